This design comes from an exercise in tuning for small area, a short achievable clock period and few clock cycles on the open sky130 flow, not from production work. RTL that was checked went through simulation tests only; none was proved equivalent to the original. Order is by start time. A run may have started before the one above it ended, and the first run may already hold edits. The series may have gaps, and a smaller design here may also do less where the tests do not look. No functional check of the RTL was part of runs 3 and 4. Power and IR drop assume default switching activity.

<file path="design/flow/constraint.sdc">
create_clock -name core_clock -period 10.0 [get_ports {clk}]
set_input_delay 2.0000 -clock core_clock [delete_from_list [all_inputs] [get_ports {clk}]]
set_output_delay 2.0000 -clock core_clock [all_outputs]
set_load 0.01 [all_outputs]
</file>
<file path="design/flow/config.mk">
export PLATFORM = sky130hd
export DESIGN_NAME = hpng_core
export DESIGN_NICKNAME = hpng_core
export VERILOG_FILES = /design/flow/design.v
export SDC_FILE = /design/flow/constraint.sdc
export NUM_CORES = 4
export LEC_CHECK = 0
export CAP_MARGIN = 20
export CORE_MARGIN = 2
export CORE_UTILIZATION = 25
export PLACE_DENSITY = 0.45
export SLEW_MARGIN = 20
</file>
<file path="design/flow/design.v">
module hpng_core (
    input  wire         clk,
    input  wire         rst,
    input  wire         h_req,
    input  wire         h_we,
    input  wire         h_size,
    input  wire [31:0]  h_addr,
    input  wire [31:0]  h_wdata,
    output reg  [31:0]  h_rdata,
    output reg          h_err,
    output wire         irq,
    output reg          cph_req,
    output reg          cph_dec,
    output wire [127:0] cph_key,
    output reg  [127:0] cph_blk,
    input  wire         cph_ack,
    input  wire [127:0] cph_rdata,
    output reg          rng_req,
    output reg  [31:0]  rng_bound,
    input  wire         rng_ack,
    input  wire [31:0]  rng_val
);
    localparam [15:0] NBLK    = 16'd2;
    localparam        BUF_CAP = 32;
    localparam        CAR_CAP = 256;
    localparam [3:0] OP_NOP = 4'h0, OP_ENCB = 4'h1, OP_DECB = 4'h2, OP_PAD = 4'h3,
                     OP_UNPAD = 4'h4, OP_ENC = 4'h5, OP_DEC = 4'h6, OP_EMBED = 4'h7,
                     OP_EXTRACT = 4'h8, OP_HIDE = 4'h9, OP_REVEAL = 4'hA;
    localparam [3:0] E_OK = 4'h0, E_KEY = 4'h1, E_CTLEN = 4'h3, E_PADDING = 4'h4,
                     E_SMALL = 4'h5, E_MISSING = 4'h6, E_ILLEGAL = 4'h8,
                     E_RANGE = 4'h9, E_OFFSET = 4'hA;
    localparam [4:0] S_IDLE     = 5'd0,
                     S_CHECK    = 5'd1,
                     S_BLK_CPH  = 5'd2,    
                     S_PAD      = 5'd3,    
                     S_UP_CHK   = 5'd4,    
                     S_UP_COPY  = 5'd5,    
                     S_E_FILL   = 5'd6,    
                     S_E_CPH    = 5'd7,    
                     S_E_WR     = 5'd8,    
                     S_RNG      = 5'd9,    
                     S_EMB      = 5'd10,   
                     S_EXT      = 5'd11,   
                     S_D_LDCT   = 5'd12,   
                     S_D_LDCAR  = 5'd13,   
                     S_D_WRCT   = 5'd14,   
                     S_D_CPH    = 5'd15,   
                     S_D_CHK    = 5'd16,   
                     S_D_WRMSG  = 5'd17,   
                     S_FINISH   = 5'd18;
    reg [31:0] msg_len, ct_len, car_len, offset;
    reg [31:0] cmd;
    reg        busy, done, off_valid, len_valid, busywr, done_ie;
    reg [3:0]  errcode;
    reg [3:0]  keymask;
    reg [31:0] key0, key1, key2, key3;
    reg [31:0] blkin0, blkin1, blkin2, blkin3;
    reg [31:0] blkout0, blkout1, blkout2, blkout3;
    reg [8*BUF_CAP-1:0] msg_buf;
    reg [8*BUF_CAP-1:0] ct_buf;
    reg [8*CAR_CAP-1:0] car_buf;
    assign cph_key = {key3, key2, key1, key0};
    assign irq     = done & done_ie;
    wire in_reg = (h_addr[31:8] == 24'h000000);
    wire in_msg = (h_addr[31:5] == 27'h0000800);    
    wire in_ct  = (h_addr[31:5] == 27'h0001000);    
    wire in_car = (h_addr[31:8] == 24'h800000);     
    wire in_win = in_msg | in_ct | in_car;
    wire bus_err = !(in_reg | in_win) ||
                   (in_reg && (!h_size || h_addr[1:0] != 2'b00)) ||
                   (in_win && h_size && h_addr[1:0] != 2'b00);
    wire       acc_ok   = h_req && !bus_err;
    wire       wr_ok    = acc_ok && h_we;
    wire [7:0] reg_off  = h_addr[7:0];
    wire       wr_ctl   = in_reg && (reg_off == 8'h10 || reg_off == 8'h14);
    wire       wr_do    = wr_ok && (!busy || wr_ctl);
    wire       wr_drop  = wr_ok && busy && !wr_ctl;
    wire [31:0] status_word = {7'd0, busywr, 2'd0, len_valid, off_valid, keymask,
                               4'd0, errcode, 6'd0, done, busy};
    reg [31:0] reg_rdata;
    always @(*) begin
        case (reg_off)
            8'h00: reg_rdata = 32'h48504E47;
            8'h04: reg_rdata = {16'd0, NBLK};
            8'h08: reg_rdata = CAR_CAP;
            8'h0C: reg_rdata = cmd;
            8'h10: reg_rdata = status_word;
            8'h14: reg_rdata = {31'd0, done_ie};
            8'h18: reg_rdata = msg_len;
            8'h1C: reg_rdata = ct_len;
            8'h20: reg_rdata = car_len;
            8'h24: reg_rdata = offset;
            8'h40: reg_rdata = blkin0;
            8'h44: reg_rdata = blkin1;
            8'h48: reg_rdata = blkin2;
            8'h4C: reg_rdata = blkin3;
            8'h50: reg_rdata = blkout0;
            8'h54: reg_rdata = blkout1;
            8'h58: reg_rdata = blkout2;
            8'h5C: reg_rdata = blkout3;
            default: reg_rdata = 32'd0;
        endcase
    end
    wire [7:0] win_idx  = h_addr[7:0];
    wire [7:0] win_widx = {h_addr[7:2], 2'b00};
    reg [31:0] win_rdata;
    always @(*) begin
        win_rdata = 32'd0;
        if (in_msg) begin
            if (h_size) win_rdata = msg_buf[8*win_widx[4:0] +: 32];
            else        win_rdata = {24'd0, msg_buf[8*win_idx[4:0] +: 8]};
        end else if (in_ct) begin
            if (h_size) win_rdata = ct_buf[8*win_widx[4:0] +: 32];
            else        win_rdata = {24'd0, ct_buf[8*win_idx[4:0] +: 8]};
        end else begin
            if (h_size) win_rdata = car_buf[8*win_widx +: 32];
            else        win_rdata = {24'd0, car_buf[8*win_idx +: 8]};
        end
    end
    always @(posedge clk) begin
        if (rst) begin
            h_rdata <= 32'd0;
            h_err   <= 1'b0;
        end else if (h_req) begin
            h_err   <= bus_err;
            h_rdata <= in_reg ? reg_rdata : win_rdata;
        end
    end
    reg [4:0]   state;
    reg [3:0]   op;
    reg [5:0]   m_r;       
    reg [5:0]   c_r;       
    reg [7:0]   o_r;       
    reg [4:0]   pv;        
    reg         bi;        
    reg         last_bi;   
    reg [3:0]   bj;        
    reg [6:0]   bk;        
    reg [8:0]   n;         
    reg [7:0]   acc;       
    reg [127:0] blk;       
    reg         pass_a;    
    reg [3:0]   code;      
    reg        eng_msg_we, eng_ct_we, eng_car_we;
    reg [4:0]  eng_msg_idx, eng_ct_idx;
    reg [7:0]  eng_car_idx;
    reg [7:0]  eng_msg_d, eng_ct_d;
    reg        eng_car_bit;
    wire [3:0] c_op      = cmd[3:0];
    wire       illegal   = (cmd[31:4] != 28'd0) || (c_op > OP_REVEAL);
    wire       needs_key = (c_op == OP_ENCB) || (c_op == OP_DECB) || (c_op == OP_ENC) ||
                           (c_op == OP_DEC) || (c_op == OP_HIDE) || (c_op == OP_REVEAL);
    wire       needs_ol  = (c_op == OP_EMBED) || (c_op == OP_EXTRACT) || (c_op == OP_REVEAL);
    wire       uses_msg  = (c_op == OP_PAD) || (c_op == OP_ENC) || (c_op == OP_HIDE);
    wire       uses_ct   = (c_op == OP_UNPAD) || (c_op == OP_DEC) || (c_op == OP_EMBED) ||
                           (c_op == OP_EXTRACT) || (c_op == OP_REVEAL);
    wire       uses_car  = (c_op == OP_EMBED) || (c_op == OP_EXTRACT) || (c_op == OP_HIDE) ||
                           (c_op == OP_REVEAL);
    wire       is_decr   = (c_op == OP_DEC) || (c_op == OP_REVEAL);
    wire       range_bad = (uses_msg && msg_len > BUF_CAP - 1) ||
                           (uses_ct  && ct_len  > BUF_CAP) ||
                           (uses_car && car_len > CAR_CAP);
    wire       ctlen_bad = (ct_len == 32'd0) || (ct_len[3:0] != 4'd0);
    wire [5:0] hide_c    = msg_len[4] ? 6'd32 : 6'd16;      
    wire [8:0] hide_bits = {hide_c, 3'b000};
    wire [8:0] ct_bits   = {ct_len[5:0], 3'b000};
    wire [8:0] car_s     = car_len[8:0];
    wire       small_bad = (c_op == OP_HIDE) ? (hide_bits > car_s) : (ct_bits > car_s);
    wire [8:0] room      = car_s - ct_bits;
    wire       off_bad   = (offset > {23'd0, room});
    reg [3:0] chk_code;
    always @(*) begin
        if (illegal)                              chk_code = E_ILLEGAL;
        else if (needs_key && keymask != 4'hF)    chk_code = E_KEY;
        else if (needs_ol && !(off_valid && len_valid)) chk_code = E_MISSING;
        else if (range_bad)                       chk_code = E_RANGE;
        else if (is_decr && ctlen_bad)            chk_code = E_CTLEN;
        else if (uses_car && small_bad)           chk_code = E_SMALL;
        else if (needs_ol && off_bad)             chk_code = E_OFFSET;
        else                                      chk_code = E_OK;
    end
    wire [4:0] blk_byte_idx = {bi, bj};                     
    wire [7:0] msg_rd       = msg_buf[8*blk_byte_idx +: 8];
    wire [7:0] ct_rd        = ct_buf[8*blk_byte_idx +: 8];
    wire [7:0] pad_byte     = ({1'b0, blk_byte_idx} < m_r) ? msg_rd : {3'd0, pv};
    wire [7:0] ind = blk[127:120];
    reg        blk_pad_ok;
    integer    t;
    always @(*) begin
        blk_pad_ok = (ind >= 8'd1) && (ind <= 8'd16);
        for (t = 0; t < 16; t = t + 1)
            if (t >= 16 - ind && blk[8*t +: 8] != ind) blk_pad_ok = 1'b0;
    end
    wire [7:0] car_emb_idx = o_r + n[7:0];
    wire [7:0] car_rev_idx = o_r + {bi, bk};
    wire       car_emb_lsb = car_buf[8*car_emb_idx];
    wire       car_rev_lsb = car_buf[8*car_rev_idx];
    wire [7:0] up_last = ct_buf[8*(c_r - 6'd1) +: 8];
    wire [7:0] up_byte = ct_buf[8*n[4:0] +: 8];
    always @(posedge clk) begin
        eng_msg_we <= 1'b0;
        eng_ct_we  <= 1'b0;
        eng_car_we <= 1'b0;
        if (rst) begin
            msg_len   <= 32'd0;
            ct_len    <= 32'd0;
            car_len   <= 32'd0;
            offset    <= 32'd0;
            cmd       <= 32'd0;
            busy      <= 1'b0;
            done      <= 1'b0;
            errcode   <= 4'd0;
            keymask   <= 4'd0;
            off_valid <= 1'b0;
            len_valid <= 1'b0;
            busywr    <= 1'b0;
            done_ie   <= 1'b0;
            key0 <= 32'd0; key1 <= 32'd0; key2 <= 32'd0; key3 <= 32'd0;
            blkin0 <= 32'd0; blkin1 <= 32'd0; blkin2 <= 32'd0; blkin3 <= 32'd0;
            blkout0 <= 32'd0; blkout1 <= 32'd0; blkout2 <= 32'd0; blkout3 <= 32'd0;
            state     <= S_IDLE;
            cph_req   <= 1'b0;
            cph_dec   <= 1'b0;
            cph_blk   <= 128'd0;
            rng_req   <= 1'b0;
            rng_bound <= 32'd0;
        end else begin
            if (wr_drop)
                busywr <= 1'b1;
            if (wr_do && in_reg) begin
                case (reg_off)
                    8'h0C: begin
                        cmd     <= h_wdata;
                        busy    <= 1'b1;
                        done    <= 1'b0;
                        errcode <= 4'd0;
                        state   <= S_CHECK;
                    end
                    8'h10: begin
                        if (h_wdata[1])  done   <= 1'b0;
                        if (h_wdata[24]) busywr <= 1'b0;
                    end
                    8'h14: done_ie <= h_wdata[0];
                    8'h18: msg_len <= h_wdata;
                    8'h1C: begin ct_len <= h_wdata; len_valid <= 1'b1; end
                    8'h20: car_len <= h_wdata;
                    8'h24: begin offset <= h_wdata; off_valid <= 1'b1; end
                    8'h30: begin key0 <= h_wdata; keymask[0] <= 1'b1; end
                    8'h34: begin key1 <= h_wdata; keymask[1] <= 1'b1; end
                    8'h38: begin key2 <= h_wdata; keymask[2] <= 1'b1; end
                    8'h3C: begin key3 <= h_wdata; keymask[3] <= 1'b1; end
                    8'h40: blkin0 <= h_wdata;
                    8'h44: blkin1 <= h_wdata;
                    8'h48: blkin2 <= h_wdata;
                    8'h4C: blkin3 <= h_wdata;
                    default: ;
                endcase
            end
            case (state)
                S_IDLE: ;
                S_CHECK: begin
                    op   <= c_op;
                    code <= chk_code;
                    if (chk_code != E_OK) begin
                        state   <= S_FINISH;
                    end else begin
                        m_r     <= msg_len[5:0];
                        o_r     <= offset[7:0];
                        pv      <= 5'd16 - {1'b0, msg_len[3:0]};
                        bi      <= 1'b0;
                        bj      <= 4'd0;
                        bk      <= 7'd0;
                        n       <= 9'd0;
                        pass_a  <= 1'b1;
                        case (c_op)
                            OP_NOP: state <= S_FINISH;
                            OP_ENCB, OP_DECB: begin
                                cph_req <= 1'b1;
                                cph_dec <= (c_op == OP_DECB);
                                cph_blk <= {blkin3, blkin2, blkin1, blkin0};
                                state   <= S_BLK_CPH;
                            end
                            OP_PAD: begin
                                c_r   <= hide_c;
                                state <= S_PAD;
                            end
                            OP_UNPAD: begin
                                c_r   <= ct_len[5:0];
                                state <= S_UP_CHK;
                            end
                            OP_ENC, OP_HIDE: begin
                                c_r     <= hide_c;
                                last_bi <= msg_len[4];
                                state   <= S_E_FILL;
                            end
                            OP_DEC: begin
                                c_r     <= ct_len[5:0];
                                last_bi <= ct_len[5];
                                bi      <= ct_len[5];
                                state   <= S_D_LDCT;
                            end
                            OP_REVEAL: begin
                                c_r     <= ct_len[5:0];
                                last_bi <= ct_len[5];
                                bi      <= ct_len[5];
                                state   <= S_D_LDCAR;
                            end
                            OP_EMBED: begin
                                c_r   <= ct_len[5:0];
                                state <= (ct_len[5:0] == 6'd0) ? S_FINISH : S_EMB;
                            end
                            default: begin  
                                c_r   <= ct_len[5:0];
                                state <= (ct_len[5:0] == 6'd0) ? S_FINISH : S_EXT;
                            end
                        endcase
                    end
                end
                S_BLK_CPH: begin
                    if (cph_ack) begin
                        cph_req <= 1'b0;
                        {blkout3, blkout2, blkout1, blkout0} <= cph_rdata;
                        state <= S_FINISH;
                    end
                end
                S_PAD: begin
                    eng_ct_we  <= 1'b1;
                    eng_ct_idx <= n[4:0];
                    eng_ct_d   <= (n[5:0] < m_r) ? msg_buf[8*n[4:0] +: 8] : {3'd0, pv};
                    if (n[5:0] == c_r - 6'd1) begin
                        ct_len    <= {26'd0, c_r};
                        len_valid <= 1'b1;
                        state     <= S_FINISH;
                    end
                    n <= n + 9'd1;
                end
                S_UP_CHK: begin
                    if (pass_a) begin
                        pass_a <= 1'b0;
                        if (c_r == 6'd0 || up_last < 8'd1 || up_last > 8'd16 ||
                            up_last > {2'd0, c_r}) begin
                            code    <= E_PADDING;
                            state   <= S_FINISH;
                        end else begin
                            m_r <= c_r - up_last[5:0];
                            n   <= {3'd0, c_r - up_last[5:0]};
                        end
                    end else begin
                        if (up_byte != up_last) begin
                            code    <= E_PADDING;
                            state   <= S_FINISH;
                        end else if (n[5:0] == c_r - 6'd1) begin
                            n     <= 9'd0;
                            state <= S_UP_COPY;
                        end else begin
                            n <= n + 9'd1;
                        end
                    end
                end
                S_UP_COPY: begin
                    if (n[5:0] == m_r) begin
                        msg_len <= {26'd0, m_r};
                        state   <= S_FINISH;
                    end else begin
                        eng_msg_we  <= 1'b1;
                        eng_msg_idx <= n[4:0];
                        eng_msg_d   <= up_byte;
                        n           <= n + 9'd1;
                    end
                end
                S_E_FILL: begin
                    blk[8*bj +: 8] <= pad_byte;
                    bj <= bj + 4'd1;
                    if (bj == 4'd15)
                        state <= S_E_CPH;
                end
                S_E_CPH: begin
                    if (!cph_req) begin
                        cph_req <= 1'b1;
                        cph_dec <= 1'b0;
                        cph_blk <= blk;
                    end else if (cph_ack) begin
                        cph_req <= 1'b0;
                        blk     <= cph_rdata;
                        state   <= S_E_WR;
                    end
                end
                S_E_WR: begin
                    eng_ct_we  <= 1'b1;
                    eng_ct_idx <= blk_byte_idx;
                    eng_ct_d   <= blk[8*bj +: 8];
                    bj <= bj + 4'd1;
                    if (bj == 4'd15) begin
                        if (bi != last_bi) begin
                            bi    <= bi + 1'b1;
                            state <= S_E_FILL;
                        end else begin
                            ct_len    <= {26'd0, c_r};
                            len_valid <= 1'b1;
                            if (op == OP_HIDE) begin
                                if (car_len[8:0] == {c_r, 3'b000}) begin
                                    o_r   <= 8'd0;
                                    state <= S_EMB;
                                end else begin
                                    rng_req   <= 1'b1;
                                    rng_bound <= {23'd0, car_len[8:0] - {c_r, 3'b000}};
                                    state     <= S_RNG;
                                end
                            end else begin
                                state <= S_FINISH;
                            end
                        end
                    end
                end
                S_RNG: begin
                    if (rng_ack) begin
                        rng_req <= 1'b0;
                        o_r     <= rng_val[7:0];
                        state   <= S_EMB;
                    end
                end
                S_EMB: begin
                    if (n == 9'd0 && op == OP_HIDE) begin
                        offset    <= {24'd0, o_r};
                        off_valid <= 1'b1;
                    end
                    eng_car_we  <= 1'b1;
                    eng_car_idx <= car_emb_idx;
                    eng_car_bit <= ct_buf[8*n[8:3] + n[2:0]];
                    n <= n + 9'd1;
                    if (n == {c_r, 3'b000} - 9'd1)
                        state <= S_FINISH;
                end
                S_EXT: begin
                    acc[n[2:0]] <= car_emb_lsb;
                    if (n[2:0] == 3'd7) begin
                        eng_ct_we  <= 1'b1;
                        eng_ct_idx <= n[7:3];
                        eng_ct_d   <= {car_emb_lsb, acc[6:0]};
                    end
                    n <= n + 9'd1;
                    if (n == {c_r, 3'b000} - 9'd1)
                        state <= S_FINISH;
                end
                S_D_LDCT: begin
                    blk[8*bj +: 8] <= ct_rd;
                    bj <= bj + 4'd1;
                    if (bj == 4'd15)
                        state <= S_D_CPH;
                end
                S_D_LDCAR: begin
                    blk[bk] <= car_rev_lsb;
                    bk <= bk + 7'd1;
                    if (bk == 7'd127) begin
                        if (pass_a) begin
                            state <= S_D_CPH;
                        end else begin
                            bj    <= 4'd0;
                            state <= S_D_WRCT;
                        end
                    end
                end
                S_D_WRCT: begin
                    eng_ct_we  <= 1'b1;
                    eng_ct_idx <= blk_byte_idx;
                    eng_ct_d   <= blk[8*bj +: 8];
                    bj <= bj + 4'd1;
                    if (bj == 4'd15)
                        state <= S_D_CPH;
                end
                S_D_CPH: begin
                    if (!cph_req) begin
                        cph_req <= 1'b1;
                        cph_dec <= 1'b1;
                        cph_blk <= blk;
                    end else if (cph_ack) begin
                        cph_req <= 1'b0;
                        blk     <= cph_rdata;
                        bj      <= 4'd0;
                        state   <= pass_a ? S_D_CHK : S_D_WRMSG;
                    end
                end
                S_D_CHK: begin
                    if (!blk_pad_ok) begin
                        code    <= E_PADDING;
                        state   <= S_FINISH;
                    end else begin
                        m_r    <= c_r - ind[5:0];
                        pass_a <= 1'b0;
                        bi     <= 1'b0;
                        bj     <= 4'd0;
                        bk     <= 7'd0;
                        state  <= (op == OP_REVEAL) ? S_D_LDCAR : S_D_LDCT;
                    end
                end
                S_D_WRMSG: begin
                    if ({1'b0, blk_byte_idx} < m_r) begin
                        eng_msg_we  <= 1'b1;
                        eng_msg_idx <= blk_byte_idx;
                        eng_msg_d   <= blk[8*bj +: 8];
                    end
                    bj <= bj + 4'd1;
                    if (bj == 4'd15) begin
                        if (bi != last_bi) begin
                            bi    <= bi + 1'b1;
                            bk    <= 7'd0;
                            state <= (op == OP_REVEAL) ? S_D_LDCAR : S_D_LDCT;
                        end else begin
                            msg_len <= {26'd0, m_r};
                            state   <= S_FINISH;
                        end
                    end
                end
                S_FINISH: begin
                    errcode <= code;
                    busy  <= 1'b0;
                    done  <= 1'b1;
                    state <= S_IDLE;
                end
                default: state <= S_IDLE;
            endcase
        end
    end
    wire host_buf_wr = wr_do && in_win && !rst;
    integer b;
    always @(posedge clk) begin
        for (b = 0; b < BUF_CAP; b = b + 1) begin
            if (host_buf_wr && in_msg &&
                (h_size ? ((b >> 2) == h_addr[4:2]) : (b == h_addr[4:0])))
                msg_buf[8*b +: 8] <= h_size ? h_wdata[8*(b % 4) +: 8] : h_wdata[7:0];
            else if (!rst && eng_msg_we && eng_msg_idx == b)
                msg_buf[8*b +: 8] <= eng_msg_d;
            if (host_buf_wr && in_ct &&
                (h_size ? ((b >> 2) == h_addr[4:2]) : (b == h_addr[4:0])))
                ct_buf[8*b +: 8] <= h_size ? h_wdata[8*(b % 4) +: 8] : h_wdata[7:0];
            else if (!rst && eng_ct_we && eng_ct_idx == b)
                ct_buf[8*b +: 8] <= eng_ct_d;
        end
        for (b = 0; b < CAR_CAP; b = b + 1) begin
            if (host_buf_wr && in_car &&
                (h_size ? ((b >> 2) == h_addr[7:2]) : (b == h_addr[7:0])))
                car_buf[8*b +: 8] <= h_size ? h_wdata[8*(b % 4) +: 8] : h_wdata[7:0];
            else if (!rst && eng_car_we && eng_car_idx == b)
                car_buf[8*b] <= eng_car_bit;
        end
    end
endmodule
</file>
<file path="design/flow/run.sh">
#!/bin/bash
# synth_recipe.tcl (not shown) runs the flow's synth.tcl, then flattens the netlist and writes it again
# the make line also repeats each setting of config.mk as NAME=value (left out here)
make -C /OpenROAD-flow-scripts/flow DESIGN_CONFIG=/design/flow/config.mk WORK_HOME=/design/flow/orfs CLKGATE_MAP_FILE= SYNTH_SCRIPT=/design/flow/synth_recipe.tcl finish
</file>
==> results.py, run 1 <==
metrics = {
    "status": {
        "status": "no timing/DRC/antenna violations",
    },
    "routing": {
        "drt_pass1_iterations": 10,
        "routed_wl_um": 929000,
        "drc": 0,
        "vias": 136000,
        "post_drt_wl_per_cell_um": 39.1,
        "ant_nets": 0,
        "drtIter0Drc": 21800,
        "routed_via_density": 5.73,
    },
    "floorplanning": {
        "fp-row-count": 310,
        "die_area_um2": 723000,
        "core_um2": 713000,
        "start_util_pct": 25.1,
        "dieHeight_um": 850,
        "dieWidth_um": 850,
        "io_pins": 556,
    },
    "clock_network": {
        "cts_tree": "built",
        "cts_root_buffer": "clkbuf_16",
        "path_clk_slew_ns": 0.06,
        "cts_setup_buffers": 0,
        "numCtsBuffers": 398,
        "h-tree-depth": 5,
        "cts_sinks": 3525,
        "cts_buffer_depth": 4,
        "postCtsResizedCells": 0,
        "postCtsHoldBufs": 0,
        "clock_latency_ns": 1.11,
    },
    "timing": {
        "drv_slew": 0,
        "relSlewSlack_pct": 7.80,
        "fin_worst_skew_ns": 0.123,
        "period_needed_ns": 7.66,
        "rsz0062_at_grt": "no",
        "max_clock_freq_ghz": 0.131,
        "setup_tns_ns": 0,
        "setup_viol": 0,
        "period_share_pct": 76.6,
        "worstMarginPinSlew_ns": 1.37,
        "hold_violations": 0,
    },
    "place": {
        "place.port_buffers": 508,
        "gp_congestion": 1.01,
        "dp_cells": 22900,
        "placed_cell_area_um2": 197000,
        "dp_hpwl_um": 672000,
    },
    "yosys": {
        "synth_area_leaders": "edfxtp_1, mux4_2, dfxtp_1, mux2_2, nand2_1",
        "ys_types": 95,
        "synth_seq_area_share_pct": 55.0,
        "yosysMostFrequentCell": "edfxtp_1",
        "synth_edf_count": 2786,
        "synthArstFlopShare_pct": 0,
        "yosys_warnings": 1,
        "synth_top_area_share_pct": 46.7,
        "synthCells": 13500,
        "synth_ff_type": "edfxtp_1",
        "netlist_area_um2": 179000,
        "yosys_register_bits": 3525,
        "synth_top_area_cell": "edfxtp_1",
        "syn_area_per_cell_um2": 13.3,
        "synth_commonest_cells": "edfxtp_1, nand2_1, mux4_2, nor2_1, a21oi_1",
    },
    "pwr": {
        "ir_drop_v": 0.000151,
        "p_leak_nw": 63.4,
        "power_density_nw_per_um2": 158,
    },
    "layout": {
        "finalNonFillerCells": 23800,
        "syn2layout_area_growth_pct": 17.3,
        "fillers": 72300,
        "drive_above_1_share_pct": 24.8,
        "finalNetCount": 14200,
        "design_area_um2": 210000,
    },
    "global_route": {
        "first_global_vias": 128000,
        "grt_pass1_wl_um": 1220000,
        "gr-total-overflow": 0,
        "antenna_found_initial": 115,
        "grt_max_degree": 162,
        "gr-usage-all-layers_pct": 24.6,
    },
    "job": {
        "drv_cap": 0,
    },
    "setup_path": {
        "path_max_fanout": 65,
        "path_class": "input pin to flip-flop",
        "end_kind": "flip-flop",
        "arrival_ns": 8.49,
        "crit_required_ns": 10.83,
        "critPathLaunchType": "input pin",
    },
    "min_path": {
        "min-delay-path-class": "flip-flop to flip-flop",
    },
}
[logic make-up (layout without fill, tap and decap cells)]
group                      Yosys count  count (layout)  synth area share (%)
DFF                               3525            3525                  55.0
buffers and inverters             1335            1994                  3.24
and+or+nand+nor                   3499            3499                  8.25
adders and majority gates           92              92                 0.668
other                                1             103               0.00209
AOI/OAI and AO/OA                 2561            2561                  9.26
xor gates and xnor gates           209             209                  1.03
muxes                             2271            2271                  22.6
[sequential cells by signal, summed over array words and instances, names as in the netlist, 128 cells and up]
name and cells:
ct_buf 256, msg_buf 256, blk 128, cph_blk 128, car_buf 2048
[per-stage QoR]
step                      total power [mW]  hold slack (ns)  setup WS, ns  util (%)
after CTS                             33.3            0.449          2.62      29.4
after floorplan                       17.2            0.406          3.87         -
after global placement                18.4            0.446          1.46      27.6
after global routing                  33.9            0.467          2.37      29.4
final                                 33.2            0.409          2.34      29.5
after detailed placement              18.4            0.446          1.46      27.6
[path summary, 6_finish.rpt]
| path | to | start | cells past startpoint | slack, ns |
|---|---|---|---|---|
| worst max-delay path | car_buf[1088]$_DFFE_PP_ | h_addr[22] | 14 | 2.34 |
| worst min-delay path | cph_blk[117]$_SDFFE_PP0P_ | blkin3[21]$_SDFFE_PP0P_ | 2 | 0.41 |
| worst max register to register | blk[76]$_DFFE_PP_ | bk[0]$_SDFFCE_PN0P_ | 14 | 2.75 |
| worst min register to register | cph_blk[117]$_SDFFE_PP0P_ | blkin3[21]$_SDFFE_PP0P_ | 2 | 0.41 |
[layout by cell type, fill, tap and decap left out, drive strengths merged, types with 86 or more instances in the layout]
| master | n |
|---|---|
| clkbuf | 508 |
| o22ai | 332 |
| a221oi | 141 |
| clkdlybuf4s50 | 483 |
| o21ai | 378 |
| xor2 | 93 |
| nor2 | 951 |
| inv | 93 |
| nand2 | 1888 |
| mux2 | 685 |
| mux4 | 1349 |
| ha | 86 |
| nor3 | 86 |
| buf | 685 |
| a311oi | 156 |
| a22oi | 151 |
| edfxtp | 2786 |
| mux2i | 237 |
| a21oi | 830 |
| clkinv | 180 |
| dfxtp | 739 |
| nand3 | 211 |
| xnor2 | 116 |
[final cells by class]
type                            instances  area [um^2]  share of cell area, %
Sequential cell                      3525        98500                   46.8
Multi-Input combinational cell       8655        75800                   36.1
Tap cell                             9516        11900                   5.67
Clock buffer                          504        10600                   5.06
Timing Repair Buffer                 1172        10400                   4.97
Clock inverter                        231         2330                   1.11
Inverter                               87          345                  0.164
Antenna cell                           80          200                 0.0953
[where the power goes]
group          internal, mW  total [mW]  switching [mW]
registers              15.8        15.9          0.0486
logic                 0.632        2.32            1.69
clock network          8.39        15.0            6.66
total                  24.8        33.2            8.40
[critical path: stages]
cell and delay, ns:
clkdlybuf4s50_1 0.40, nor4_1 0.29, nand4_1 0.62, buf_4 0.45, nor4_2 0.43, nand2b_1 0.45, o41ai_2 0.48, and4_1 0.35
nor2b_1 0.51, buf_4 0.29, nand2_4 0.40, buf_4 0.45, nor2_1 0.82, mux2_2 0.41
[per-layer routing]
layer	GRT usage [%]	vias up	wire [um]
met1	30.3	70800	340000
li1	-	53700	-
met3	6.89	2264	100000
met5	0	-	252
met4	17.3	38	81700
met2	37.5	9516	407000
Testbench counts, summed over its fixed seeds: cycles 28,731.
==> run 2: changes to the inputs <==
==> design/flow/design.v (replaced) <==
module hpng_core (
    input  wire         clk,
    input  wire         rst,
    input  wire         h_req,
    input  wire         h_we,
    input  wire         h_size,
    input  wire [31:0]  h_addr,
    input  wire [31:0]  h_wdata,
    output reg  [31:0]  h_rdata,
    output reg          h_err,
    output wire         irq,
    output reg          cph_req,
    output reg          cph_dec,
    output wire [127:0] cph_key,
    output reg  [127:0] cph_blk,
    input  wire         cph_ack,
    input  wire [127:0] cph_rdata,
    output reg          rng_req,
    output wire [31:0]  rng_bound,
    input  wire         rng_ack,
    input  wire [31:0]  rng_val
);
    localparam [15:0] NBLK    = 16'd2;
    localparam        BUF_CAP = 32;
    localparam        CAR_CAP = 256;
    localparam [3:0] OP_NOP = 4'h0, OP_ENCB = 4'h1, OP_DECB = 4'h2, OP_PAD = 4'h3,
                     OP_UNPAD = 4'h4, OP_ENC = 4'h5, OP_DEC = 4'h6, OP_EMBED = 4'h7,
                     OP_EXTRACT = 4'h8, OP_HIDE = 4'h9, OP_REVEAL = 4'hA;
    localparam [3:0] E_OK = 4'h0, E_KEY = 4'h1, E_CTLEN = 4'h3, E_PADDING = 4'h4,
                     E_SMALL = 4'h5, E_MISSING = 4'h6, E_ILLEGAL = 4'h8,
                     E_RANGE = 4'h9, E_OFFSET = 4'hA;
    localparam [2:0] S_IDLE = 3'd0,
                     S_EXEC = 3'd1,    
                     S_BLK  = 3'd2,    
                     S_ENC  = 3'd3,    
                     S_EMB  = 3'd4,    
                     S_DEC  = 3'd5;    
    reg [31:0] msg_len, ct_len, car_len, offset;
    reg [31:0] cmd;
    reg        busy, done, off_valid, len_valid, busywr, done_ie;
    reg [3:0]  errcode;
    reg [3:0]  keymask;
    reg [31:0] key0, key1, key2, key3;
    reg [31:0] blkin0, blkin1, blkin2, blkin3;
    reg [31:0] blkout0, blkout1, blkout2, blkout3;
    reg [8*BUF_CAP-1:0] msg_buf;
    reg [8*BUF_CAP-1:0] ct_buf;
    reg [8*CAR_CAP-1:0] car_buf;
    assign cph_key = {key3, key2, key1, key0};
    assign irq     = done & done_ie;
    wire in_reg = (h_addr[31:8] == 24'h000000);
    wire in_msg = (h_addr[31:5] == 27'h0000800);    
    wire in_ct  = (h_addr[31:5] == 27'h0001000);    
    wire in_car = (h_addr[31:8] == 24'h800000);     
    wire in_win = in_msg | in_ct | in_car;
    wire bus_err = !(in_reg | in_win) ||
                   (in_reg && (!h_size || h_addr[1:0] != 2'b00)) ||
                   (in_win && h_size && h_addr[1:0] != 2'b00);
    wire       acc_ok   = h_req && !bus_err;
    wire       wr_ok    = acc_ok && h_we;
    wire [7:0] reg_off  = h_addr[7:0];
    wire       wr_ctl   = in_reg && (reg_off == 8'h10 || reg_off == 8'h14);
    wire       wr_do    = wr_ok && (!busy || wr_ctl);
    wire       wr_drop  = wr_ok && busy && !wr_ctl;
    wire [31:0] status_word = {7'd0, busywr, 2'd0, len_valid, off_valid, keymask,
                               4'd0, errcode, 6'd0, done, busy};
    reg [31:0] reg_rdata;
    always @(*) begin
        case (reg_off)
            8'h00: reg_rdata = 32'h48504E47;
            8'h04: reg_rdata = {16'd0, NBLK};
            8'h08: reg_rdata = CAR_CAP;
            8'h0C: reg_rdata = cmd;
            8'h10: reg_rdata = status_word;
            8'h14: reg_rdata = {31'd0, done_ie};
            8'h18: reg_rdata = msg_len;
            8'h1C: reg_rdata = ct_len;
            8'h20: reg_rdata = car_len;
            8'h24: reg_rdata = offset;
            8'h40: reg_rdata = blkin0;
            8'h44: reg_rdata = blkin1;
            8'h48: reg_rdata = blkin2;
            8'h4C: reg_rdata = blkin3;
            8'h50: reg_rdata = blkout0;
            8'h54: reg_rdata = blkout1;
            8'h58: reg_rdata = blkout2;
            8'h5C: reg_rdata = blkout3;
            default: reg_rdata = 32'd0;
        endcase
    end
    wire [7:0] win_idx  = h_addr[7:0];
    wire [7:0] win_widx = {h_addr[7:2], 2'b00};
    reg [31:0] win_rdata;
    always @(*) begin
        win_rdata = 32'd0;
        if (in_msg) begin
            if (h_size) win_rdata = msg_buf[8*win_widx[4:0] +: 32];
            else        win_rdata = {24'd0, msg_buf[8*win_idx[4:0] +: 8]};
        end else if (in_ct) begin
            if (h_size) win_rdata = ct_buf[8*win_widx[4:0] +: 32];
            else        win_rdata = {24'd0, ct_buf[8*win_idx[4:0] +: 8]};
        end else begin
            if (h_size) win_rdata = car_buf[8*win_widx +: 32];
            else        win_rdata = {24'd0, car_buf[8*win_idx +: 8]};
        end
    end
    always @(posedge clk) begin
        if (rst) begin
            h_rdata <= 32'd0;
            h_err   <= 1'b0;
        end else if (h_req) begin
            h_err   <= bus_err;
            h_rdata <= in_reg ? reg_rdata : win_rdata;
        end
    end
    reg [2:0]   state;
    reg [5:0]   c_r;       
    reg [7:0]   o_r;       
    reg         bi;        
    reg         last_bi;   
    reg         pass_a;    
    reg [3:0]   code;      
    wire [3:0] op = cmd[3:0];
    wire       cmd_wr    = wr_do && in_reg && reg_off == 8'h0C;
    wire [3:0] c_op      = h_wdata[3:0];
    wire       illegal   = (h_wdata[31:4] != 28'd0) || (c_op > OP_REVEAL);
    wire       needs_key = (c_op == OP_ENCB) || (c_op == OP_DECB) || (c_op == OP_ENC) ||
                           (c_op == OP_DEC) || (c_op == OP_HIDE) || (c_op == OP_REVEAL);
    wire       needs_ol  = (c_op == OP_EMBED) || (c_op == OP_EXTRACT) || (c_op == OP_REVEAL);
    wire       uses_msg  = (c_op == OP_PAD) || (c_op == OP_ENC) || (c_op == OP_HIDE);
    wire       uses_ct   = (c_op == OP_UNPAD) || (c_op == OP_DEC) || (c_op == OP_EMBED) ||
                           (c_op == OP_EXTRACT) || (c_op == OP_REVEAL);
    wire       uses_car  = (c_op == OP_EMBED) || (c_op == OP_EXTRACT) || (c_op == OP_HIDE) ||
                           (c_op == OP_REVEAL);
    wire       is_decr   = (c_op == OP_DEC) || (c_op == OP_REVEAL);
    wire       msg_big   = msg_len > BUF_CAP - 1;
    wire       ct_big    = ct_len  > BUF_CAP;
    wire       car_big   = car_len > CAR_CAP;
    wire       range_bad = (uses_msg && msg_big) || (uses_ct && ct_big) || (uses_car && car_big);
    wire       ctlen_bad = (ct_len == 32'd0) || (ct_len[3:0] != 4'd0);
    wire [5:0] hide_c    = msg_len[4] ? 6'd32 : 6'd16;      
    wire [8:0] hide_bits = {hide_c, 3'b000};
    wire [8:0] ct_bits   = {ct_len[5:0], 3'b000};
    wire [8:0] car_s     = car_len[8:0];
    wire       hsmall    = hide_bits > car_s;
    wire       csmall    = ct_bits > car_s;
    wire       small_bad = (c_op == OP_HIDE) ? hsmall : csmall;
    wire [8:0] room      = car_s - ct_bits;
    wire       off_bad   = (offset > {23'd0, room});
    wire [8:0] hide_b    = car_s - hide_bits;                
    reg [3:0] chk_code;
    always @(*) begin
        if (illegal)                              chk_code = E_ILLEGAL;
        else if (needs_key && keymask != 4'hF)    chk_code = E_KEY;
        else if (needs_ol && !(off_valid && len_valid)) chk_code = E_MISSING;
        else if (range_bad)                       chk_code = E_RANGE;
        else if (is_decr && ctlen_bad)            chk_code = E_CTLEN;
        else if (uses_car && small_bad)           chk_code = E_SMALL;
        else if (needs_ol && off_bad)             chk_code = E_OFFSET;
        else                                      chk_code = E_OK;
    end
    wire chk_ok = (chk_code == E_OK);
    assign rng_bound = {23'd0, hide_b};
    wire [4:0]   m5 = msg_len[4:0];
    wire [7:0]   pv = {3'd0, 5'd16 - {1'b0, msg_len[3:0]}};
    wire [255:0] pmsg;
    genvar gi;
    generate
        for (gi = 0; gi < 32; gi = gi + 1) begin : g_pad
            assign pmsg[8*gi +: 8] = (gi < m5) ? msg_buf[8*gi +: 8] : pv;
        end
    endgenerate
    wire [255:0] car_lsb;
    wire [255:0] ct_rev;
    generate
        for (gi = 0; gi < 256; gi = gi + 1) begin : g_lsb
            assign car_lsb[gi] = car_buf[8*gi];
            assign ct_rev[gi]  = ct_buf[255 - gi];
        end
    endgenerate
    wire         emb_mode = (state == S_EMB) || (state == S_EXEC && op == OP_EMBED);
    wire [7:0]   sh       = (state == S_EMB) ? o_r : offset[7:0];
    wire [255:0] sh_in    = emb_mode ? ct_rev : car_lsb;
    wire [255:0] sh_out   = sh_in >> sh;
    wire [255:0] y        = sh_out;
    wire [255:0] emb_bits;
    generate
        for (gi = 0; gi < 256; gi = gi + 1) begin : g_rev
            assign emb_bits[gi] = sh_out[255 - gi];
        end
    endgenerate
    wire [8:0]   emb_end = {1'b0, sh} + {c_r, 3'b000};
    wire [255:0] emb_mask;
    generate
        for (gi = 0; gi < 256; gi = gi + 1) begin : g_mask
            assign emb_mask[gi] = (gi >= sh) && (gi < emb_end);
        end
    endgenerate
    wire [5:0] cl      = ct_len[5:0];
    wire [7:0] up_last = ct_buf[8*(cl - 6'd1) +: 8];
    wire [5:0] up_m    = cl - up_last[5:0];
    reg        up_ok;
    integer    t;
    always @(*) begin
        up_ok = (cl != 6'd0) && (up_last >= 8'd1) && (up_last <= 8'd16) &&
                (up_last <= {2'd0, cl});
        for (t = 0; t < 32; t = t + 1)
            if (t >= up_m && t < cl && ct_buf[8*t +: 8] != up_last) up_ok = 1'b0;
    end
    wire [7:0] ind = cph_rdata[127:120];
    reg        q_ok;
    always @(*) begin
        q_ok = (ind >= 8'd1) && (ind <= 8'd16);
        for (t = 0; t < 16; t = t + 1)
            if (t >= 16 - ind && cph_rdata[8*t +: 8] != ind) q_ok = 1'b0;
    end
    wire [4:0] q_keep = 5'd16 - ind[4:0];        
    wire is_reveal = (op == OP_REVEAL);
    wire ack_enc   = (state == S_ENC) && cph_ack;
    wire ack_dec   = (state == S_DEC) && cph_ack;
    wire dec_ok    = ack_dec && (!pass_a || q_ok);
    wire exec_ok   = (state == S_EXEC) && (code == E_OK);
    wire do_pad    = exec_ok && op == OP_PAD;
    wire do_unpad  = exec_ok && op == OP_UNPAD && up_ok;
    wire do_ext    = (exec_ok && op == OP_EXTRACT) ||
                     (ack_dec && pass_a && q_ok && is_reveal);
    wire do_emb    = (exec_ok && op == OP_EMBED) || (state == S_EMB && !rng_req);
    always @(posedge clk) begin
        if (rst) begin
            msg_len   <= 32'd0;
            ct_len    <= 32'd0;
            car_len   <= 32'd0;
            offset    <= 32'd0;
            cmd       <= 32'd0;
            busy      <= 1'b0;
            done      <= 1'b0;
            errcode   <= 4'd0;
            keymask   <= 4'd0;
            off_valid <= 1'b0;
            len_valid <= 1'b0;
            busywr    <= 1'b0;
            done_ie   <= 1'b0;
            key0 <= 32'd0; key1 <= 32'd0; key2 <= 32'd0; key3 <= 32'd0;
            blkin0 <= 32'd0; blkin1 <= 32'd0; blkin2 <= 32'd0; blkin3 <= 32'd0;
            blkout0 <= 32'd0; blkout1 <= 32'd0; blkout2 <= 32'd0; blkout3 <= 32'd0;
            state     <= S_IDLE;
            cph_req   <= 1'b0;
            cph_dec   <= 1'b0;
            cph_blk   <= 128'd0;
            rng_req   <= 1'b0;
        end else begin
            if (wr_drop)
                busywr <= 1'b1;
            if (wr_do && in_reg) begin
                case (reg_off)
                    8'h10: begin
                        if (h_wdata[1])  done   <= 1'b0;
                        if (h_wdata[24]) busywr <= 1'b0;
                    end
                    8'h14: done_ie <= h_wdata[0];
                    8'h18: msg_len <= h_wdata;
                    8'h1C: begin ct_len <= h_wdata; len_valid <= 1'b1; end
                    8'h20: car_len <= h_wdata;
                    8'h24: begin offset <= h_wdata; off_valid <= 1'b1; end
                    8'h30: begin key0 <= h_wdata; keymask[0] <= 1'b1; end
                    8'h34: begin key1 <= h_wdata; keymask[1] <= 1'b1; end
                    8'h38: begin key2 <= h_wdata; keymask[2] <= 1'b1; end
                    8'h3C: begin key3 <= h_wdata; keymask[3] <= 1'b1; end
                    8'h40: blkin0 <= h_wdata;
                    8'h44: blkin1 <= h_wdata;
                    8'h48: blkin2 <= h_wdata;
                    8'h4C: blkin3 <= h_wdata;
                    default: ;
                endcase
            end
            if (cmd_wr) begin
                cmd     <= h_wdata;
                busy    <= 1'b1;
                done    <= 1'b0;
                errcode <= 4'd0;
                code    <= chk_code;
                c_r     <= (c_op == OP_PAD || c_op == OP_ENC || c_op == OP_HIDE) ?
                           hide_c : ct_len[5:0];
                o_r     <= 8'd0;
                bi      <= 1'b0;
                last_bi <= msg_len[4];
                pass_a  <= 1'b1;
                state   <= S_EXEC;
                if (chk_ok) begin
                    case (c_op)
                        OP_ENCB, OP_DECB: begin
                            cph_req <= 1'b1;
                            cph_dec <= (c_op == OP_DECB);
                            cph_blk <= {blkin3, blkin2, blkin1, blkin0};
                            state   <= S_BLK;
                        end
                        OP_ENC, OP_HIDE: begin
                            cph_req <= 1'b1;
                            cph_dec <= 1'b0;
                            cph_blk <= pmsg[127:0];
                            state   <= S_ENC;
                            if (c_op == OP_HIDE && hide_b != 9'd0)
                                rng_req <= 1'b1;
                        end
                        OP_DEC: begin
                            cph_req <= 1'b1;
                            cph_dec <= 1'b1;
                            cph_blk <= ct_len[5] ? ct_buf[255:128] : ct_buf[127:0];
                            bi      <= ct_len[5];
                            state   <= S_DEC;
                        end
                        OP_REVEAL: begin
                            cph_req <= 1'b1;
                            cph_dec <= 1'b1;
                            cph_blk <= ct_len[5] ? y[255:128] : y[127:0];
                            bi      <= ct_len[5];
                            state   <= S_DEC;
                        end
                        default: ;
                    endcase
                end
            end
            if (rng_req && rng_ack) begin
                rng_req <= 1'b0;
                o_r     <= rng_val[7:0];
            end
            case (state)
                S_IDLE: ;
                S_EXEC: begin
                    if (code == E_OK) begin
                        case (op)
                            OP_PAD: begin
                                ct_len    <= {26'd0, c_r};
                                len_valid <= 1'b1;
                            end
                            OP_UNPAD: begin
                                if (up_ok) msg_len <= {26'd0, up_m};
                            end
                            default: ;
                        endcase
                    end
                    errcode <= (code == E_OK && op == OP_UNPAD && !up_ok) ? E_PADDING : code;
                    busy    <= 1'b0;
                    done    <= 1'b1;
                    state   <= S_IDLE;
                end
                S_BLK: begin
                    if (cph_ack) begin
                        cph_req <= 1'b0;
                        {blkout3, blkout2, blkout1, blkout0} <= cph_rdata;
                        errcode <= code;
                        busy    <= 1'b0;
                        done    <= 1'b1;
                        state   <= S_IDLE;
                    end
                end
                S_ENC: begin
                    if (cph_ack) begin
                        if (bi != last_bi) begin
                            bi      <= 1'b1;
                            cph_blk <= pmsg[255:128];
                        end else begin
                            cph_req   <= 1'b0;
                            ct_len    <= {26'd0, c_r};
                            len_valid <= 1'b1;
                            if (op == OP_HIDE) begin
                                state <= S_EMB;
                            end else begin
                                errcode <= code;
                                busy    <= 1'b0;
                                done    <= 1'b1;
                                state   <= S_IDLE;
                            end
                        end
                    end
                end
                S_EMB: begin
                    if (!rng_req) begin
                        offset    <= {24'd0, o_r};
                        off_valid <= 1'b1;
                        errcode   <= code;
                        busy      <= 1'b0;
                        done      <= 1'b1;
                        state     <= S_IDLE;
                    end
                end
                S_DEC: begin
                    if (cph_ack) begin
                        if (pass_a && !q_ok) begin
                            cph_req <= 1'b0;
                            errcode <= E_PADDING;
                            busy    <= 1'b0;
                            done    <= 1'b1;
                            state   <= S_IDLE;
                        end else begin
                            if (pass_a)
                                msg_len <= {26'd0, c_r - {1'b0, ind[4:0]}};
                            pass_a <= 1'b0;
                            if (bi) begin
                                bi      <= 1'b0;
                                cph_blk <= is_reveal ? y[127:0] : ct_buf[127:0];
                            end else begin
                                cph_req <= 1'b0;
                                errcode <= code;
                                busy    <= 1'b0;
                                done    <= 1'b1;
                                state   <= S_IDLE;
                            end
                        end
                    end
                end
                default: state <= S_IDLE;
            endcase
        end
    end
    wire host_buf_wr = wr_do && in_win && !rst;
    integer b;
    always @(posedge clk) begin
        for (b = 0; b < BUF_CAP; b = b + 1) begin
            if (host_buf_wr && in_msg &&
                (h_size ? ((b >> 2) == h_addr[4:2]) : (b == h_addr[4:0])))
                msg_buf[8*b +: 8] <= h_size ? h_wdata[8*(b % 4) +: 8] : h_wdata[7:0];
            else if (!rst && do_unpad && b < up_m)
                msg_buf[8*b +: 8] <= ct_buf[8*b +: 8];
            else if (!rst && dec_ok && (b >> 4) == bi &&
                     (!pass_a || (b % 16) < q_keep))
                msg_buf[8*b +: 8] <= cph_rdata[8*(b % 16) +: 8];
            if (host_buf_wr && in_ct &&
                (h_size ? ((b >> 2) == h_addr[4:2]) : (b == h_addr[4:0])))
                ct_buf[8*b +: 8] <= h_size ? h_wdata[8*(b % 4) +: 8] : h_wdata[7:0];
            else if (!rst && do_pad && b < c_r)
                ct_buf[8*b +: 8] <= pmsg[8*b +: 8];
            else if (!rst && ack_enc && (b >> 4) == bi)
                ct_buf[8*b +: 8] <= cph_rdata[8*(b % 16) +: 8];
            else if (!rst && do_ext && b < c_r)
                ct_buf[8*b +: 8] <= y[8*b +: 8];
        end
        for (b = 0; b < CAR_CAP; b = b + 1) begin
            if (host_buf_wr && in_car &&
                (h_size ? ((b >> 2) == h_addr[7:2]) : (b == h_addr[7:0])))
                car_buf[8*b +: 8] <= h_size ? h_wdata[8*(b % 4) +: 8] : h_wdata[7:0];
            else if (!rst && do_emb && emb_mask[b])
                car_buf[8*b] <= emb_bits[b];
        end
    end
endmodule
==> results.py, run 2 <==
metrics = {
    "floorplanning": {
        "core_um2": 822000,
        "die_area_um2": 832000,
        "io_pins": 556,
        "dieWidth_um": 912,
        "start_util_pct": 25.1,
        "dieHeight_um": 912,
        "fp-row-count": 333,
    },
    "setup_path": {
        "crit_family": "compound AO/OA/AOI/OAI gates",
        "reg2reg_depth": 28,
        "cp.depth": 28,
        "crit_slowest_cell": "ha_2",
        "critPathLaunchType": "flip-flop",
        "path_max_fanout": 22,
        "startpoint": "ct_len[0]$_SDFF_PP0_",
        "path_class": "flip-flop to flip-flop",
        "end_kind": "flip-flop",
        "crit_required_ns": 10.80,
        "arrival_ns": 10.16,
        "crit_top_cell": "buf_4",
        "rr_endpoint": "msg_buf[136]$_DFFE_PP_",
        "max_stage_delay_ns": 0.96,
        "cp-endpoint": "msg_buf[136]$_DFFE_PP_",
        "rrSetupSlack_ns": 0.64,
        "r2r_start": "ct_len[0]$_SDFF_PP0_",
        "path_buf_inv": 10,
    },
    "layout": {
        "final_common_cell": "edfxtp_1",
        "multi_input_area_um2": 109000,
        "final-seq-area_um2": 92000,
        "layout_common_cells": "edfxtp_1, buf_4, nand2_1",
        "finalNonFillerCells": 34200,
        "syn2layout_area_growth_pct": 26.5,
        "finalNetCount": 21800,
        "largest_reg_flops": 2048,
        "drive_above_1_share_pct": 24.3,
        "largest-register": "car_buf",
        "largestRegisters": "car_buf (2048), ct_buf (256), msg_buf (256)",
        "fillers": 85000,
    },
    "clock_network": {
        "path_clk_slew_ns": 0.06,
        "cts_setup_buffers": 0,
        "postCtsResizedCells": 0,
        "numCtsBuffers": 407,
        "cts_tree": "built",
        "clock_latency_ns": 1.30,
        "cts_root_buffer": "clkbuf_16",
        "postCtsHoldBufs": 0,
        "cts_sinks": 3306,
        "cts_buffer_depth": 4,
        "h-tree-depth": 5,
    },
    "yosys": {
        "synth_commonest_cells": "edfxtp_1, nand2_1, nor2_1, a21oi_1, clkbuf_1",
        "synth_seq_area_share_pct": 44.6,
        "netlist_area_um2": 206000,
        "yosys_register_bits": 3306,
        "synth_top_area_share_pct": 37.6,
        "ys_types": 122,
        "yosys_warnings": 1,
        "synth_edf_count": 2581,
        "synth_area_leaders": "edfxtp_1, mux4_2, dfxtp_1, mux2i_1, nand2_1",
        "syn_area_per_cell_um2": 10.3,
        "yosysMostFrequentCell": "edfxtp_1",
        "synth_top_area_cell": "edfxtp_1",
        "synth_ff_type": "edfxtp_1",
        "synthCells": 20000,
        "synthArstFlopShare_pct": 0,
    },
    "pwr": {
        "power_density_nw_per_um2": 131,
        "p_leak_nw": 84.4,
        "ir_drop_v": 0.000185,
        "finalPower_mw": 34.2,
    },
    "status": {
        "violations": "antenna rules, capacitance limit, slew limit",
        "status": "failed layout checks",
    },
    "global_route": {
        "grt_pass1_wl_um": 2950000,
        "gr-total-overflow": 0,
        "grt_max_degree": 96,
        "antenna_found_initial": 863,
        "gr-usage-all-layers_pct": 56.9,
        "first_global_vias": 205000,
    },
    "timing": {
        "period_share_pct": 93.6,
        "hold_violations": 0,
        "fin_worst_skew_ns": 0.264,
        "max_clock_freq_ghz": 0.107,
        "setup_tns_ns": 0,
        "worstMarginPinSlew_ns": 1.67,
        "relSlewSlack_pct": -11.5,
        "period_needed_ns": 9.36,
        "rsz0062_at_grt": "no",
        "setup_viol": 0,
        "drv_slew": 20,
    },
    "place": {
        "place.port_buffers": 508,
        "gp_congestion": 1.19,
        "dp_hpwl_um": 1970000,
        "dp_cells": 32000,
    },
    "routing": {
        "drc": 0,
        "drt_pass1_iterations": 13,
        "ant_nets": 3,
        "drtIter0Drc": 51300,
        "routed_wl_um": 2480000,
        "routed_via_density": 7.30,
        "vias": 250000,
        "post_drt_wl_per_cell_um": 72.5,
    },
    "min_path": {
        "min-delay-path-class": "flip-flop to flip-flop",
    },
    "job": {
        "drv_cap": 3,
    },
}
## run 2: area by class of cell
cell class | instances | area share, %
Multi-Input combinational cell | 14500 | 41.7
Sequential cell | 3306 | 35.3
Tap cell | 10900 | 5.22
Clock buffer | 496 | 4.16
Timing Repair Buffer | 3152 | 10.8
Inverter | 179 | 0.274
Antenna cell | 1402 | 1.35
Clock inverter | 256 | 1.21
## run 2: logic make-up after synthesis
kind of cell,Yosys count,synth area share (%)
DFF,3306,44.6
other,1,0.00182
AOI/OAI and AO/OA,5835,18.7
adders and majority gates,49,0.316
muxes,2544,18.5
and+or+nand+nor,5846,12.5
buffers and inverters,2201,4.46
xor gates and xnor gates,223,0.951
## run 2: tightest hold or removal path: stages, from the launching register on
cell	delay (ns)
dfxtp_1	0.31
nand2_1	0.05
a21oi_1	0.05
## run 2: through the flow
step | hold WS [ns] | instance area (um^2) | util (%) | worst slack (ns)
finish | 0.455 | 261000 | 31.7 | 0.635
detailed placement | 0.447 | 242000 | 29.5 | 1.23
floorplan | 0.436 | 206000 | - | 2.49
global placement | 0.443 | 242000 | 29.4 | 1.14
CTS | 0.454 | 256000 | 31.2 | 1.17
global route | 0.465 | 258000 | 31.4 | 0.940
## run 2: worst min-delay path by stage
stage	from	to	slack, ns	cells past startpoint
6_report	blkout3[4]$_SDFFE_PP0P_	blkout3[4]$_SDFFE_PP0P_	0.45	2
5_1_grt	blkout3[24]$_SDFFE_PP0P_	blkout3[24]$_SDFFE_PP0P_	0.47	2
4_1_cts	key1[6]$_SDFFE_PP0P_	key1[6]$_SDFFE_PP0P_	0.45	2
3_5_place_dp	blkout1[15]$_SDFFE_PP0P_	blkout1[15]$_SDFFE_PP0P_	0.45	2
3_3_place_gp	blkout3[21]$_SDFFE_PP0P_	blkout3[21]$_SDFFE_PP0P_	0.44	2
2_1_floorplan	blkout2[13]$_SDFFE_PP0P_	blkout2[13]$_SDFFE_PP0P_	0.44	2
## run 2: routing by layer
metal  global-route usage, %  up-vias  wire, um
met5                    5.97        -      6980
met4                    59.7      149    316000
met3                    32.7     9364    350000
met2                    74.4    29200    951000
met1                    61.0   129000    854000
li1                        -    82400         -
## run 2: where the power goes
part           switching, mW  total, mW  leakage (nW)  internal [mW]
logic                   2.40       3.13          49.0          0.731
registers            0.00995       14.8          28.6           14.8
clock network           7.34       16.3          6.77           8.96
total                   9.75       34.2          84.4           24.5
Testbench counts for the RTL of run 2, summed over its fixed seeds: cycles 1,821.
==> run 3: changes to the inputs <==
--- a/design/flow/design.v
+++ b/design/flow/design.v
@@ -34,7 +34,8 @@
                      S_BLK  = 3'd2,    
                      S_ENC  = 3'd3,    
                      S_EMB  = 3'd4,    
-                     S_DEC  = 3'd5;    
+                     S_DEC  = 3'd5,    
+                     S_COPY = 3'd6;    
     reg [31:0] msg_len, ct_len, car_len, offset;
     reg [31:0] cmd;
     reg        busy, done, off_valid, len_valid, busywr, done_ie;
@@ -88,34 +89,20 @@
             default: reg_rdata = 32'd0;
         endcase
     end
-    wire [7:0] win_idx  = h_addr[7:0];
-    wire [7:0] win_widx = {h_addr[7:2], 2'b00};
-    reg [31:0] win_rdata;
-    always @(*) begin
-        win_rdata = 32'd0;
-        if (in_msg) begin
-            if (h_size) win_rdata = msg_buf[8*win_widx[4:0] +: 32];
-            else        win_rdata = {24'd0, msg_buf[8*win_idx[4:0] +: 8]};
-        end else if (in_ct) begin
-            if (h_size) win_rdata = ct_buf[8*win_widx[4:0] +: 32];
-            else        win_rdata = {24'd0, ct_buf[8*win_idx[4:0] +: 8]};
-        end else begin
-            if (h_size) win_rdata = car_buf[8*win_widx +: 32];
-            else        win_rdata = {24'd0, car_buf[8*win_idx +: 8]};
-        end
-    end
+    wire [31:0] msg_word = msg_buf[32*h_addr[4:2] +: 32];
+    wire [31:0] ct_word  = ct_buf[32*h_addr[4:2] +: 32];
+    wire [31:0] car_word = car_buf[32*h_addr[7:2] +: 32];
+    wire [31:0] win_word = in_msg ? msg_word : in_ct ? ct_word : car_word;
+    wire [7:0]  win_byte = win_word[8*h_addr[1:0] +: 8];
+    wire [31:0] win_rdata = h_size ? win_word : {24'd0, win_byte};
     always @(posedge clk) begin
-        if (rst) begin
-            h_rdata <= 32'd0;
-            h_err   <= 1'b0;
-        end else if (h_req) begin
+        if (h_req) begin
             h_err   <= bus_err;
             h_rdata <= in_reg ? reg_rdata : win_rdata;
         end
     end
     reg [2:0]   state;
     reg [5:0]   c_r;       
-    reg [7:0]   o_r;       
     reg         bi;        
     reg         last_bi;   
     reg         pass_a;    
@@ -179,7 +166,7 @@
         end
     endgenerate
     wire         emb_mode = (state == S_EMB) || (state == S_EXEC && op == OP_EMBED);
-    wire [7:0]   sh       = (state == S_EMB) ? o_r : offset[7:0];
+    wire [7:0]   sh       = offset[7:0];
     wire [255:0] sh_in    = emb_mode ? ct_rev : car_lsb;
     wire [255:0] sh_out   = sh_in >> sh;
     wire [255:0] y        = sh_out;
@@ -207,6 +194,12 @@
         for (t = 0; t < 32; t = t + 1)
             if (t >= up_m && t < cl && ct_buf[8*t +: 8] != up_last) up_ok = 1'b0;
     end
+    reg        up_ok_r;
+    reg [5:0]  up_m_r;
+    always @(posedge clk) begin
+        up_ok_r <= up_ok;
+        up_m_r  <= up_m;
+    end
     wire [7:0] ind = cph_rdata[127:120];
     reg        q_ok;
     always @(*) begin
@@ -220,10 +213,9 @@
     wire ack_dec   = (state == S_DEC) && cph_ack;
     wire dec_ok    = ack_dec && (!pass_a || q_ok);
     wire exec_ok   = (state == S_EXEC) && (code == E_OK);
-    wire do_pad    = exec_ok && op == OP_PAD;
-    wire do_unpad  = exec_ok && op == OP_UNPAD && up_ok;
-    wire do_ext    = (exec_ok && op == OP_EXTRACT) ||
-                     (ack_dec && pass_a && q_ok && is_reveal);
+    wire do_unpad  = exec_ok && op == OP_UNPAD && up_ok_r;
+    wire do_copy   = (state == S_COPY) ||
+                     (ack_dec && is_reveal && (!pass_a || q_ok));
     wire do_emb    = (exec_ok && op == OP_EMBED) || (state == S_EMB && !rng_req);
     always @(posedge clk) begin
         if (rst) begin
@@ -246,7 +238,6 @@
             state     <= S_IDLE;
             cph_req   <= 1'b0;
             cph_dec   <= 1'b0;
-            cph_blk   <= 128'd0;
             rng_req   <= 1'b0;
         end else begin
             if (wr_drop)
@@ -281,9 +272,9 @@
                 code    <= chk_code;
                 c_r     <= (c_op == OP_PAD || c_op == OP_ENC || c_op == OP_HIDE) ?
                            hide_c : ct_len[5:0];
-                o_r     <= 8'd0;
                 bi      <= 1'b0;
-                last_bi <= msg_len[4];
+                last_bi <= (c_op == OP_PAD || c_op == OP_ENC || c_op == OP_HIDE) ?
+                           msg_len[4] : (ct_len[5:0] > 6'd16);
                 pass_a  <= 1'b1;
                 state   <= S_EXEC;
                 if (chk_ok) begin
@@ -294,13 +285,24 @@
                             cph_blk <= {blkin3, blkin2, blkin1, blkin0};
                             state   <= S_BLK;
                         end
+                        OP_PAD: begin
+                            cph_blk <= pmsg[127:0];
+                            state   <= S_COPY;
+                        end
+                        OP_EXTRACT: begin
+                            cph_blk <= y[127:0];
+                            state   <= S_COPY;
+                        end
                         OP_ENC, OP_HIDE: begin
                             cph_req <= 1'b1;
                             cph_dec <= 1'b0;
                             cph_blk <= pmsg[127:0];
                             state   <= S_ENC;
-                            if (c_op == OP_HIDE && hide_b != 9'd0)
-                                rng_req <= 1'b1;
+                            if (c_op == OP_HIDE) begin
+                                offset <= 32'd0;
+                                if (hide_b != 9'd0)
+                                    rng_req <= 1'b1;
+                            end
                         end
                         OP_DEC: begin
                             cph_req <= 1'b1;
@@ -322,28 +324,35 @@
             end
             if (rng_req && rng_ack) begin
                 rng_req <= 1'b0;
-                o_r     <= rng_val[7:0];
+                offset  <= rng_val;
             end
             case (state)
                 S_IDLE: ;
                 S_EXEC: begin
                     if (code == E_OK) begin
-                        case (op)
-                            OP_PAD: begin
-                                ct_len    <= {26'd0, c_r};
-                                len_valid <= 1'b1;
-                            end
-                            OP_UNPAD: begin
-                                if (up_ok) msg_len <= {26'd0, up_m};
-                            end
-                            default: ;
-                        endcase
+                        if (op == OP_UNPAD && up_ok_r)
+                            msg_len <= {26'd0, up_m_r};
                     end
-                    errcode <= (code == E_OK && op == OP_UNPAD && !up_ok) ? E_PADDING : code;
+                    errcode <= (code == E_OK && op == OP_UNPAD && !up_ok_r) ? E_PADDING : code;
                     busy    <= 1'b0;
                     done    <= 1'b1;
                     state   <= S_IDLE;
                 end
+                S_COPY: begin
+                    if (bi != last_bi) begin
+                        bi      <= 1'b1;
+                        cph_blk <= (op == OP_PAD) ? pmsg[255:128] : y[255:128];
+                    end else begin
+                        if (op == OP_PAD) begin
+                            ct_len    <= {26'd0, c_r};
+                            len_valid <= 1'b1;
+                        end
+                        errcode <= code;
+                        busy    <= 1'b0;
+                        done    <= 1'b1;
+                        state   <= S_IDLE;
+                    end
+                end
                 S_BLK: begin
                     if (cph_ack) begin
                         cph_req <= 1'b0;
@@ -376,7 +385,6 @@
                 end
                 S_EMB: begin
                     if (!rng_req) begin
-                        offset    <= {24'd0, o_r};
                         off_valid <= 1'b1;
                         errcode   <= code;
                         busy      <= 1'b0;
@@ -386,6 +394,8 @@
                 end
                 S_DEC: begin
                     if (cph_ack) begin
+                        if (bi)
+                            cph_blk <= is_reveal ? y[127:0] : ct_buf[127:0];
                         if (pass_a && !q_ok) begin
                             cph_req <= 1'b0;
                             errcode <= E_PADDING;
@@ -398,7 +408,6 @@
                             pass_a <= 1'b0;
                             if (bi) begin
                                 bi      <= 1'b0;
-                                cph_blk <= is_reveal ? y[127:0] : ct_buf[127:0];
                             end else begin
                                 cph_req <= 1'b0;
                                 errcode <= code;
@@ -413,33 +422,31 @@
             endcase
         end
     end
-    wire host_buf_wr = wr_do && in_win && !rst;
+    wire host_buf_wr = wr_do && in_win;
     integer b;
     always @(posedge clk) begin
         for (b = 0; b < BUF_CAP; b = b + 1) begin
             if (host_buf_wr && in_msg &&
                 (h_size ? ((b >> 2) == h_addr[4:2]) : (b == h_addr[4:0])))
                 msg_buf[8*b +: 8] <= h_size ? h_wdata[8*(b % 4) +: 8] : h_wdata[7:0];
-            else if (!rst && do_unpad && b < up_m)
+            else if (do_unpad && b < up_m_r)
                 msg_buf[8*b +: 8] <= ct_buf[8*b +: 8];
-            else if (!rst && dec_ok && (b >> 4) == bi &&
+            else if (dec_ok && (b >> 4) == bi &&
                      (!pass_a || (b % 16) < q_keep))
                 msg_buf[8*b +: 8] <= cph_rdata[8*(b % 16) +: 8];
             if (host_buf_wr && in_ct &&
                 (h_size ? ((b >> 2) == h_addr[4:2]) : (b == h_addr[4:0])))
                 ct_buf[8*b +: 8] <= h_size ? h_wdata[8*(b % 4) +: 8] : h_wdata[7:0];
-            else if (!rst && do_pad && b < c_r)
-                ct_buf[8*b +: 8] <= pmsg[8*b +: 8];
-            else if (!rst && ack_enc && (b >> 4) == bi)
+            else if (ack_enc && (b >> 4) == bi)
                 ct_buf[8*b +: 8] <= cph_rdata[8*(b % 16) +: 8];
-            else if (!rst && do_ext && b < c_r)
-                ct_buf[8*b +: 8] <= y[8*b +: 8];
+            else if (do_copy && (b >> 4) == bi && b < c_r)
+                ct_buf[8*b +: 8] <= cph_blk[8*(b % 16) +: 8];
         end
         for (b = 0; b < CAR_CAP; b = b + 1) begin
             if (host_buf_wr && in_car &&
                 (h_size ? ((b >> 2) == h_addr[7:2]) : (b == h_addr[7:0])))
                 car_buf[8*b +: 8] <= h_size ? h_wdata[8*(b % 4) +: 8] : h_wdata[7:0];
-            else if (!rst && do_emb && emb_mask[b])
+            else if (do_emb && emb_mask[b])
                 car_buf[8*b] <= emb_bits[b];
         end
     end
--- a/design/flow/config.mk
+++ b/design/flow/config.mk
@@ -7,6 +7,7 @@
 export LEC_CHECK = 0
 export CAP_MARGIN = 20
 export CORE_MARGIN = 2
-export CORE_UTILIZATION = 25
-export PLACE_DENSITY = 0.45
+export CORE_UTILIZATION = 45
+export PLACE_DENSITY = 0.6
+export SETUP_SLACK_MARGIN = 4
 export SLEW_MARGIN = 20
==> results.py, run 3 <==
metrics = {
    "yosys": {
        "synth_edf_count": 2734,
        "syn_area_per_cell_um2": 10.6,
        "muxShareOfSynthArea_pct": 20.1,
        "synth_ff_type": "edfxtp_1",
        "synth_seq_area_share_pct": 45.0,
        "netlist_area_um2": 208000,
        "synth_comb_area_leader": "multiplexers",
        "yosys_register_bits": 3305,
        "ys_types": 113,
        "synth_area_leaders": "edfxtp_1, mux4_2, mux2i_1, dfxtp_1, nand2_1",
        "synth_xor_area_share_pct": 1.75,
        "yosys_warnings": 1,
        "synth-simple-area-share_pct": 11.1,
        "synth-compound-area-share_pct": 17.6,
        "synthAdderAreaFrac_pct": 0.337,
        "synth_top_area_cell": "edfxtp_1",
        "synth_top_area_share_pct": 39.5,
        "synth_commonest_cells": "edfxtp_1, nand2_1, a21oi_1, nor2_1, clkbuf_1",
        "yosysMostFrequentCell": "edfxtp_1",
        "synthCells": 19600,
        "synthArstFlopShare_pct": 0,
    },
    "floorplanning": {
        "dieHeight_um": 684,
        "io_pins": 556,
        "start_util_pct": 45.2,
        "fp-row-count": 249,
        "dieWidth_um": 684,
    },
    "clock_network": {
        "numCtsBuffers": 355,
        "cts_root_buffer": "clkbuf_16",
        "h-tree-depth": 5,
        "cts_buffer_depth": 4,
        "postCtsHoldBufs": 0,
        "cts_sinks": 3305,
    },
    "global_route": {
        "gr-total-overflow": 15100,
        "gr-usage-all-layers_pct": 92.8,
        "grt_pass1_wl_um": 3020000,
        "first_global_vias": 262000,
        "grt_max_degree": 210,
    },
    "place": {
        "dp_hpwl_um": 1450000,
        "placed_cell_area_um2": 227000,
        "place.port_buffers": 532,
        "gp_congestion": 1.39,
    },
    "status": {
        "first-error": "[ERROR GRT-0116] Global routing finished with congestion. Check the congestion regions in the DRC Viewer.",
        "status": "stopped before the end",
        "lastStage": "global routing (5_1_grt)",
    },
}
==> run 3: stage by stage <==
step	worst slack, ns	std cells	util (%)	power (mW)	hold slack [ns]
global placement	0.768	25800	49.4	17.9	0.442
detailed placement	1.85	25900	49.4	17.9	0.442
floorplan	4.00	19600	-	16.4	0.430
CTS	3.94	26600	52.6	31.9	0.451
==> run 3: repair_timing <==
item / in CTS
endpoints found under the setup margin: 1899
setup buffers: 80
pin swaps: 42
endpoints found under the hold margin: 0
gates resized for setup: 322
cloned: 9
==> run 3: per-layer routing <==
layer  GRT usage [%]  GRT overflow
met1            91.0           706
met2             105          9639
met3            84.3           749
met4            90.8          3888
met5            66.6           119
==> run 3: cells by family after synthesis <==
family / after synthesis
buf+inv: 2096
xor+xnor: 415
flops: 3305
mux: 2755
simple gates: 5378
other cells: 1
fa+ha+maj: 53
compound gates: 5588
==> run 3: how the worst max path moves through the flow <==
stage	from	to	slack, ns	cells after the start
floorplan	cph_rdata[121]	ct_buf[128]$_DFFE_PP_	4.00	16
global placement	ct_len[1]$_SDFF_PP0_	up_ok_r$_SDFF_PP0_	0.77	17
detailed placement	cph_rdata[123]	ct_buf[87]$_DFFE_PP_	1.85	13
CTS	h_addr[7]	msg_buf[251]$_DFFE_PP_	3.94	9
==> run 3: power by group through the flow <==
stage | Combinational [mW] | Clock [mW] | Sequential [mW]
2_1_floorplan | 1.11 | 0 | 15.3
3_3_place_gp | 2.55 | 0 | 15.3
3_5_place_dp | 2.60 | 0 | 15.3
4_1_cts | 2.66 | 14.2 | 15.0
==> run 4: changes to the inputs <==
--- a/design/flow/config.mk
+++ b/design/flow/config.mk
@@ -7,7 +7,7 @@
 export LEC_CHECK = 0
 export CAP_MARGIN = 20
 export CORE_MARGIN = 2
-export CORE_UTILIZATION = 45
-export PLACE_DENSITY = 0.6
+export CORE_UTILIZATION = 33
+export PLACE_DENSITY = 0.5
 export SETUP_SLACK_MARGIN = 4
 export SLEW_MARGIN = 20
==> results.py, run 4 <==
metrics = {
    "global_route": {
        "first_global_vias": 233000,
        "grt_pass1_wl_um": 3060000,
        "grt_max_degree": 174,
        "gr-usage-all-layers_pct": 73.6,
        "gr-total-overflow": 311,
    },
    "place": {
        "gp_congestion": 1.24,
        "dp_hpwl_um": 1700000,
        "dp_cells": 28300,
        "place.port_buffers": 532,
    },
    "status": {
        "first-error": "[ERROR GRT-0116] Global routing finished with congestion. Check the congestion regions in the DRC Viewer.",
        "status": "stopped before the end",
        "lastStage": "global routing (5_1_grt)",
    },
    "floorplanning": {
        "dieHeight_um": 798,
        "dieWidth_um": 798,
        "io_pins": 556,
        "start_util_pct": 33.1,
        "fp-row-count": 291,
    },
    "yosys": {
        "yosysMostFrequentCell": "edfxtp_1",
        "synth_top_area_cell": "edfxtp_1",
        "yosys_warnings": 1,
        "synthArstFlopShare_pct": 0,
        "synth_top_area_share_pct": 39.5,
        "netlist_area_um2": 208000,
        "synth_commonest_cells": "edfxtp_1, nand2_1, a21oi_1, nor2_1, clkbuf_1",
        "syn_area_per_cell_um2": 10.6,
        "synth_ff_type": "edfxtp_1",
        "yosys_register_bits": 3305,
        "synth_edf_count": 2734,
        "synthCells": 19600,
        "ys_types": 113,
        "synth_seq_area_share_pct": 45.0,
        "synth_area_leaders": "edfxtp_1, mux4_2, mux2i_1, dfxtp_1, nand2_1",
    },
    "clock_network": {
        "cts_sinks": 3305,
        "h-tree-depth": 5,
        "numCtsBuffers": 369,
        "cts_root_buffer": "clkbuf_16",
        "cts_buffer_depth": 4,
    },
}
==> run 4: cell counts after synthesis <==
No cell type changed its count.
==> run 4: kinds of logic after synthesis <==
kind of cell	Yosys count	share of synthesized area, %
other cells	1	0.00180
simple gates	5378	11.1
xor+xnor	415	1.75
fa+ha+maj	53	0.337
compound gates	5588	17.6
buf+inv	2096	4.12
flops	3305	45.0
mux	2755	20.1
==> run 4: power groups by stage <==
stage	logic [mW]	registers, mW	clock network [mW]
after CTS	2.82	15.1	14.6
after detailed placement	2.80	15.4	0
after global placement	2.79	15.4	0
after floorplan	1.11	15.3	0
==> run 4: worst max path at each step <==
stage,startpoint,end,slack (ns)
after floorplan,cph_rdata[121],ct_buf[128]$_DFFE_PP_,4.00
after global placement,cmd[0]$_SDFFE_PP0P_,cph_blk[5]$_DFFE_PN_,1.42
after detailed placement,h_addr[1],ct_buf[87]$_DFFE_PP_,1.59
after CTS,state[1]$_SDFF_PP0_,cph_blk[34]$_DFFE_PN_,3.92
==> run 4: timing repair <==
| action | in CTS |
|---|---|
| setup endpoints to repair | 2730 |
| resized for setup | 414 |
| setup buffers | 92 |
| gates cloned | 9 |
| pin swaps | 51 |
| hold buffers | 0 |
| hold endpoints to repair | 0 |
==> run 4: per-stage QoR <==
| step | hold slack (ns) | setup slack (ns) | power, mW | cell area [um^2] |
|---|---|---|---|---|
| after floorplan | 0.430 | 4.00 | 16.4 | 208000 |
| after global placement | 0.442 | 1.42 | 18.1 | 233000 |
| after detailed placement | 0.444 | 1.59 | 18.2 | 233000 |
| after CTS | 0.452 | 3.92 | 32.4 | 249000 |
==> run 4: per-layer routing <==
metal | GRT usage, % | GRT overflow
met1 | 76.6 | 3
met4 | 69.0 | 136
met2 | 85.9 | 165
met3 | 60.8 | 7
met5 | 32.7 | 0
==> run 5: changes to the inputs <==
--- a/design/flow/design.v
+++ b/design/flow/design.v
@@ -6,7 +6,7 @@
     input  wire         h_size,
     input  wire [31:0]  h_addr,
     input  wire [31:0]  h_wdata,
-    output reg  [31:0]  h_rdata,
+    output wire [31:0]  h_rdata,
     output reg          h_err,
     output wire         irq,
     output reg          cph_req,
@@ -29,13 +29,15 @@
     localparam [3:0] E_OK = 4'h0, E_KEY = 4'h1, E_CTLEN = 4'h3, E_PADDING = 4'h4,
                      E_SMALL = 4'h5, E_MISSING = 4'h6, E_ILLEGAL = 4'h8,
                      E_RANGE = 4'h9, E_OFFSET = 4'hA;
-    localparam [2:0] S_IDLE = 3'd0,
-                     S_EXEC = 3'd1,    
-                     S_BLK  = 3'd2,    
-                     S_ENC  = 3'd3,    
-                     S_EMB  = 3'd4,    
-                     S_DEC  = 3'd5,    
-                     S_COPY = 3'd6;    
+    localparam [3:0] S_IDLE = 4'd0,
+                     S_EXEC = 4'd1,    
+                     S_BLK  = 4'd2,    
+                     S_DEC  = 4'd3,    
+                     S_COPY = 4'd4,    
+                     S_UNP  = 4'd5,    
+                     S_PREP = 4'd6,    
+                     S_ENC  = 4'd8,    
+                     S_EMB  = 4'd9;    
     reg [31:0] msg_len, ct_len, car_len, offset;
     reg [31:0] cmd;
     reg        busy, done, off_valid, len_valid, busywr, done_ie;
@@ -89,37 +91,56 @@
             default: reg_rdata = 32'd0;
         endcase
     end
+    localparam [1:0] RG_MSG = 2'd0, RG_CT = 2'd1, RG_CAR = 2'd2;
+    reg         pw_v;          
+    reg  [1:0]  pw_rg;         
+    reg  [5:0]  pw_w;          
+    reg  [3:0]  pw_be;         
+    reg  [31:0] pw_d;          
     wire [31:0] msg_word = msg_buf[32*h_addr[4:2] +: 32];
     wire [31:0] ct_word  = ct_buf[32*h_addr[4:2] +: 32];
     wire [31:0] car_word = car_buf[32*h_addr[7:2] +: 32];
-    wire [31:0] win_word = in_msg ? msg_word : in_ct ? ct_word : car_word;
-    wire [7:0]  win_byte = win_word[8*h_addr[1:0] +: 8];
-    wire [31:0] win_rdata = h_size ? win_word : {24'd0, win_byte};
+    wire [31:0] buf_word = in_msg ? msg_word : in_ct ? ct_word : car_word;
+    wire [1:0]  rd_rg    = in_msg ? RG_MSG : in_ct ? RG_CT : RG_CAR;
+    wire        pw_hit   = pw_v && pw_rg == rd_rg &&
+                           pw_w == (in_car ? h_addr[7:2] : {3'd0, h_addr[4:2]});
+    reg  [31:0] win_word;
+    integer     k;
+    always @(*) begin
+        win_word = buf_word;
+        for (k = 0; k < 4; k = k + 1)
+            if (pw_hit && pw_be[k])
+                win_word[8*k +: 8] = pw_d[8*k +: 8];
+    end
+    reg  [31:0] rd_word;
+    reg         rd_byte;       
+    reg  [1:0]  rd_lane;
     always @(posedge clk) begin
-        if (h_req) begin
-            h_err   <= bus_err;
-            h_rdata <= in_reg ? reg_rdata : win_rdata;
-        end
+        h_err   <= bus_err;
+        rd_word <= in_reg ? reg_rdata : win_word;
+        rd_byte <= !in_reg && !h_size;
+        rd_lane <= h_addr[1:0];
     end
-    reg [2:0]   state;
+    assign h_rdata = rd_byte ? {24'd0, rd_word[8*rd_lane +: 8]} : rd_word;
+    reg [3:0]   state;
     reg [5:0]   c_r;       
     reg         bi;        
-    reg         last_bi;   
+    reg [1:0]   epend;     
     reg         pass_a;    
     reg [3:0]   code;      
     wire [3:0] op = cmd[3:0];
     wire       cmd_wr    = wr_do && in_reg && reg_off == 8'h0C;
-    wire [3:0] c_op      = h_wdata[3:0];
-    wire       illegal   = (h_wdata[31:4] != 28'd0) || (c_op > OP_REVEAL);
-    wire       needs_key = (c_op == OP_ENCB) || (c_op == OP_DECB) || (c_op == OP_ENC) ||
-                           (c_op == OP_DEC) || (c_op == OP_HIDE) || (c_op == OP_REVEAL);
-    wire       needs_ol  = (c_op == OP_EMBED) || (c_op == OP_EXTRACT) || (c_op == OP_REVEAL);
-    wire       uses_msg  = (c_op == OP_PAD) || (c_op == OP_ENC) || (c_op == OP_HIDE);
-    wire       uses_ct   = (c_op == OP_UNPAD) || (c_op == OP_DEC) || (c_op == OP_EMBED) ||
-                           (c_op == OP_EXTRACT) || (c_op == OP_REVEAL);
-    wire       uses_car  = (c_op == OP_EMBED) || (c_op == OP_EXTRACT) || (c_op == OP_HIDE) ||
-                           (c_op == OP_REVEAL);
-    wire       is_decr   = (c_op == OP_DEC) || (c_op == OP_REVEAL);
+    wire [3:0] w_op      = h_wdata[3:0];
+    wire       illegal   = (h_wdata[31:4] != 28'd0) || (w_op > OP_REVEAL);
+    wire       needs_key = (w_op == OP_ENCB) || (w_op == OP_DECB) || (w_op == OP_ENC) ||
+                           (w_op == OP_DEC) || (w_op == OP_HIDE) || (w_op == OP_REVEAL);
+    wire       needs_ol  = (w_op == OP_EMBED) || (w_op == OP_EXTRACT) || (w_op == OP_REVEAL);
+    wire       uses_msg  = (w_op == OP_PAD) || (w_op == OP_ENC) || (w_op == OP_HIDE);
+    wire       uses_ct   = (w_op == OP_UNPAD) || (w_op == OP_DEC) || (w_op == OP_EMBED) ||
+                           (w_op == OP_EXTRACT) || (w_op == OP_REVEAL);
+    wire       uses_car  = (w_op == OP_EMBED) || (w_op == OP_EXTRACT) || (w_op == OP_HIDE) ||
+                           (w_op == OP_REVEAL);
+    wire       is_decr   = (w_op == OP_DEC) || (w_op == OP_REVEAL);
     wire       msg_big   = msg_len > BUF_CAP - 1;
     wire       ct_big    = ct_len  > BUF_CAP;
     wire       car_big   = car_len > CAR_CAP;
@@ -131,7 +152,7 @@
     wire [8:0] car_s     = car_len[8:0];
     wire       hsmall    = hide_bits > car_s;
     wire       csmall    = ct_bits > car_s;
-    wire       small_bad = (c_op == OP_HIDE) ? hsmall : csmall;
+    wire       small_bad = (w_op == OP_HIDE) ? hsmall : csmall;
     wire [8:0] room      = car_s - ct_bits;
     wire       off_bad   = (offset > {23'd0, room});
     wire [8:0] hide_b    = car_s - hide_bits;                
@@ -147,6 +168,11 @@
         else                                      chk_code = E_OK;
     end
     wire chk_ok = (chk_code == E_OK);
+    wire       prep  = !busy || (state == S_PREP);
+    wire [3:0] c_op  = busy ? op : w_op;           
+    wire       go    = (cmd_wr && !pw_v) || (state == S_PREP);
+    wire [3:0] go_op = (state == S_PREP) ? op : w_op;
+    wire       go_ok = (state == S_PREP) ? (code == E_OK) : chk_ok;
     assign rng_bound = {23'd0, hide_b};
     wire [4:0]   m5 = msg_len[4:0];
     wire [7:0]   pv = {3'd0, 5'd16 - {1'b0, msg_len[3:0]}};
@@ -158,33 +184,44 @@
         end
     endgenerate
     wire [255:0] car_lsb;
-    wire [255:0] ct_rev;
     generate
         for (gi = 0; gi < 256; gi = gi + 1) begin : g_lsb
             assign car_lsb[gi] = car_buf[8*gi];
-            assign ct_rev[gi]  = ct_buf[255 - gi];
         end
     endgenerate
-    wire         emb_mode = (state == S_EMB) || (state == S_EXEC && op == OP_EMBED);
-    wire [7:0]   sh       = offset[7:0];
-    wire [255:0] sh_in    = emb_mode ? ct_rev : car_lsb;
-    wire [255:0] sh_out   = sh_in >> sh;
-    wire [255:0] y        = sh_out;
-    wire [255:0] emb_bits;
+    wire         rot_emb  = state[3];
+    reg          k_first;                          
+    wire         ek       = epend[1];                  
+    wire         kx       = prep ? k_first : 1'b0;     
+    wire         wk       = rot_emb ? ek : kx;
+    wire [6:0]   r        = offset[6:0];
+    wire         base_hi  = offset[7] | wk;
+    wire [127:0] gath;
     generate
-        for (gi = 0; gi < 256; gi = gi + 1) begin : g_rev
-            assign emb_bits[gi] = sh_out[255 - gi];
+        for (gi = 0; gi < 128; gi = gi + 1) begin : g_gath
+            assign gath[gi] = (!base_hi && gi >= r) ? car_lsb[gi] : car_lsb[128 + gi];
         end
     endgenerate
-    wire [8:0]   emb_end = {1'b0, sh} + {c_r, 3'b000};
+    wire [127:0] ct_blk   = ek ? ct_buf[255:128] : ct_buf[127:0];
+    wire [127:0] rot_in   = rot_emb ? {ct_blk[0], ct_blk[127:1]} : gath;
+    wire [6:0]   rot_amt  = r ^ {7{rot_emb}};
+    wire [255:0] rot_dbl  = {rot_in, rot_in} >> rot_amt;
+    wire [127:0] rot_out  = rot_dbl[127:0];
+    wire [127:0] y        = rot_out;                   
+    wire [8:0]   emb_s    = {1'b0, offset[7:0]} + {ek, 7'd0};
+    wire [8:0]   emb_e0   = {1'b0, offset[7:0]} + {c_r, 3'b000};
+    wire [8:0]   emb_e1   = emb_s + 9'd128;
+    wire [8:0]   emb_e    = (emb_e1 < emb_e0) ? emb_e1 : emb_e0;
     wire [255:0] emb_mask;
     generate
         for (gi = 0; gi < 256; gi = gi + 1) begin : g_mask
-            assign emb_mask[gi] = (gi >= sh) && (gi < emb_end);
+            assign emb_mask[gi] = (gi >= emb_s) && (gi < emb_e);
         end
     endgenerate
     wire [5:0] cl      = ct_len[5:0];
-    wire [7:0] up_last = ct_buf[8*(cl - 6'd1) +: 8];
+    reg  [7:0] up_last;
+    always @(posedge clk)
+        up_last <= ct_buf[8*(cl - 6'd1) +: 8];
     wire [5:0] up_m    = cl - up_last[5:0];
     reg        up_ok;
     integer    t;
@@ -216,11 +253,13 @@
     wire do_unpad  = exec_ok && op == OP_UNPAD && up_ok_r;
     wire do_copy   = (state == S_COPY) ||
                      (ack_dec && is_reveal && (!pass_a || q_ok));
-    wire do_emb    = (exec_ok && op == OP_EMBED) || (state == S_EMB && !rng_req);
+    wire do_emb    = rot_emb && (epend != 2'b00) && !rng_req &&
+                     (state == S_EMB || state == S_ENC);
     always @(posedge clk) begin
         if (rst) begin
             msg_len   <= 32'd0;
             ct_len    <= 32'd0;
+            k_first   <= 1'b0;
             car_len   <= 32'd0;
             offset    <= 32'd0;
             cmd       <= 32'd0;
@@ -232,7 +271,6 @@
             len_valid <= 1'b0;
             busywr    <= 1'b0;
             done_ie   <= 1'b0;
-            key0 <= 32'd0; key1 <= 32'd0; key2 <= 32'd0; key3 <= 32'd0;
             blkin0 <= 32'd0; blkin1 <= 32'd0; blkin2 <= 32'd0; blkin3 <= 32'd0;
             blkout0 <= 32'd0; blkout1 <= 32'd0; blkout2 <= 32'd0; blkout3 <= 32'd0;
             state     <= S_IDLE;
@@ -250,13 +288,17 @@
                     end
                     8'h14: done_ie <= h_wdata[0];
                     8'h18: msg_len <= h_wdata;
-                    8'h1C: begin ct_len <= h_wdata; len_valid <= 1'b1; end
+                    8'h1C: begin
+                        ct_len    <= h_wdata;
+                        k_first   <= (h_wdata[5:0] > 6'd16);
+                        len_valid <= 1'b1;
+                    end
                     8'h20: car_len <= h_wdata;
                     8'h24: begin offset <= h_wdata; off_valid <= 1'b1; end
-                    8'h30: begin key0 <= h_wdata; keymask[0] <= 1'b1; end
-                    8'h34: begin key1 <= h_wdata; keymask[1] <= 1'b1; end
-                    8'h38: begin key2 <= h_wdata; keymask[2] <= 1'b1; end
-                    8'h3C: begin key3 <= h_wdata; keymask[3] <= 1'b1; end
+                    8'h30: keymask[0] <= 1'b1;
+                    8'h34: keymask[1] <= 1'b1;
+                    8'h38: keymask[2] <= 1'b1;
+                    8'h3C: keymask[3] <= 1'b1;
                     8'h40: blkin0 <= h_wdata;
                     8'h44: blkin1 <= h_wdata;
                     8'h48: blkin2 <= h_wdata;
@@ -264,58 +306,59 @@
                     default: ;
                 endcase
             end
+            if (!busy)
+                code    <= chk_code;
+            if (prep) begin
+                c_r     <= (c_op == OP_PAD || c_op == OP_ENC || c_op == OP_HIDE) ?
+                           hide_c : ct_len[5:0];
+                bi      <= (c_op == OP_PAD || c_op == OP_ENC || c_op == OP_HIDE) ?
+                           msg_len[4] : k_first;
+                epend   <= (c_op == OP_EMBED) ? {k_first, ct_len[5:0] != 6'd0} : 2'b00;
+                pass_a  <= 1'b1;
+                cph_dec <= (c_op == OP_DECB || c_op == OP_DEC || c_op == OP_REVEAL);
+                case (c_op)
+                    OP_ENCB, OP_DECB:
+                        cph_blk <= {blkin3, blkin2, blkin1, blkin0};
+                    OP_DEC:
+                        cph_blk <= ct_len[5] ? ct_buf[255:128] : ct_buf[127:0];
+                    OP_EXTRACT, OP_REVEAL:
+                        cph_blk <= y;
+                    default:    
+                        cph_blk <= msg_len[4] ? pmsg[255:128] : pmsg[127:0];
+                endcase
+            end
             if (cmd_wr) begin
                 cmd     <= h_wdata;
                 busy    <= 1'b1;
                 done    <= 1'b0;
                 errcode <= 4'd0;
-                code    <= chk_code;
-                c_r     <= (c_op == OP_PAD || c_op == OP_ENC || c_op == OP_HIDE) ?
-                           hide_c : ct_len[5:0];
-                bi      <= 1'b0;
-                last_bi <= (c_op == OP_PAD || c_op == OP_ENC || c_op == OP_HIDE) ?
-                           msg_len[4] : (ct_len[5:0] > 6'd16);
-                pass_a  <= 1'b1;
+                state   <= S_PREP;
+            end
+            if (go) begin
                 state   <= S_EXEC;
-                if (chk_ok) begin
-                    case (c_op)
+                if (go_ok) begin
+                    case (go_op)
                         OP_ENCB, OP_DECB: begin
                             cph_req <= 1'b1;
-                            cph_dec <= (c_op == OP_DECB);
-                            cph_blk <= {blkin3, blkin2, blkin1, blkin0};
                             state   <= S_BLK;
                         end
-                        OP_PAD: begin
-                            cph_blk <= pmsg[127:0];
-                            state   <= S_COPY;
-                        end
-                        OP_EXTRACT: begin
-                            cph_blk <= y[127:0];
+                        OP_PAD, OP_EXTRACT:
                             state   <= S_COPY;
-                        end
+                        OP_UNPAD:
+                            state   <= S_UNP;
+                        OP_EMBED:
+                            state   <= S_EMB;
                         OP_ENC, OP_HIDE: begin
                             cph_req <= 1'b1;
-                            cph_dec <= 1'b0;
-                            cph_blk <= pmsg[127:0];
                             state   <= S_ENC;
-                            if (c_op == OP_HIDE) begin
+                            if (go_op == OP_HIDE) begin
                                 offset <= 32'd0;
                                 if (hide_b != 9'd0)
                                     rng_req <= 1'b1;
                             end
                         end
-                        OP_DEC: begin
-                            cph_req <= 1'b1;
-                            cph_dec <= 1'b1;
-                            cph_blk <= ct_len[5] ? ct_buf[255:128] : ct_buf[127:0];
-                            bi      <= ct_len[5];
-                            state   <= S_DEC;
-                        end
-                        OP_REVEAL: begin
+                        OP_DEC, OP_REVEAL: begin
                             cph_req <= 1'b1;
-                            cph_dec <= 1'b1;
-                            cph_blk <= ct_len[5] ? y[255:128] : y[127:0];
-                            bi      <= ct_len[5];
                             state   <= S_DEC;
                         end
                         default: ;
@@ -326,6 +369,8 @@
                 rng_req <= 1'b0;
                 offset  <= rng_val;
             end
+            if (do_emb)
+                epend[ek] <= 1'b0;
             case (state)
                 S_IDLE: ;
                 S_EXEC: begin
@@ -338,13 +383,16 @@
                     done    <= 1'b1;
                     state   <= S_IDLE;
                 end
+                S_UNP: state <= S_EXEC;
+                S_PREP: ;
                 S_COPY: begin
-                    if (bi != last_bi) begin
-                        bi      <= 1'b1;
-                        cph_blk <= (op == OP_PAD) ? pmsg[255:128] : y[255:128];
+                    if (bi) begin
+                        bi      <= 1'b0;
+                        cph_blk <= (op == OP_PAD) ? pmsg[127:0] : y;
                     end else begin
                         if (op == OP_PAD) begin
                             ct_len    <= {26'd0, c_r};
+                            k_first   <= c_r[5];
                             len_valid <= 1'b1;
                         end
                         errcode <= code;
@@ -365,12 +413,15 @@
                 end
                 S_ENC: begin
                     if (cph_ack) begin
-                        if (bi != last_bi) begin
-                            bi      <= 1'b1;
-                            cph_blk <= pmsg[255:128];
+                        if (op == OP_HIDE)
+                            epend[bi] <= 1'b1;
+                        if (bi) begin
+                            bi      <= 1'b0;
+                            cph_blk <= pmsg[127:0];
                         end else begin
                             cph_req   <= 1'b0;
                             ct_len    <= {26'd0, c_r};
+                            k_first   <= c_r[5];
                             len_valid <= 1'b1;
                             if (op == OP_HIDE) begin
                                 state <= S_EMB;
@@ -384,8 +435,9 @@
                     end
                 end
                 S_EMB: begin
-                    if (!rng_req) begin
-                        off_valid <= 1'b1;
+                    if (!rng_req && !epend[1]) begin
+                        if (op == OP_HIDE)
+                            off_valid <= 1'b1;
                         errcode   <= code;
                         busy      <= 1'b0;
                         done      <= 1'b1;
@@ -395,7 +447,7 @@
                 S_DEC: begin
                     if (cph_ack) begin
                         if (bi)
-                            cph_blk <= is_reveal ? y[127:0] : ct_buf[127:0];
+                            cph_blk <= is_reveal ? y : ct_buf[127:0];
                         if (pass_a && !q_ok) begin
                             cph_req <= 1'b0;
                             errcode <= E_PADDING;
@@ -422,32 +474,47 @@
             endcase
         end
     end
+    always @(posedge clk) begin
+        if (wr_do && in_reg) begin
+            case (reg_off)
+                8'h30: key0 <= h_wdata;
+                8'h34: key1 <= h_wdata;
+                8'h38: key2 <= h_wdata;
+                8'h3C: key3 <= h_wdata;
+                default: ;
+            endcase
+        end
+    end
     wire host_buf_wr = wr_do && in_win;
+    always @(posedge clk) begin
+        pw_v  <= host_buf_wr;
+        pw_rg <= in_msg ? RG_MSG : in_ct ? RG_CT : RG_CAR;
+        pw_w  <= in_car ? h_addr[7:2] : {3'd0, h_addr[4:2]};
+        pw_be <= h_size ? 4'b1111 : (4'b0001 << h_addr[1:0]);
+        pw_d  <= h_size ? h_wdata : {4{h_wdata[7:0]}};
+    end
     integer b;
     always @(posedge clk) begin
         for (b = 0; b < BUF_CAP; b = b + 1) begin
-            if (host_buf_wr && in_msg &&
-                (h_size ? ((b >> 2) == h_addr[4:2]) : (b == h_addr[4:0])))
-                msg_buf[8*b +: 8] <= h_size ? h_wdata[8*(b % 4) +: 8] : h_wdata[7:0];
+            if (pw_v && pw_rg == RG_MSG && pw_w[2:0] == (b >> 2) && pw_be[b % 4])
+                msg_buf[8*b +: 8] <= pw_d[8*(b % 4) +: 8];
             else if (do_unpad && b < up_m_r)
                 msg_buf[8*b +: 8] <= ct_buf[8*b +: 8];
             else if (dec_ok && (b >> 4) == bi &&
                      (!pass_a || (b % 16) < q_keep))
                 msg_buf[8*b +: 8] <= cph_rdata[8*(b % 16) +: 8];
-            if (host_buf_wr && in_ct &&
-                (h_size ? ((b >> 2) == h_addr[4:2]) : (b == h_addr[4:0])))
-                ct_buf[8*b +: 8] <= h_size ? h_wdata[8*(b % 4) +: 8] : h_wdata[7:0];
+            if (pw_v && pw_rg == RG_CT && pw_w[2:0] == (b >> 2) && pw_be[b % 4])
+                ct_buf[8*b +: 8] <= pw_d[8*(b % 4) +: 8];
             else if (ack_enc && (b >> 4) == bi)
                 ct_buf[8*b +: 8] <= cph_rdata[8*(b % 16) +: 8];
             else if (do_copy && (b >> 4) == bi && b < c_r)
                 ct_buf[8*b +: 8] <= cph_blk[8*(b % 16) +: 8];
         end
         for (b = 0; b < CAR_CAP; b = b + 1) begin
-            if (host_buf_wr && in_car &&
-                (h_size ? ((b >> 2) == h_addr[7:2]) : (b == h_addr[7:0])))
-                car_buf[8*b +: 8] <= h_size ? h_wdata[8*(b % 4) +: 8] : h_wdata[7:0];
+            if (pw_v && pw_rg == RG_CAR && pw_w == (b >> 2) && pw_be[b % 4])
+                car_buf[8*b +: 8] <= pw_d[8*(b % 4) +: 8];
             else if (do_emb && emb_mask[b])
-                car_buf[8*b] <= emb_bits[b];
+                car_buf[8*b] <= rot_out[b % 128];
         end
     end
 endmodule
==> design/flow/config.mk (replaced) <==
export PLATFORM = sky130hd
export DESIGN_NAME = hpng_core
export DESIGN_NICKNAME = hpng_core
export VERILOG_FILES = /design/flow/design.v
export SDC_FILE = /design/flow/constraint.sdc
export NUM_CORES = 4
export LEC_CHECK = 0
export ABC_AREA = 1
export CAP_MARGIN = 20
export CORE_MARGIN = 2
export CORE_UTILIZATION = 30
export PLACE_DENSITY = 0.5
export SETUP_SLACK_MARGIN = 5
export SLEW_MARGIN = 20
==> results.py, run 5 <==
metrics = {
    "yosys": {
        "synthArstFlopShare_pct": 0,
        "synth_ff_type": "edfxtp_1",
        "netlist_area_um2": 191000,
        "synth_top_area_share_pct": 44.5,
        "synth_edf_count": 2830,
        "yosysMostFrequentCell": "nand2_1",
        "syn_area_per_cell_um2": 8.36,
        "ys_types": 77,
        "synth_seq_area_share_pct": 50.1,
        "yosys_warnings": 1,
        "synth_top_area_cell": "edfxtp_1",
        "yosys_register_bits": 3364,
        "synthCells": 22800,
        "synth_area_leaders": "edfxtp_1, nand2_1, nand3_1, dfxtp_1, o21ai_0",
        "synth_commonest_cells": "nand2_1, edfxtp_1, nand3_1, o21ai_0, a21oi_1",
    },
    "global_route": {
        "gr-usage-all-layers_pct": 53.2,
        "antenna_found_initial": 324,
        "grt_pass1_wl_um": 2220000,
        "gr-total-overflow": 0,
        "grt_max_degree": 146,
        "first_global_vias": 191000,
    },
    "setup_path": {
        "crit_required_ns": 10.99,
        "critPathLaunchType": "flip-flop",
        "path_cells": "buf_12, buf_6, o21ai_0, nand3_1, nand3_1, nand3_2, nand3_1, nand3_1, nand3_1, nand3_2, nand2_2, nand2_1, nand2_1, nand2_2, nand2_1, nand2_1, nand2_1",
        "max_stage_delay_ns": 1.23,
        "arrival_ns": 6.49,
        "end_kind": "flip-flop",
        "path_buf_inv": 2,
        "path_class": "flip-flop to flip-flop",
        "path_max_fanout": 52,
        "crit_family": "simple AND/OR/NAND/NOR gates",
        "crit_slowest_cell": "o21ai_0",
    },
    "floorplanning": {
        "fp-row-count": 293,
        "core_um2": 635000,
        "io_pins": 556,
        "die_area_um2": 643000,
        "start_util_pct": 30.1,
        "dieWidth_um": 802,
        "dieHeight_um": 802,
    },
    "timing": {
        "fin_ws_ns": 4.50,
        "setup_viol": 0,
        "worstMarginPinSlew_ns": 1.62,
        "relSlewSlack_pct": -8.11,
        "period_needed_ns": 5.50,
        "hold_violations": 0,
        "max_clock_freq_ghz": 0.182,
        "rsz0062_at_grt": "yes",
        "setup_tns_ns": 0,
        "period_share_pct": 55.0,
        "drv_slew": 18,
        "fin_worst_skew_ns": 0.114,
    },
    "place": {
        "gp_congestion": 1.20,
        "dpl_worst_slack_ns": 1.73,
        "place.port_buffers": 532,
        "dp_hpwl_um": 1380000,
    },
    "clock_network": {
        "cts_tree": "built",
        "cts_sinks": 3364,
        "clock_latency_ns": 1.16,
        "postCtsHoldBufs": 0,
        "cts_buffer_depth": 4,
        "h-tree-depth": 5,
        "numCtsBuffers": 401,
        "path_clk_slew_ns": 0.06,
        "cts_root_buffer": "clkbuf_16",
    },
    "routing": {
        "ant_nets": 0,
        "drt_pass1_iterations": 8,
        "post_drt_wl_per_cell_um": 55.0,
        "routed_wl_um": 1800000,
        "drtIter0Drc": 42200,
        "routed_via_density": 6.77,
        "drc": 0,
        "vias": 221000,
    },
    "layout": {
        "syn2layout_area_growth_pct": 23.8,
        "layout_common_cells": "nand2_1, edfxtp_1, nand3_1",
        "largest-register": "car_buf",
        "largestRegisters": "car_buf (2048), ct_buf (256), msg_buf (256)",
        "largest_reg_flops": 2048,
        "drive_above_1_share_pct": 15.9,
        "finalNetCount": 23800,
        "final_common_cell": "nand2_1",
    },
    "job": {
        "drv_cap": 6,
    },
    "status": {
        "status": "failed layout checks",
        "violations": "capacitance limit, slew limit",
    },
    "pwr": {
        "power_density_nw_per_um2": 148,
        "ir_drop_v": 0.000151,
        "p_leak_nw": 85.6,
    },
    "min_path": {
        "min-delay-path-class": "flip-flop to flip-flop",
    },
}
-- run 5: logic make-up (layout without fill, tap and decap cells) --
kind of cell               Yosys count  count (layout)  share of synthesized area [%]
DFF                               3364            3364                           50.1
AOI/OAI and AO/OA                 6523            6523                           20.2
adders and majority gates           59              59                          0.406
and+or+nand+nor                   9276            9283                           21.3
other                                1             424                        0.00196
xor gates and xnor gates           202             202                          0.926
buffers and inverters             3414            4407                           6.99
-- run 5: timing repair --
item	4_1_cts	5_1_grt
pin swaps	71	171
cloned	13	8
gates resized for setup	1211	841
setup buffers	162	157
endpoints found under the setup margin	1633	1210
-- run 5: worst min-delay path, stage by stage, from the launching register on --
cell and delay [ns]:
dfxtp_1 0.30, inv_1 0.05, a21oi_1 0.05
-- run 5: per-layer routing --
| metal | up-vias | track usage, % | routed length (um) | part of all wire (%) |
|---|---|---|---|---|
| li1 | 84200 | - | - | - |
| met3 | 5943 | 23.7 | 245000 | 14 |
| met4 | 94 | 54.6 | 233000 | 13 |
| met2 | 20300 | 71.9 | 695000 | 39 |
| met5 | - | 1.62 | 2110 | 0.12 |
| met1 | 111000 | 60.3 | 621000 | 35 |
-- run 5: layout make-up --
class,instances,area [um^2]
Tap cell,8407,10500
Timing Repair inverter,2,13.8
Clock inverter,226,2360
Clock buffer,516,10900
Antenna cell,401,1000
Timing Repair Buffer,1952,18700
Fill cell,65600,399000
Sequential cell,3364,95800
Inverter,1711,6930
Multi-Input combinational cell,16100,90300
-- run 5: per-stage QoR --
stage	hold slack (ns)	instances	cell area, um^2	utilization, %	power, mW
floorplan	0.425	22900	191000	-	17.0
global placement	0.435	31200	210000	33.0	19.3
detailed placement	0.444	31200	210000	33.0	19.3
CTS	0.453	32100	230000	36.2	34.5
global route	0.475	32500	236000	37.1	35.4
finish	0.446	32700	236000	37.2	35.1
-- run 5: path summary, 6_finish.rpt --
kind	startpoint	endpoint	slack, ns	cells past startpoint
max	epend[1]$_DFFE_PN_	cph_blk[82]$_DFFE_PN_	4.50	17
min	cph_req$_SDFF_PP0_	cph_req$_SDFF_PP0_	0.45	2
max reg2reg	epend[1]$_DFFE_PN_	cph_blk[82]$_DFFE_PN_	4.50	17
min reg2reg	cph_req$_SDFF_PP0_	cph_req$_SDFF_PP0_	0.45	2
-- run 5: report_power, final --
part	total, mW	switching (mW)	internal [mW]
Sequential	15.6	0.255	15.3
Clock	15.4	6.92	8.47
Combinational	4.15	3.18	0.969
Testbench counts for the RTL of run 5, summed over its fixed seeds: cycles 1,845.

-- re-timing with driven ports --
How much do the figures lean on ideal ports? The routed layouts below were timed once more, with nothing changed but the port constraints.
Step 1: set_driving_cell puts a clkbuf_16 on clk and a buf_2 on each other input, an assumption about the parent block.
Step 2, shift: input delay + t, output delay - t, t = (earliest + latest rising clock arrival at the registers) / 2. This alone moves slack from input paths to output paths.
Slacks: ideal / step 1 / step 2; pairs: ideal / step 1.
run | t, ns | setup slack, ns | hold WS [ns] | clock arrival spread, ns | worst register clock-pin slew, ns
run 1 | 1.179 | 2.338 / 2.443 / 1.264 | 0.409 / 0.409 / 0.409 | 0.135 / 0.135 | 0.07 / 0.07
run 2 | 1.325 | 0.635 / 0.635 / 0.481 | 0.455 / 0.455 / 0.455 | 0.267 / 0.267 | 0.10 / 0.10
run 5 | 1.264 | 4.497 / 4.497 / 3.513 | 0.446 / 0.446 / 0.446 | 0.115 / 0.116 | 0.08 / 0.08
The setup slack of run 1, which loses most, moves by +0.105 ns with the drivers and by -1.074 ns with both steps.
